Source: an optimization exercise on an open RTL-to-GDS flow (aim: a short achievable clock period and few clock cycles). Production flows keep margins and buffers that such runs may drop.
The RTL was checked by simulation tests, not by an equivalence proof against the original design.
The runs stand in the order in which they began. Some may have run side by side, so a run need not build on the results above it, and the first need not be the original design.
The series may have gaps, and a smaller design here may also do less where the tests do not look.
Power is estimated from default activity; no workload was simulated.

==> flow/design.v <==
module pgrf (
    input  wire        clk,
    input  wire        rst,
    input  wire        req_valid,
    output wire        req_ready,
    input  wire [31:0] req_cmd,
    input  wire [63:0] req_data,
    output wire        rsp_valid,
    input  wire        rsp_ready,
    output wire [1:0]  rsp_status,
    output wire [63:0] rsp_data
);
    localparam [7:0] OPC_CLR   = 8'h01;
    localparam [7:0] OPC_GET   = 8'h02;
    localparam [7:0] OPC_SET   = 8'h03;
    localparam [7:0] OPC_GRAV  = 8'h04;
    localparam [7:0] OPC_GPASS = 8'h05;
    localparam [7:0] OPC_XPOSE = 8'h06;
    localparam [7:0] OPC_RDLO  = 8'h07;
    localparam [7:0] OPC_RDHI  = 8'h08;
    localparam [1:0] ST_OK      = 2'd0;
    localparam [1:0] ST_ERR_ARG = 2'd1;
    localparam [1:0] ST_ERR_OPC = 2'd2;
    localparam [1:0] ST_ERR_RSV = 2'd3;
    localparam [1:0] PH_IDLE = 2'd0;
    localparam [1:0] PH_BUSY = 2'd1;
    localparam [1:0] PH_RESP = 2'd2;
    reg [1:0]  phase;
    reg [63:0] lo, hi;           
    reg [31:0] cmd_q;            
    reg [63:0] data_q;           
    reg [1:0]  rsp_status_q;
    reg [63:0] rsp_data_q;
    reg [2:0]  row_q;            
    reg [5:0]  moves_q;          
    reg [3:0]  passes_q;         
    assign req_ready  = (phase == PH_IDLE) && !rst;
    assign rsp_valid  = (phase == PH_RESP);
    assign rsp_status = rsp_status_q;
    assign rsp_data   = rsp_data_q;
    wire accept = req_valid && req_ready;
    wire take   = rsp_valid && rsp_ready;
    wire [7:0] opc   = cmd_q[7:0];
    wire [7:0] f_row = cmd_q[15:8];
    wire [7:0] f_col = cmd_q[23:16];
    wire [7:0] f_val = cmd_q[31:24];
    wire opc_legal  = (opc >= OPC_CLR) && (opc <= OPC_RDHI);
    wire rsv_bad    = (opc == OPC_GET) ? (f_val != 8'd0)
                    : (opc == OPC_SET) ? 1'b0
                    : (cmd_q[31:8] != 24'd0);
    wire arg_bad    = (opc == OPC_GET) ? (f_row >= 8'd8 || f_col >= 8'd8)
                    : (opc == OPC_SET) ? (f_row >= 8'd8 || f_col >= 8'd8 || f_val >= 8'd4)
                    : 1'b0;
    wire [1:0] dec_status = !opc_legal ? ST_ERR_OPC
                          : rsv_bad    ? ST_ERR_RSV
                          : arg_bad    ? ST_ERR_ARG
                          :              ST_OK;
    wire dec_ok   = (dec_status == ST_OK);
    wire is_grav  = dec_ok && (opc == OPC_GRAV);
    wire is_gpass = dec_ok && (opc == OPC_GPASS);
    wire [5:0] cell_idx = {f_row[2:0], f_col[2:0]};
    function [63:0] delta_swap;
        input [63:0] m;
        input [63:0] k;
        input integer d;
        reg   [63:0] t;
        begin
            t = k & (m ^ (m << d));
            delta_swap = m ^ t ^ (t >> d);
        end
    endfunction
    wire [63:0] x1 = delta_swap(data_q, 64'h5500550055005500, 7);
    wire [63:0] x2 = delta_swap(x1,     64'h3333000033330000, 14);
    wire [63:0] xpose_out = delta_swap(x2, 64'h0f0f0f0f00000000, 28);
    wire [63:0] occ = lo | hi;
    reg  [63:0] src;             
    reg  [3:0]  step_moves;
    reg         below_full;
    reg         found;
    integer     c, r;
    always @(*) begin
        src = 64'd0;
        step_moves = 4'd0;
        below_full = 1'b1;
        found = 1'b0;
        for (c = 0; c < 8; c = c + 1) begin
            below_full = 1'b1;
            for (r = 0; r < 7; r = r + 1)
                if (r < row_q && !occ[r*8 + c])
                    below_full = 1'b0;
            if (!occ[row_q*8 + c] && below_full) begin
                found = 1'b0;
                for (r = 1; r < 8; r = r + 1)
                    if (r > row_q && !found && occ[r*8 + c]) begin
                        src[r*8 + c] = 1'b1;
                        found = 1'b1;
                    end
                if (found)
                    step_moves = step_moves + 4'd1;
            end
        end
    end
    wire [63:0] lo_step = (lo & ~src) | ((lo & src) >> 8);
    wire [63:0] hi_step = (hi & ~src) | ((hi & src) >> 8);
    wire [5:0]  pass_moves = moves_q + {2'b00, step_moves};
    wire        last_row   = (row_q == 3'd6);
    always @(posedge clk) begin
        if (rst) begin
            phase    <= PH_IDLE;
            lo       <= 64'd0;
            hi       <= 64'd0;
            row_q    <= 3'd0;
            moves_q  <= 6'd0;
            passes_q <= 4'd0;
        end else begin
            case (phase)
            PH_IDLE: begin
                if (accept) begin
                    cmd_q    <= req_cmd;
                    data_q   <= req_data;
                    row_q    <= 3'd0;
                    moves_q  <= 6'd0;
                    passes_q <= 4'd0;
                    phase    <= PH_BUSY;
                end
            end
            PH_BUSY: begin
                if (is_grav || is_gpass) begin
                    lo <= lo_step;
                    hi <= hi_step;
                    if (!last_row) begin
                        row_q   <= row_q + 3'd1;
                        moves_q <= pass_moves;
                    end else if (is_gpass) begin
                        rsp_status_q <= ST_OK;
                        rsp_data_q   <= {58'd0, pass_moves};
                        phase        <= PH_RESP;
                    end else if (pass_moves == 6'd0) begin
                        rsp_status_q <= ST_OK;
                        rsp_data_q   <= {60'd0, passes_q};
                        phase        <= PH_RESP;
                    end else begin
                        row_q    <= 3'd0;
                        moves_q  <= 6'd0;
                        passes_q <= passes_q + 4'd1;
                    end
                end else begin
                    rsp_status_q <= dec_status;
                    rsp_data_q   <= 64'd0;
                    phase        <= PH_RESP;
                    if (dec_ok) begin
                        case (opc)
                        OPC_CLR: begin
                            lo <= 64'd0;
                            hi <= 64'd0;
                        end
                        OPC_GET:
                            rsp_data_q <= {62'd0, hi[cell_idx], lo[cell_idx]};
                        OPC_SET: begin
                            lo[cell_idx] <= f_val[0];
                            hi[cell_idx] <= f_val[1];
                        end
                        OPC_XPOSE:
                            rsp_data_q <= xpose_out;
                        OPC_RDLO:
                            rsp_data_q <= lo;
                        OPC_RDHI:
                            rsp_data_q <= hi;
                        default: ;
                        endcase
                    end
                end
            end
            PH_RESP: begin
                if (take)
                    phase <= PH_IDLE;
            end
            default:
                phase <= PH_IDLE;
            endcase
        end
    end
endmodule
==> flow/run.sh <==
#!/bin/bash
# synth_recipe.tcl (not shown) runs the flow's synth.tcl, then flattens the netlist and writes it again
# the make line also repeats each setting of config.mk as NAME=value (left out here)
make -C /OpenROAD-flow-scripts/flow DESIGN_CONFIG=/design/flow/config.mk WORK_HOME=/design/flow/orfs CLKGATE_MAP_FILE= SYNTH_SCRIPT=/design/flow/synth_recipe.tcl finish
==> flow/config.mk <==
export PLATFORM = sky130hd
export DESIGN_NAME = pgrf
export DESIGN_NICKNAME = pgrf
export VERILOG_FILES = /design/flow/design.v
export SDC_FILE = /design/flow/constraint.sdc
export NUM_CORES = 4
export LEC_CHECK = 0
export CAP_MARGIN = 20
export CORE_MARGIN = 2
export CORE_UTILIZATION = 40
export PLACE_DENSITY = 0.6
export SLEW_MARGIN = 20
==> flow/constraint.sdc <==
create_clock -name core_clock -period 20.0 [get_ports {clk}]
set_input_delay 4.0000 -clock core_clock [delete_from_list [all_inputs] [get_ports {clk}]]
set_output_delay 4.0000 -clock core_clock [all_outputs]
set_load 0.01 [all_outputs]
==> reports/metrics.cfg, run 1 <==
[status]
status=complete, no violations

[floorplan]
initial_core_util_pct=40.69
die_w_um=221.9
rows=79
io_pins=168
dieArea_mm2=0.04922
core_area_mm2=0.04665
fp.dieH_um=221.9

[timing]
max_slew_margin_pct=21.10
period_needed_ns=10.55
rsz0062_at_grt=no
skew_ns=0.02405
final-setup-viol-count=0
maxSlewViolCount=0
tns_ns=0
post-route-period-util_pct=52.73
hold_viol=0
fin_ws_ns=9.455
fmax_mhz=94.83
worstMarginPinSlew_ns=1.173

[clocking]
ctsHoldBuffers=0
clockBufferDepth=3
clk_pin_slew_worst_paths_ns=0.06
clock_latency_ns=0.57
cts_resized=0
numClockSinks=305
cts_root_buffer=clkbuf_16
cts_buffers=37
cts_htree_levels=2
cts_tree=built
cts_setup_buffers=0

[yosys]
ys_seq_elements=305
synth_top_flop_cell=edfxtp_1
syn_inst=2099
syn_nets=2216
synthArstFlopShare_pct=0
syn_area_mm2=0.01898
avgSynthCellArea_um2=9.045
synthDistinctLibCells=76
yosysSeqAreaShare_pct=40.70
synth-edff-count=162
ys.warnings.count=1

[layout]
layout_common_cells=nor2_1, a22oi_1, clkdlybuf4s50_1, edfxtp_1, nand2_1
area_delta_synth_final_pct=18.47
nets=2310
drive_gt1_share_pct=11.79
final_common_cell=nor2_1
nFillCells=4472

[place]
port_buffers=167
pre_cts_slack_ns=9.550
routabilityCongestion=0.9725
dp_hpwl_mm=56.75

[worst_setup_path]
slowest_delay_ns=0.73
cp_max_fo=66
crit_arrival_ns=10.73
criticalPathCategory=register to register
cpMostUsedCell=ha_1
crit_path_top_delay_cell=buf_4
crit_path_start_kind=register
cp-startpoint=row_q[1]
required_ns=20.19
endpoint_kind=register
rr_startpoint=row_q[1]
rr_worst_depth=41

[drt]
drtIter0Drc=2586
vias=18870
wire_per_inst_um=28.72
viasPerCell=6.666
drt-total-wl_mm=81.27
drt-pass1-iter-count=7
drc_errors=0
ant_nets=0

[pwr]
pwr-share-clk_pct=47.4
power_leakage_nw=6.995
switching_power_mw=0.3436
peakVddDrop_v=0.00005510
combPwrFrac_pct=6.7
p_sw_share_pct=23.18
power_per_cell_area_mw_per_mm2=65.91
internal-power_mw=1.139
pwr-share-seq_pct=45.8

[grt]
grt_pass1_wl_mm=119.1
gr-total-overflow=0
antenna_found_initial=4
track_usage_pct=32.30
grt_max_degree=75
grt_pass1_vias=18160

[min_path]
min_from=moves_q[0]
holdPathStages=2
hold_path.class=register to register

[flow_run]
drv_cap=0

logic make-up after synthesis:
kind of cell             share of synthesized area, %
AND/OR/NAND/NOR                                 19.26
adder cells (fa/ha/maj)                         1.160
flip-flops                                      40.70
XOR/XNOR                                        1.542
multiplexers                                    10.45
AO/OA/AOI/OAI                                   23.25
buffers and inverters                           3.631
sequential cells by signal, indices dropped and copies added (netlist names):
register	cells
lo	64
moves_q	6
rsp_status_q	2
rsp_data_q	64
cmd_q	32
row_q	3
passes_q	4
phase	2
data_q	64
hi	64
through the flow:
stage	hold WS (ns)	total power [mW]	util, %	std cells	instance area, µm²
CTS	0.4720	1.489	48.14	2828	22460
global route	0.5089	1.522	48.20	2829	22490
finish	0.4698	1.482	48.21	2830	22490
detailed placement	0.4616	0.7902	45.45	2760	21210
global placement	0.4524	0.7888	45.38	2759	21170
floorplan	0.4362	0.7365	-	2099	18980
metal layers:
metal	vias up	track usage (%)	part of all wire [%]
met1	9234	42.90	41
met2	1187	49.99	44
met3	236	7.885	10
met4	2	14.30	4.5
li1	8207	-	-
met5	-	0	0.016
power by group through the flow:
stage | registers [mW] | logic [mW] | clock network (mW)
after floorplan | 0.692 | 0.0448 | 0
after global placement | 0.692 | 0.0963 | 0
after detailed placement | 0.693 | 0.0977 | 0
after CTS | 0.679 | 0.0981 | 0.712
after global routing | 0.680 | 0.104 | 0.737
final | 0.679 | 0.0998 | 0.703
worst max-delay path: cells and delay by family, from the launching register on:
| kind | cells | cell delay (ns) |
|---|---|---|
| flops | 1 | 0.31 |
| buf+inv | 6 | 1.83 |
| xor+xnor | 3 | 0.51 |
| simple gates | 11 | 2.12 |
| compound gates | 13 | 2.98 |
| fa+ha+maj | 6 | 1.75 |
| mux | 2 | 0.56 |
cells in the mapped netlist, types with 18 or more instances:
cell | number | share of area, %
nor2_1 | 339 | 6.7
a22oi_1 | 248 | 9.8
edfxtp_1 | 162 | 26
nand2_1 | 161 | 3.2
dfxtp_1 | 143 | 15
clkbuf_1 | 122 | 2.4
o21ai_0 | 117 | 3.1
nor3_1 | 98 | 2.6
a21oi_1 | 83 | 2.2
mux2_2 | 66 | 3.9
mux4_2 | 48 | 5.7
nand3_1 | 43 | 1.1
o22a_1 | 37 | 1.7
nor4_1 | 29 | 0.96
a211oi_1 | 24 | 0.95
inv_1 | 20 | 0.40
xnor2_1 | 18 | 0.83
worst paths after layout:
path	to	slack, ns
min reg2reg	moves_q[0]	0.47
min	moves_q[0]	0.47
max reg2reg	rsp_data_q[63]	9.45
max	rsp_data_q[63]	9.45
layout make-up:
| type | instances | area, µm² | area share (%) |
|---|---|---|---|
| Sequential cell | 305 | 7727 | 34.36 |
| Clock buffer | 54 | 1072 | 4.768 |
| Inverter | 23 | 88.84 | 0.3950 |
| Timing Repair Buffer | 209 | 2012 | 8.946 |
| Tap cell | 607 | 759.5 | 3.377 |
| Multi-Input combinational cell | 1617 | 10640 | 47.33 |
| Clock inverter | 14 | 183.9 | 0.8178 |
| Antenna cell | 1 | 2.502 | 0.01113 |
Testbench counts, summed over its fixed seeds: cycles 37,773.
==> run 2: changes to the inputs <==
==> flow/design.v (replaced) <==
module pgrf (
    input  wire        clk,
    input  wire        rst,
    input  wire        req_valid,
    output wire        req_ready,
    input  wire [31:0] req_cmd,
    input  wire [63:0] req_data,
    output wire        rsp_valid,
    input  wire        rsp_ready,
    output wire [1:0]  rsp_status,
    output wire [63:0] rsp_data
);
    localparam [7:0] OPC_CLR   = 8'h01;
    localparam [7:0] OPC_GET   = 8'h02;
    localparam [7:0] OPC_SET   = 8'h03;
    localparam [7:0] OPC_GRAV  = 8'h04;
    localparam [7:0] OPC_GPASS = 8'h05;
    localparam [7:0] OPC_XPOSE = 8'h06;
    localparam [7:0] OPC_RDLO  = 8'h07;
    localparam [7:0] OPC_RDHI  = 8'h08;
    localparam [1:0] ST_OK      = 2'd0;
    localparam [1:0] ST_ERR_ARG = 2'd1;
    localparam [1:0] ST_ERR_OPC = 2'd2;
    localparam [1:0] ST_ERR_RSV = 2'd3;
    function [12:0] col_therm;
        input [7:0] o;
        begin
            case (o)
            8'd0: col_therm = 13'h0000;
            8'd1: col_therm = 13'h0000;
            8'd2: col_therm = 13'h0001;
            8'd3: col_therm = 13'h0000;
            8'd4: col_therm = 13'h0003;
            8'd5: col_therm = 13'h0001;
            8'd6: col_therm = 13'h0001;
            8'd7: col_therm = 13'h0000;
            8'd8: col_therm = 13'h0007;
            8'd9: col_therm = 13'h0003;
            8'd10: col_therm = 13'h0003;
            8'd11: col_therm = 13'h0001;
            8'd12: col_therm = 13'h0007;
            8'd13: col_therm = 13'h0001;
            8'd14: col_therm = 13'h0001;
            8'd15: col_therm = 13'h0000;
            8'd16: col_therm = 13'h000f;
            8'd17: col_therm = 13'h0007;
            8'd18: col_therm = 13'h0007;
            8'd19: col_therm = 13'h0003;
            8'd20: col_therm = 13'h000f;
            8'd21: col_therm = 13'h0003;
            8'd22: col_therm = 13'h0003;
            8'd23: col_therm = 13'h0001;
            8'd24: col_therm = 13'h001f;
            8'd25: col_therm = 13'h0007;
            8'd26: col_therm = 13'h0007;
            8'd27: col_therm = 13'h0001;
            8'd28: col_therm = 13'h000f;
            8'd29: col_therm = 13'h0001;
            8'd30: col_therm = 13'h0001;
            8'd31: col_therm = 13'h0000;
            8'd32: col_therm = 13'h001f;
            8'd33: col_therm = 13'h000f;
            8'd34: col_therm = 13'h000f;
            8'd35: col_therm = 13'h0007;
            8'd36: col_therm = 13'h001f;
            8'd37: col_therm = 13'h0007;
            8'd38: col_therm = 13'h0007;
            8'd39: col_therm = 13'h0003;
            8'd40: col_therm = 13'h003f;
            8'd41: col_therm = 13'h000f;
            8'd42: col_therm = 13'h000f;
            8'd43: col_therm = 13'h0003;
            8'd44: col_therm = 13'h001f;
            8'd45: col_therm = 13'h0003;
            8'd46: col_therm = 13'h0003;
            8'd47: col_therm = 13'h0001;
            8'd48: col_therm = 13'h007f;
            8'd49: col_therm = 13'h001f;
            8'd50: col_therm = 13'h001f;
            8'd51: col_therm = 13'h0007;
            8'd52: col_therm = 13'h003f;
            8'd53: col_therm = 13'h0007;
            8'd54: col_therm = 13'h0007;
            8'd55: col_therm = 13'h0001;
            8'd56: col_therm = 13'h007f;
            8'd57: col_therm = 13'h000f;
            8'd58: col_therm = 13'h000f;
            8'd59: col_therm = 13'h0001;
            8'd60: col_therm = 13'h001f;
            8'd61: col_therm = 13'h0001;
            8'd62: col_therm = 13'h0001;
            8'd63: col_therm = 13'h0000;
            8'd64: col_therm = 13'h003f;
            8'd65: col_therm = 13'h001f;
            8'd66: col_therm = 13'h001f;
            8'd67: col_therm = 13'h000f;
            8'd68: col_therm = 13'h003f;
            8'd69: col_therm = 13'h000f;
            8'd70: col_therm = 13'h000f;
            8'd71: col_therm = 13'h0007;
            8'd72: col_therm = 13'h007f;
            8'd73: col_therm = 13'h001f;
            8'd74: col_therm = 13'h001f;
            8'd75: col_therm = 13'h0007;
            8'd76: col_therm = 13'h003f;
            8'd77: col_therm = 13'h0007;
            8'd78: col_therm = 13'h0007;
            8'd79: col_therm = 13'h0003;
            8'd80: col_therm = 13'h00ff;
            8'd81: col_therm = 13'h003f;
            8'd82: col_therm = 13'h003f;
            8'd83: col_therm = 13'h000f;
            8'd84: col_therm = 13'h007f;
            8'd85: col_therm = 13'h000f;
            8'd86: col_therm = 13'h000f;
            8'd87: col_therm = 13'h0003;
            8'd88: col_therm = 13'h00ff;
            8'd89: col_therm = 13'h001f;
            8'd90: col_therm = 13'h001f;
            8'd91: col_therm = 13'h0003;
            8'd92: col_therm = 13'h003f;
            8'd93: col_therm = 13'h0003;
            8'd94: col_therm = 13'h0003;
            8'd95: col_therm = 13'h0001;
            8'd96: col_therm = 13'h01ff;
            8'd97: col_therm = 13'h007f;
            8'd98: col_therm = 13'h007f;
            8'd99: col_therm = 13'h001f;
            8'd100: col_therm = 13'h00ff;
            8'd101: col_therm = 13'h001f;
            8'd102: col_therm = 13'h001f;
            8'd103: col_therm = 13'h0007;
            8'd104: col_therm = 13'h01ff;
            8'd105: col_therm = 13'h003f;
            8'd106: col_therm = 13'h003f;
            8'd107: col_therm = 13'h0007;
            8'd108: col_therm = 13'h007f;
            8'd109: col_therm = 13'h0007;
            8'd110: col_therm = 13'h0007;
            8'd111: col_therm = 13'h0001;
            8'd112: col_therm = 13'h03ff;
            8'd113: col_therm = 13'h007f;
            8'd114: col_therm = 13'h007f;
            8'd115: col_therm = 13'h000f;
            8'd116: col_therm = 13'h00ff;
            8'd117: col_therm = 13'h000f;
            8'd118: col_therm = 13'h000f;
            8'd119: col_therm = 13'h0001;
            8'd120: col_therm = 13'h01ff;
            8'd121: col_therm = 13'h001f;
            8'd122: col_therm = 13'h001f;
            8'd123: col_therm = 13'h0001;
            8'd124: col_therm = 13'h003f;
            8'd125: col_therm = 13'h0001;
            8'd126: col_therm = 13'h0001;
            8'd127: col_therm = 13'h0000;
            8'd128: col_therm = 13'h007f;
            8'd129: col_therm = 13'h003f;
            8'd130: col_therm = 13'h003f;
            8'd131: col_therm = 13'h001f;
            8'd132: col_therm = 13'h007f;
            8'd133: col_therm = 13'h001f;
            8'd134: col_therm = 13'h001f;
            8'd135: col_therm = 13'h000f;
            8'd136: col_therm = 13'h00ff;
            8'd137: col_therm = 13'h003f;
            8'd138: col_therm = 13'h003f;
            8'd139: col_therm = 13'h000f;
            8'd140: col_therm = 13'h007f;
            8'd141: col_therm = 13'h000f;
            8'd142: col_therm = 13'h000f;
            8'd143: col_therm = 13'h0007;
            8'd144: col_therm = 13'h01ff;
            8'd145: col_therm = 13'h007f;
            8'd146: col_therm = 13'h007f;
            8'd147: col_therm = 13'h001f;
            8'd148: col_therm = 13'h00ff;
            8'd149: col_therm = 13'h001f;
            8'd150: col_therm = 13'h001f;
            8'd151: col_therm = 13'h0007;
            8'd152: col_therm = 13'h01ff;
            8'd153: col_therm = 13'h003f;
            8'd154: col_therm = 13'h003f;
            8'd155: col_therm = 13'h0007;
            8'd156: col_therm = 13'h007f;
            8'd157: col_therm = 13'h0007;
            8'd158: col_therm = 13'h0007;
            8'd159: col_therm = 13'h0003;
            8'd160: col_therm = 13'h03ff;
            8'd161: col_therm = 13'h00ff;
            8'd162: col_therm = 13'h00ff;
            8'd163: col_therm = 13'h003f;
            8'd164: col_therm = 13'h01ff;
            8'd165: col_therm = 13'h003f;
            8'd166: col_therm = 13'h003f;
            8'd167: col_therm = 13'h000f;
            8'd168: col_therm = 13'h03ff;
            8'd169: col_therm = 13'h007f;
            8'd170: col_therm = 13'h007f;
            8'd171: col_therm = 13'h000f;
            8'd172: col_therm = 13'h00ff;
            8'd173: col_therm = 13'h000f;
            8'd174: col_therm = 13'h000f;
            8'd175: col_therm = 13'h0003;
            8'd176: col_therm = 13'h07ff;
            8'd177: col_therm = 13'h00ff;
            8'd178: col_therm = 13'h00ff;
            8'd179: col_therm = 13'h001f;
            8'd180: col_therm = 13'h01ff;
            8'd181: col_therm = 13'h001f;
            8'd182: col_therm = 13'h001f;
            8'd183: col_therm = 13'h0003;
            8'd184: col_therm = 13'h03ff;
            8'd185: col_therm = 13'h003f;
            8'd186: col_therm = 13'h003f;
            8'd187: col_therm = 13'h0003;
            8'd188: col_therm = 13'h007f;
            8'd189: col_therm = 13'h0003;
            8'd190: col_therm = 13'h0003;
            8'd191: col_therm = 13'h0001;
            8'd192: col_therm = 13'h07ff;
            8'd193: col_therm = 13'h01ff;
            8'd194: col_therm = 13'h01ff;
            8'd195: col_therm = 13'h007f;
            8'd196: col_therm = 13'h03ff;
            8'd197: col_therm = 13'h007f;
            8'd198: col_therm = 13'h007f;
            8'd199: col_therm = 13'h001f;
            8'd200: col_therm = 13'h07ff;
            8'd201: col_therm = 13'h00ff;
            8'd202: col_therm = 13'h00ff;
            8'd203: col_therm = 13'h001f;
            8'd204: col_therm = 13'h01ff;
            8'd205: col_therm = 13'h001f;
            8'd206: col_therm = 13'h001f;
            8'd207: col_therm = 13'h0007;
            8'd208: col_therm = 13'h0fff;
            8'd209: col_therm = 13'h01ff;
            8'd210: col_therm = 13'h01ff;
            8'd211: col_therm = 13'h003f;
            8'd212: col_therm = 13'h03ff;
            8'd213: col_therm = 13'h003f;
            8'd214: col_therm = 13'h003f;
            8'd215: col_therm = 13'h0007;
            8'd216: col_therm = 13'h07ff;
            8'd217: col_therm = 13'h007f;
            8'd218: col_therm = 13'h007f;
            8'd219: col_therm = 13'h0007;
            8'd220: col_therm = 13'h00ff;
            8'd221: col_therm = 13'h0007;
            8'd222: col_therm = 13'h0007;
            8'd223: col_therm = 13'h0001;
            8'd224: col_therm = 13'h1fff;
            8'd225: col_therm = 13'h03ff;
            8'd226: col_therm = 13'h03ff;
            8'd227: col_therm = 13'h007f;
            8'd228: col_therm = 13'h07ff;
            8'd229: col_therm = 13'h007f;
            8'd230: col_therm = 13'h007f;
            8'd231: col_therm = 13'h000f;
            8'd232: col_therm = 13'h0fff;
            8'd233: col_therm = 13'h00ff;
            8'd234: col_therm = 13'h00ff;
            8'd235: col_therm = 13'h000f;
            8'd236: col_therm = 13'h01ff;
            8'd237: col_therm = 13'h000f;
            8'd238: col_therm = 13'h000f;
            8'd239: col_therm = 13'h0001;
            8'd240: col_therm = 13'h1fff;
            8'd241: col_therm = 13'h01ff;
            8'd242: col_therm = 13'h01ff;
            8'd243: col_therm = 13'h001f;
            8'd244: col_therm = 13'h03ff;
            8'd245: col_therm = 13'h001f;
            8'd246: col_therm = 13'h001f;
            8'd247: col_therm = 13'h0001;
            8'd248: col_therm = 13'h07ff;
            8'd249: col_therm = 13'h003f;
            8'd250: col_therm = 13'h003f;
            8'd251: col_therm = 13'h0001;
            8'd252: col_therm = 13'h007f;
            8'd253: col_therm = 13'h0001;
            8'd254: col_therm = 13'h0001;
            8'd255: col_therm = 13'h0000;
            default: col_therm = 13'h0000;
            endcase
        end
    endfunction
    function [7:0] col_src;
        input [7:0] o;
        begin
            case (o)
            8'd0: col_src = 8'h00;
            8'd1: col_src = 8'h00;
            8'd2: col_src = 8'h02;
            8'd3: col_src = 8'h00;
            8'd4: col_src = 8'h04;
            8'd5: col_src = 8'h04;
            8'd6: col_src = 8'h06;
            8'd7: col_src = 8'h00;
            8'd8: col_src = 8'h08;
            8'd9: col_src = 8'h08;
            8'd10: col_src = 8'h0a;
            8'd11: col_src = 8'h08;
            8'd12: col_src = 8'h04;
            8'd13: col_src = 8'h0c;
            8'd14: col_src = 8'h0e;
            8'd15: col_src = 8'h00;
            8'd16: col_src = 8'h10;
            8'd17: col_src = 8'h10;
            8'd18: col_src = 8'h12;
            8'd19: col_src = 8'h10;
            8'd20: col_src = 8'h04;
            8'd21: col_src = 8'h14;
            8'd22: col_src = 8'h16;
            8'd23: col_src = 8'h10;
            8'd24: col_src = 8'h08;
            8'd25: col_src = 8'h08;
            8'd26: col_src = 8'h0a;
            8'd27: col_src = 8'h18;
            8'd28: col_src = 8'h04;
            8'd29: col_src = 8'h1c;
            8'd30: col_src = 8'h1e;
            8'd31: col_src = 8'h00;
            8'd32: col_src = 8'h20;
            8'd33: col_src = 8'h20;
            8'd34: col_src = 8'h22;
            8'd35: col_src = 8'h20;
            8'd36: col_src = 8'h04;
            8'd37: col_src = 8'h24;
            8'd38: col_src = 8'h26;
            8'd39: col_src = 8'h20;
            8'd40: col_src = 8'h08;
            8'd41: col_src = 8'h08;
            8'd42: col_src = 8'h0a;
            8'd43: col_src = 8'h28;
            8'd44: col_src = 8'h04;
            8'd45: col_src = 8'h2c;
            8'd46: col_src = 8'h2e;
            8'd47: col_src = 8'h20;
            8'd48: col_src = 8'h10;
            8'd49: col_src = 8'h10;
            8'd50: col_src = 8'h12;
            8'd51: col_src = 8'h10;
            8'd52: col_src = 8'h04;
            8'd53: col_src = 8'h14;
            8'd54: col_src = 8'h16;
            8'd55: col_src = 8'h30;
            8'd56: col_src = 8'h08;
            8'd57: col_src = 8'h08;
            8'd58: col_src = 8'h0a;
            8'd59: col_src = 8'h38;
            8'd60: col_src = 8'h04;
            8'd61: col_src = 8'h3c;
            8'd62: col_src = 8'h3e;
            8'd63: col_src = 8'h00;
            8'd64: col_src = 8'h40;
            8'd65: col_src = 8'h40;
            8'd66: col_src = 8'h42;
            8'd67: col_src = 8'h40;
            8'd68: col_src = 8'h04;
            8'd69: col_src = 8'h44;
            8'd70: col_src = 8'h46;
            8'd71: col_src = 8'h40;
            8'd72: col_src = 8'h08;
            8'd73: col_src = 8'h08;
            8'd74: col_src = 8'h0a;
            8'd75: col_src = 8'h48;
            8'd76: col_src = 8'h04;
            8'd77: col_src = 8'h4c;
            8'd78: col_src = 8'h4e;
            8'd79: col_src = 8'h40;
            8'd80: col_src = 8'h10;
            8'd81: col_src = 8'h10;
            8'd82: col_src = 8'h12;
            8'd83: col_src = 8'h10;
            8'd84: col_src = 8'h04;
            8'd85: col_src = 8'h14;
            8'd86: col_src = 8'h16;
            8'd87: col_src = 8'h50;
            8'd88: col_src = 8'h08;
            8'd89: col_src = 8'h08;
            8'd90: col_src = 8'h0a;
            8'd91: col_src = 8'h58;
            8'd92: col_src = 8'h04;
            8'd93: col_src = 8'h5c;
            8'd94: col_src = 8'h5e;
            8'd95: col_src = 8'h40;
            8'd96: col_src = 8'h20;
            8'd97: col_src = 8'h20;
            8'd98: col_src = 8'h22;
            8'd99: col_src = 8'h20;
            8'd100: col_src = 8'h04;
            8'd101: col_src = 8'h24;
            8'd102: col_src = 8'h26;
            8'd103: col_src = 8'h20;
            8'd104: col_src = 8'h08;
            8'd105: col_src = 8'h08;
            8'd106: col_src = 8'h0a;
            8'd107: col_src = 8'h28;
            8'd108: col_src = 8'h04;
            8'd109: col_src = 8'h2c;
            8'd110: col_src = 8'h2e;
            8'd111: col_src = 8'h60;
            8'd112: col_src = 8'h10;
            8'd113: col_src = 8'h10;
            8'd114: col_src = 8'h12;
            8'd115: col_src = 8'h10;
            8'd116: col_src = 8'h04;
            8'd117: col_src = 8'h14;
            8'd118: col_src = 8'h16;
            8'd119: col_src = 8'h70;
            8'd120: col_src = 8'h08;
            8'd121: col_src = 8'h08;
            8'd122: col_src = 8'h0a;
            8'd123: col_src = 8'h78;
            8'd124: col_src = 8'h04;
            8'd125: col_src = 8'h7c;
            8'd126: col_src = 8'h7e;
            8'd127: col_src = 8'h00;
            8'd128: col_src = 8'h80;
            8'd129: col_src = 8'h80;
            8'd130: col_src = 8'h82;
            8'd131: col_src = 8'h80;
            8'd132: col_src = 8'h04;
            8'd133: col_src = 8'h84;
            8'd134: col_src = 8'h86;
            8'd135: col_src = 8'h80;
            8'd136: col_src = 8'h08;
            8'd137: col_src = 8'h08;
            8'd138: col_src = 8'h0a;
            8'd139: col_src = 8'h88;
            8'd140: col_src = 8'h04;
            8'd141: col_src = 8'h8c;
            8'd142: col_src = 8'h8e;
            8'd143: col_src = 8'h80;
            8'd144: col_src = 8'h10;
            8'd145: col_src = 8'h10;
            8'd146: col_src = 8'h12;
            8'd147: col_src = 8'h10;
            8'd148: col_src = 8'h04;
            8'd149: col_src = 8'h14;
            8'd150: col_src = 8'h16;
            8'd151: col_src = 8'h90;
            8'd152: col_src = 8'h08;
            8'd153: col_src = 8'h08;
            8'd154: col_src = 8'h0a;
            8'd155: col_src = 8'h98;
            8'd156: col_src = 8'h04;
            8'd157: col_src = 8'h9c;
            8'd158: col_src = 8'h9e;
            8'd159: col_src = 8'h80;
            8'd160: col_src = 8'h20;
            8'd161: col_src = 8'h20;
            8'd162: col_src = 8'h22;
            8'd163: col_src = 8'h20;
            8'd164: col_src = 8'h04;
            8'd165: col_src = 8'h24;
            8'd166: col_src = 8'h26;
            8'd167: col_src = 8'h20;
            8'd168: col_src = 8'h08;
            8'd169: col_src = 8'h08;
            8'd170: col_src = 8'h0a;
            8'd171: col_src = 8'h28;
            8'd172: col_src = 8'h04;
            8'd173: col_src = 8'h2c;
            8'd174: col_src = 8'h2e;
            8'd175: col_src = 8'ha0;
            8'd176: col_src = 8'h10;
            8'd177: col_src = 8'h10;
            8'd178: col_src = 8'h12;
            8'd179: col_src = 8'h10;
            8'd180: col_src = 8'h04;
            8'd181: col_src = 8'h14;
            8'd182: col_src = 8'h16;
            8'd183: col_src = 8'hb0;
            8'd184: col_src = 8'h08;
            8'd185: col_src = 8'h08;
            8'd186: col_src = 8'h0a;
            8'd187: col_src = 8'hb8;
            8'd188: col_src = 8'h04;
            8'd189: col_src = 8'hbc;
            8'd190: col_src = 8'hbe;
            8'd191: col_src = 8'h80;
            8'd192: col_src = 8'h40;
            8'd193: col_src = 8'h40;
            8'd194: col_src = 8'h42;
            8'd195: col_src = 8'h40;
            8'd196: col_src = 8'h04;
            8'd197: col_src = 8'h44;
            8'd198: col_src = 8'h46;
            8'd199: col_src = 8'h40;
            8'd200: col_src = 8'h08;
            8'd201: col_src = 8'h08;
            8'd202: col_src = 8'h0a;
            8'd203: col_src = 8'h48;
            8'd204: col_src = 8'h04;
            8'd205: col_src = 8'h4c;
            8'd206: col_src = 8'h4e;
            8'd207: col_src = 8'h40;
            8'd208: col_src = 8'h10;
            8'd209: col_src = 8'h10;
            8'd210: col_src = 8'h12;
            8'd211: col_src = 8'h10;
            8'd212: col_src = 8'h04;
            8'd213: col_src = 8'h14;
            8'd214: col_src = 8'h16;
            8'd215: col_src = 8'h50;
            8'd216: col_src = 8'h08;
            8'd217: col_src = 8'h08;
            8'd218: col_src = 8'h0a;
            8'd219: col_src = 8'h58;
            8'd220: col_src = 8'h04;
            8'd221: col_src = 8'h5c;
            8'd222: col_src = 8'h5e;
            8'd223: col_src = 8'hc0;
            8'd224: col_src = 8'h20;
            8'd225: col_src = 8'h20;
            8'd226: col_src = 8'h22;
            8'd227: col_src = 8'h20;
            8'd228: col_src = 8'h04;
            8'd229: col_src = 8'h24;
            8'd230: col_src = 8'h26;
            8'd231: col_src = 8'h20;
            8'd232: col_src = 8'h08;
            8'd233: col_src = 8'h08;
            8'd234: col_src = 8'h0a;
            8'd235: col_src = 8'h28;
            8'd236: col_src = 8'h04;
            8'd237: col_src = 8'h2c;
            8'd238: col_src = 8'h2e;
            8'd239: col_src = 8'he0;
            8'd240: col_src = 8'h10;
            8'd241: col_src = 8'h10;
            8'd242: col_src = 8'h12;
            8'd243: col_src = 8'h10;
            8'd244: col_src = 8'h04;
            8'd245: col_src = 8'h14;
            8'd246: col_src = 8'h16;
            8'd247: col_src = 8'hf0;
            8'd248: col_src = 8'h08;
            8'd249: col_src = 8'h08;
            8'd250: col_src = 8'h0a;
            8'd251: col_src = 8'hf8;
            8'd252: col_src = 8'h04;
            8'd253: col_src = 8'hfc;
            8'd254: col_src = 8'hfe;
            8'd255: col_src = 8'h00;
            default: col_src = 8'h00;
            endcase
        end
    endfunction
    function [1:0] dec_status;
        input [31:0] cmd;
        reg [7:0] opc, row, col, val;
        reg rsv_bad, arg_bad;
        begin
            opc = cmd[7:0]; row = cmd[15:8]; col = cmd[23:16]; val = cmd[31:24];
            rsv_bad = (opc == OPC_GET) ? (val != 8'd0)
                    : (opc == OPC_SET) ? 1'b0
                    : (cmd[31:8] != 24'd0);
            arg_bad = (opc == OPC_GET) ? (row >= 8'd8 || col >= 8'd8)
                    : (opc == OPC_SET) ? (row >= 8'd8 || col >= 8'd8 || val >= 8'd4)
                    : 1'b0;
            dec_status = (opc < OPC_CLR || opc > OPC_RDHI) ? ST_ERR_OPC
                       : rsv_bad ? ST_ERR_RSV
                       : arg_bad ? ST_ERR_ARG
                       : ST_OK;
        end
    endfunction
    reg ph_idle, ph_busy, ph_resp;
    reg acc_q;                   
    reg rst_q;                   
    assign req_ready = ph_idle;
    assign rsp_valid = ph_resp;
    reg        in_v;
    reg [31:0] in_cmd;
    reg [63:0] in_data;
    reg [31:0] pf_cmd;
    reg [63:0] pf_data;
    reg [63:0] lo, hi;
    reg [1:0]  rsp_status_q;
    reg [63:0] rsp_data_q;
    assign rsp_status = rsp_status_q;
    assign rsp_data   = rsp_data_q;
    reg s1_v, s2_v;
    wire empty   = !s1_v && !s2_v;
    wire match   = (pf_cmd == in_cmd) && (pf_data == in_data);
    wire restart = acc_q && !empty && !match;
    wire start   = !rst_q && in_v &&
                   ((!ph_busy && empty) || (acc_q && (empty || !match)));
    wire commit  = ph_busy && s2_v && !restart;
    always @(posedge clk) begin
        in_v    <= req_valid;
        in_cmd  <= req_cmd;
        in_data <= req_data;
        rst_q   <= rst;
        acc_q   <= req_valid && ph_idle && !rst;
        if (rst) begin
            ph_idle <= 1'b1;
            ph_busy <= 1'b0;
            ph_resp <= 1'b0;
        end else begin
            if (ph_idle && req_valid) begin
                ph_idle <= 1'b0;
                ph_busy <= 1'b1;
            end
            if (ph_busy && commit) begin
                ph_busy <= 1'b0;
                ph_resp <= 1'b1;
            end
            if (ph_resp && rsp_ready) begin
                ph_resp <= 1'b0;
                ph_idle <= 1'b1;
            end
        end
    end
    wire [1:0] st1  = dec_status(in_cmd);
    wire [7:0] opc1 = in_cmd[7:0];
    wire       ok1  = (st1 == ST_OK);
    wire [5:0] idx1 = {in_cmd[10:8], in_cmd[18:16]};
    wire [1:0] val1 = in_cmd[25:24];
    wire [63:0] occ = lo | hi;
    reg [63:0] g_lo, g_hi;       
    reg [63:0] p_lo, p_hi;       
    reg [12:0] therm;            
    reg [23:0] pmoves;           
    reg [7:0]  co, cs, clo, chi;
    reg [12:0] ct;
    reg [3:0]  k;
    integer    c, r, s;
    always @(*) begin
        g_lo = 64'd0; g_hi = 64'd0;
        p_lo = 64'd0; p_hi = 64'd0;
        therm = 13'd0;
        pmoves = 24'd0;
        for (c = 0; c < 8; c = c + 1) begin
            for (r = 0; r < 8; r = r + 1) begin
                co[r]  = occ[r*8 + c];
                clo[r] = lo[r*8 + c];
                chi[r] = hi[r*8 + c];
            end
            ct = col_therm(co);
            therm = therm | ct;
            cs = col_src(co);
            pmoves[c*3 +: 3] = cs[1] + cs[2] + cs[3] + cs[4] + cs[5] + cs[6] + cs[7];
            for (r = 0; r < 8; r = r + 1) begin
                if (r < 7 && cs[(r < 7) ? r + 1 : 7]) begin
                    p_lo[r*8 + c] = clo[(r < 7) ? r + 1 : 7];
                    p_hi[r*8 + c] = chi[(r < 7) ? r + 1 : 7];
                end else if (!cs[r]) begin
                    p_lo[r*8 + c] = clo[r];
                    p_hi[r*8 + c] = chi[r];
                end
            end
            k = 4'd0;
            for (s = 0; s < 8; s = s + 1) begin
                for (r = 0; r < 8; r = r + 1)
                    if (co[s] && k == r) begin
                        g_lo[r*8 + c] = clo[s];
                        g_hi[r*8 + c] = chi[s];
                    end
                k = k + co[s];
            end
        end
    end
    reg [63:0] n_lo, n_hi;
    always @(*) begin
        n_lo = lo;
        n_hi = hi;
        if (ok1) begin
            case (opc1)
            OPC_CLR: begin
                n_lo = 64'd0;
                n_hi = 64'd0;
            end
            OPC_SET: begin
                n_lo[idx1] = val1[0];
                n_hi[idx1] = val1[1];
            end
            OPC_GRAV: begin
                n_lo = g_lo;
                n_hi = g_hi;
            end
            OPC_GPASS: begin
                n_lo = p_lo;
                n_hi = p_hi;
            end
            default: ;
            endcase
        end
    end
    reg [63:0] s1_lo, s1_hi;
    reg [12:0] s1_therm;
    reg [23:0] s1_moves;
    reg [1:0]  s1_status;
    always @(posedge clk) begin
        s1_v <= start;
        if (start) begin
            pf_cmd    <= in_cmd;
            pf_data   <= in_data;
            s1_lo     <= n_lo;
            s1_hi     <= n_hi;
            s1_therm  <= therm;
            s1_moves  <= pmoves;
            s1_status <= st1;
        end
    end
    function [63:0] xpose;
        input [63:0] d;
        integer i, j;
        begin
            for (i = 0; i < 8; i = i + 1)
                for (j = 0; j < 8; j = j + 1)
                    xpose[i*8 + j] = d[j*8 + i];
        end
    endfunction
    wire [7:0] opc2 = pf_cmd[7:0];
    wire [5:0] idx2 = {pf_cmd[10:8], pf_cmd[18:16]};
    wire [3:0] npass = s1_therm[12] ? 4'd13 : s1_therm[11] ? 4'd12 :
                       s1_therm[10] ? 4'd11 : s1_therm[9]  ? 4'd10 :
                       s1_therm[8]  ? 4'd9  : s1_therm[7]  ? 4'd8  :
                       s1_therm[6]  ? 4'd7  : s1_therm[5]  ? 4'd6  :
                       s1_therm[4]  ? 4'd5  : s1_therm[3]  ? 4'd4  :
                       s1_therm[2]  ? 4'd3  : s1_therm[1]  ? 4'd2  :
                       s1_therm[0]  ? 4'd1  : 4'd0;
    wire [5:0] nmoves = s1_moves[2:0]   + s1_moves[5:3]   + s1_moves[8:6]   +
                        s1_moves[11:9]  + s1_moves[14:12] + s1_moves[17:15] +
                        s1_moves[20:18] + s1_moves[23:21];
    reg [63:0] d2;
    always @(*) begin
        d2 = 64'd0;
        if (s1_status == ST_OK) begin
            case (opc2)
            OPC_GET:   d2 = {62'd0, hi[idx2], lo[idx2]};
            OPC_GRAV:  d2 = {60'd0, npass};
            OPC_GPASS: d2 = {58'd0, nmoves};
            OPC_XPOSE: d2 = xpose(pf_data);
            OPC_RDLO:  d2 = lo;
            OPC_RDHI:  d2 = hi;
            default: ;
            endcase
        end
    end
    reg [63:0] s2_data;
    reg [1:0]  s2_status;
    always @(posedge clk) begin
        s2_v <= !rst_q && !commit && !restart && (s1_v || s2_v);
        if (s1_v) begin
            s2_data   <= d2;
            s2_status <= s1_status;
        end
    end
    always @(posedge clk) begin
        if (rst_q) begin
            lo <= 64'd0;
            hi <= 64'd0;
        end else if (commit) begin
            lo <= s1_lo;
            hi <= s1_hi;
        end
        if (commit) begin
            rsp_status_q <= s2_status;
            rsp_data_q   <= s2_data;
        end
    end
endmodule
==> run 2 against run 1 <==
Design area rose to 2.5 times the previous value. Final cell count rose to 2.7 times the previous value. Combinational power rose to 4.3 times the previous value. Sequential cell count rose by 322. Sequential share of layout area fell by 5.2 points. The layout now fails its checks (antenna violations). Total power rose by 120%. Critical path depth fell by 25. Die area rose to 2.6 times the previous value. Fmax rose by 68%. Register-to-register slack improved by 4.3 ns. Non-clock buffer count rose by 166. Clock skew rose by 0.023 ns.
==> reports/metrics.cfg, run 2 <==
[grt]
grt_pass1_vias=47010  ; was 18160
track_usage_pct=36.76  ; was 32.30%
antenna_found_initial=33  ; was 4
grt_pass1_wl_mm=347.5  ; was 119.1 mm
grt_max_degree=69  ; was 75
gr-total-overflow=0  ; unchanged

[worst_setup_path]
endpoint_kind=register  ; unchanged
slowest_delay_ns=0.71  ; was 0.73 ns
cp_max_fo=21  ; was 66
rr_startpoint=lo[23]  ; was row_q[1]
cp_top_family=adder cells  ; was compound AO/OA/AOI/OAI gates
crit_arrival_ns=6.71  ; was 10.73 ns
cpMostUsedCell=ha_1  ; unchanged
r2r_end=s1_lo[63]  ; was rsp_data_q[63]
cp-startpoint=lo[23]  ; was row_q[1]
required_ns=20.42  ; was 20.19 ns
crit_cells=16  ; was 41
cp_num_buf_inv=2  ; was 6
rr_worst_depth=16  ; was 41
criticalPathCategory=register to register  ; unchanged
crit_path_start_kind=register  ; unchanged
crit_path_top_delay_cell=fa_1  ; was buf_4
rrSetupSlack_ns=13.71  ; was 9.45 ns
path_cells=or2_2, inv_1, fa_1, inv_1, ha_1, fa_1, ha_1, ha_1, ha_1, or2_2, o21ai_0, a221oi_1, o21bai_1, nor3b_1, nor3_1, a221o_1
cp-endpoint=s1_lo[63]  ; was rsp_data_q[63]

[pwr]
peakVddDrop_v=0.00005754  ; was 0.00005510 V
power_leakage_nw=21.18  ; was 6.995 nW
total_power_mw=3.323  ; was 1.482 mW
power_per_cell_area_mw_per_mm2=58.74  ; was 65.91 mW/mm²

[layout]
fin_util_pct=45.10  ; was 48.21%
final_common_cell=nor2_1  ; unchanged
register_area_mm2=0.01651  ; was 0.007727 mm²
final_cells=7593  ; was 2830
drive_gt1_share_pct=10.13  ; was 11.79%
nFillCells=12240  ; was 4472
area_delta_synth_final_pct=11.99  ; was 18.47%
design_area_mm2=0.05656  ; was 0.02249 mm²
layout_common_cells=nor2_1, nand2_1, edfxtp_1, mux2i_1, o21ai_0  ; was nor2_1, a22oi_1, clkdlybuf4s50_1, edfxtp_1, nand2_1
multi_input_area_mm2=0.03136  ; was 0.01064 mm²
nets=6140  ; was 2310

[drt]
ant_nets=2  ; was 0
drc_errors=0  ; unchanged
drt-total-wl_mm=247.2  ; was 81.27 mm
drt-pass1-iter-count=10  ; was 7
vias=51830  ; was 18870
viasPerCell=6.826  ; was 6.666
wire_per_inst_um=32.55  ; was 28.72 µm
drtIter0Drc=8163  ; was 2586

[yosys]
synth_top_flop_cell=edfxtp_1  ; unchanged
synth_area_leaders=edfxtp_1, dfxtp_1, mux2i_1  ; was edfxtp_1, dfxtp_1, a22oi_1
synthArstFlopShare_pct=0  ; unchanged
syn_nets=6179  ; was 2216
yosysMostFrequentCell=nor2_1  ; unchanged
syn_area_mm2=0.05050  ; was 0.01898 mm²
ys_top_cells_by_count=nor2_1, nand2_1, edfxtp_1  ; was nor2_1, a22oi_1, edfxtp_1
syn_inst=5894  ; was 2099
ys_seq_elements=627  ; was 305
synthDistinctLibCells=109  ; was 76
ys.warnings.count=1  ; unchanged
synth-edff-count=395  ; was 162
avgSynthCellArea_um2=8.569  ; was 9.045 µm²
synth_top_area_share_pct=23.49  ; was 25.62%
yosysTopAreaCell=edfxtp_1  ; unchanged
yosysSeqAreaShare_pct=32.68  ; was 40.70%

[floorplan]
core_area_mm2=0.1254  ; was 0.04665 mm²
dieArea_mm2=0.1291  ; was 0.04922 mm²
die_w_um=359.3  ; was 221.9 µm
io_pins=168  ; unchanged
fp.dieH_um=359.3  ; was 221.9 µm
rows=130  ; was 79
initial_core_util_pct=40.27  ; was 40.69%

[min_path]
hold_path.class=register to register  ; unchanged

[clocking]
clock_latency_ns=0.69  ; was 0.57 ns
cts_tree=built  ; unchanged
cts_buffers=73  ; was 37
clk_pin_slew_worst_paths_ns=0.06  ; about the same
cts_setup_buffers=0  ; unchanged
cts_root_buffer=clkbuf_16  ; unchanged
numClockSinks=627  ; was 305
cts_htree_levels=3  ; was 2
clockBufferDepth=3  ; unchanged
cts_resized=0  ; unchanged
ctsHoldBuffers=0  ; unchanged

[place]
port_buffers=167  ; unchanged
routabilityCongestion=1.111  ; was 0.9725
dp_cells=7429  ; was 2760
placed_cell_area_mm2=0.05395  ; was 0.02121 mm²
dp_hpwl_mm=182.4  ; was 56.75 mm

[status]
so.violations=antenna violations
status=complete, but fails checks  ; was complete, no violations

[flow_run]
drv_cap=0  ; unchanged

[timing]
period_needed_ns=6.289  ; was 10.55 ns
post-route-period-util_pct=31.45  ; was 52.73%
worstMarginPinSlew_ns=1.234  ; was 1.173 ns
maxSlewViolCount=0  ; unchanged
fmax_mhz=159.0  ; was 94.83 MHz
tns_ns=0  ; unchanged
final-setup-viol-count=0  ; unchanged
hold_viol=0  ; unchanged
rsz0062_at_grt=no  ; unchanged
skew_ns=0.04677  ; was 0.02405 ns
max_slew_margin_pct=17.61  ; was 21.10%

run 2: logic make-up (layout without fill, tap and decap cells):
kind of cell             count (synthesis)  count (layout)  share of synthesized area [%]
XOR/XNOR                               166             166                          3.307
buffers and inverters                  700             721                          5.517
adder cells (fa/ha/maj)                185             185                          5.549
multiplexers                           541             541                          11.97
AND/OR/NAND/NOR                       2113            2113                          20.14
flip-flops                             627             627                          32.68
other                                    0              28                              0
AO/OA/AOI/OAI                         1562            1562                          20.83
run 2: worst register-to-register path: stages, from the launching register on:
cell      delay, ns
dfxtp_1        0.68
or2_2          0.51
inv_1          0.36
fa_1           0.69
inv_1          0.10
ha_1           0.23
fa_1           0.71
ha_1           0.37
ha_1           0.43
ha_1           0.30
or2_2          0.30
o21ai_0        0.15
a221oi_1       0.10
o21bai_1       0.30
nor3b_1        0.40
nor3_1         0.09
a221o_1        0.28
run 2: final cells by class:
class | count | area share, %
well taps | 1650 | 3.650
clock buffers | 99 | 3.657
repair buffers | 375 | 5.729
multi-input cells | 4567 | 55.44
clock inverters | 36 | 0.8052
flip-flops and latches | 627 | 29.20
inverters | 211 | 1.400
diodes | 28 | 0.1239
run 2: worst min-delay path by stage:
stage,start,to,slack (ns),cells past startpoint
floorplan,s2_data[0],rsp_data_q[0],0.40,0
global placement,s2_data[27],rsp_data_q[27],0.40,0
detailed placement,s2_data[11],rsp_data_q[11],0.40,0
CTS,s2_data[30],rsp_data_q[30],0.42,0
global route,s2_data[17],rsp_data_q[17],0.43,0
finish,s2_data[30],rsp_data_q[30],0.42,0
run 2: power breakdown:
group	leakage, nW	switching, mW	total, mW	internal (mW)
Sequential	5.65	0.0405	1.47	1.43
Combinational	14.3	0.291	0.430	0.139
Clock	1.22	0.590	1.43	0.837
run 2: per-layer routing:
layer	global-route usage [%]	vias to the layer above	share of wire, %	routed length [µm]
met5	1.332	-	0.14	356
met4	23.05	20	7.4	18220
met3	9.803	772	12	28750
met2	53.02	3550	41	102400
met1	48.54	25350	39	97400
li1	-	22140	-	-
run 2: per-stage QoR:
stage / setup slack (ns) / hold slack, ns
floorplan: 11.53 / 0.4003
global placement: 13.95 / 0.4024
detailed placement: 13.86 / 0.4045
CTS: 13.82 / 0.4166
global route: 13.31 / 0.4260
finish: 13.71 / 0.4166
Testbench counts for the RTL of run 2, summed over its fixed seeds: cycles 17,422.
==> run 3: changes to the inputs <==
--- a/flow/design.v
+++ b/flow/design.v
@@ -629,3 +629,4 @@
     reg [12:0] ct;
-    reg [3:0]  k;
+    reg [63:0] cg;
+    reg [7:0]  cnt;
     integer    c, r, s;
@@ -655,10 +656,12 @@
             end
-            k = 4'd0;
+            cnt = 8'd1;
             for (s = 0; s < 8; s = s + 1) begin
                 for (r = 0; r < 8; r = r + 1)
-                    if (co[s] && k == r) begin
-                        g_lo[r*8 + c] = clo[s];
-                        g_hi[r*8 + c] = chi[s];
-                    end
-                k = k + co[s];
+                    cg[r*8 + s] = co[s] && cnt[r];
+                if (co[s])
+                    cnt = {cnt[6:0], 1'b0};
+            end
+            for (r = 0; r < 8; r = r + 1) begin
+                g_lo[r*8 + c] = |(cg[r*8 +: 8] & clo);
+                g_hi[r*8 + c] = |(cg[r*8 +: 8] & chi);
             end
--- a/flow/config.mk
+++ b/flow/config.mk
@@ -9,4 +9,4 @@
 export CORE_MARGIN = 2
-export CORE_UTILIZATION = 40
-export PLACE_DENSITY = 0.6
+export CORE_UTILIZATION = 30
+export PLACE_DENSITY = 0.5
 export SLEW_MARGIN = 20
==> run 3 against run 2 <==
Now clean on timing, DRC and antenna. Non-clock buffer count increased by 16. Critical path depth decreased by 15. Worst setup slack improved by 0.66 ns. Clock power increased by 4%. Design area decreased by 9.0%. Sequential share of layout area increased by 2.9 points. Global-route usage decreased by 4.3 points. Clock skew increased by 0.0070 ns. Largest cell class unchanged. Highest routed layer unchanged.
==> reports/metrics.cfg, run 3 <==
[worst_setup_path]
rr_startpoint=hi[6]  ; was lo[23]
crit_path_top_delay_cell=clkdlybuf4s50_1  ; was fa_1
rr_worst_depth=14  ; was 16
criticalPathCategory=register to primary output  ; was register to register
crit_arrival_ns=1.63  ; was 6.71 ns
cp_num_buf_inv=1  ; was 2
cp_top_family=buffers and inverters  ; was adder cells
endpoint_kind=primary output  ; was register
r2r_end=s1_moves[19]  ; was s1_lo[63]
crit_path_start_kind=register  ; unchanged
required_ns=16.00  ; was 20.42 ns
rrSetupSlack_ns=14.79  ; was 13.71 ns
path_cells=clkdlybuf4s50_1  ; was or2_2, inv_1, fa_1, inv_1, ha_1, fa_1, ha_1, ha_1, ha_1, or2_2, o21ai_0, a221oi_1, o21bai_1, nor3b_1, nor3_1, a221o_1
slowest_delay_ns=0.56  ; was 0.71 ns
cp_max_fo=4  ; was 21

[floorplan]
dieArea_mm2=0.1525  ; was 0.1291 mm²
fp.dieH_um=390.6  ; was 359.3 µm
core_area_mm2=0.1480  ; was 0.1254 mm²
rows=141  ; was 130
die_w_um=390.6  ; was 359.3 µm
initial_core_util_pct=30.29  ; was 40.27%
io_pins=168  ; unchanged

[clocking]
cts_buffers=79  ; was 73
cts_tree=built  ; unchanged
cts_root_buffer=clkbuf_16  ; unchanged
numClockSinks=627  ; unchanged
cts_resized=0  ; unchanged
clk_pin_slew_worst_paths_ns=0.06  ; about the same
cts_htree_levels=3  ; unchanged
clock_latency_ns=0.74  ; was 0.69 ns
ctsHoldBuffers=0  ; unchanged
cts_setup_buffers=0  ; unchanged
clockBufferDepth=3  ; unchanged

[yosys]
yosysTopAreaCell=edfxtp_1  ; unchanged
yosysMostFrequentCell=nand2_1  ; was nor2_1
avgSynthCellArea_um2=8.438  ; was 8.569 µm²
synth_top_flop_cell=edfxtp_1  ; unchanged
ys.warnings.count=1  ; unchanged
synth-edff-count=395  ; unchanged
synth_top_area_share_pct=26.46  ; was 23.49%
yosysSeqAreaShare_pct=36.82  ; was 32.68%
synthArstFlopShare_pct=0  ; unchanged
syn_inst=5313  ; was 5894
syn_nets=5504  ; was 6179
synth_area_leaders=edfxtp_1, dfxtp_1, nand2_1  ; was edfxtp_1, dfxtp_1, mux2i_1
synthDistinctLibCells=102  ; was 109
ys_top_cells_by_count=nand2_1, nor2_1, clkbuf_1  ; was nor2_1, nand2_1, edfxtp_1
syn_area_mm2=0.04483  ; was 0.05050 mm²
ys_seq_elements=627  ; unchanged

[status]
status=complete, no violations  ; was complete, but fails checks

[timing]
skew_ns=0.05376  ; was 0.04677 ns
rsz0062_at_grt=no  ; unchanged
max_slew_margin_pct=15.02  ; was 17.61%
holdWs_ns=0.4122  ; was 0.4166 ns
hold_viol=0  ; unchanged
worstMarginPinSlew_ns=1.243  ; was 1.234 ns
period_needed_ns=5.626  ; was 6.289 ns
tns_ns=0  ; unchanged
fmax_mhz=177.7  ; was 159.0 MHz
maxSlewViolCount=0  ; unchanged
fin_ws_ns=14.37  ; was 13.71 ns
post-route-period-util_pct=28.13  ; was 31.45%
final-setup-viol-count=0  ; unchanged

[min_path]
holdPathStages=0  ; unchanged
whs_endpoint=rsp_data_q[26]  ; was rsp_data_q[30]
min_from=s2_data[26]  ; was s2_data[30]
hold_path.class=register to register  ; unchanged

[place]
dp_cells=7113  ; was 7429
routabilityCongestion=1.062  ; was 1.111
port_buffers=167  ; unchanged
dp_hpwl_mm=189.3  ; was 182.4 mm
pre_cts_slack_ns=14.97  ; was 13.86 ns

[pwr]
power_per_cell_area_mw_per_mm2=66.17  ; was 58.74 mW/mm²
total_power_mw=3.405  ; was 3.323 mW
peakVddDrop_v=0.00005567  ; was 0.00005754 V
power_leakage_nw=18.46  ; was 21.18 nW

[layout]
area_delta_synth_final_pct=14.78  ; was 11.99%
nFillCells=15380  ; was 12240
final_common_cell=nand2_1  ; was nor2_1
final_cells=7283  ; was 7593
layout_common_cells=nand2_1, nor2_1, o21ai_0, edfxtp_1, a21oi_1  ; was nor2_1, nand2_1, edfxtp_1, mux2i_1, o21ai_0
nets=5456  ; was 6140
drive_gt1_share_pct=10.09  ; was 10.13%

[drt]
drtIter0Drc=8699  ; was 8163
wire_per_inst_um=35.32  ; was 32.55 µm
drt-total-wl_mm=257.2  ; was 247.2 mm
drc_errors=0  ; unchanged
drt-pass1-iter-count=9  ; was 10
vias=47510  ; was 51830
ant_nets=0  ; was 2
viasPerCell=6.523  ; was 6.826

[grt]
grt_max_degree=104  ; was 69
grt_pass1_wl_mm=352.4  ; was 347.5 mm
antenna_found_initial=49  ; was 33
gr-total-overflow=0  ; unchanged
grt_pass1_vias=43110  ; was 47010
track_usage_pct=32.47  ; was 36.76%

[flow_run]
drv_cap=0  ; unchanged

run 3: cell type report:
| cell class | instances | area, µm² | share of cell area, % |
|---|---|---|---|
| tap | 1930 | 2415 | 4.693 |
| timing repair buffer | 391 | 3376 | 6.561 |
| antenna | 23 | 57.56 | 0.1119 |
| multi-input combinational | 3994 | 25770 | 50.08 |
| clock buffer | 109 | 2273 | 4.418 |
| sequential | 627 | 16510 | 32.09 |
| inverter | 172 | 646.9 | 1.257 |
| clock inverter | 37 | 406.6 | 0.7903 |
run 3: worst reg2reg max path, cell delays in order (launching register included):
cell and delay (ns):
dfxtp_1 0.59, nor2_1 0.20, inv_1 0.09, ha_1 0.14, buf_4 0.30, nor3b_1 0.79
o21ai_0 0.26, o21ai_1 0.41, o21ai_0 0.16, o22ai_1 0.42, inv_1 0.15, fa_1 0.52
inv_1 0.06, fa_1 0.43, fa_1 0.47
run 3: metrics by stage:
step           instance area (µm²)  utilization [%]
6_report                     51450            34.76
3_5_place_dp                 48710            32.91
4_1_cts                      51390            34.72
2_1_floorplan                44830                -
5_1_grt                      51400            34.72
3_3_place_gp                 48710            32.91
run 3: per-layer routing:
| metal | global-route usage (%) | part of all wire, % | vias to the layer above |
|---|---|---|---|
| met2 | 46.63 | 42 | 3391 |
| met1 | 44.76 | 41 | 23600 |
| met3 | 8.219 | 11 | 582 |
| met5 | 0 | 0.14 | - |
| met4 | 16.48 | 5.6 | 44 |
| li1 | - | - | 19890 |
run 3: how the worst max path moves through the flow:
stage | to | cells past startpoint | startpoint | slack (ns)
after floorplan | s1_v | 2 | s1_v | 11.53
after global placement | s1_moves[2] | 13 | lo[8] | 14.97
after detailed placement | s1_moves[1] | 13 | lo[8] | 14.97
after CTS | req_ready | 1 | ph_idle | 14.32
after global routing | req_ready | 1 | ph_idle | 14.33
final | req_ready | 1 | ph_idle | 14.37
run 3: kinds of logic after synthesis:
family | share of synthesized area (%)
compound gates | 27.45
simple gates | 16.99
buf+inv | 5.975
flops | 36.82
mux | 6.966
xor+xnor | 2.442
fa+ha+maj | 3.360
run 3: power by group:
part / leakage, nW / switching, mW / internal (mW)
Combinational: 11.5 / 0.314 / 0.137
Clock: 1.31 / 0.640 / 0.848
Sequential: 5.66 / 0.0395 / 1.43
Testbench counts for the RTL of run 3, summed over its fixed seeds: cycles 17,422.
==> run 4: changes to the inputs <==
==> flow/flow/run.sh (new file) <==
#!/bin/bash
# The standard layout, with timing repair aiming well below the clock
# period (setup margin), so the resizer shortens every path it can.
# make's full output goes to flow_make.log; ORFS keeps each step's tool
# log under orfs/logs/.
set -euo pipefail
bash standard.sh SETUP_SLACK_MARGIN=15.5 finish > flow_make.log 2>&1
==> flow/standard.sh (new file) <==
#!/bin/bash
# synth_recipe.tcl (not shown) runs the flow's synth.tcl, then flattens the netlist and writes it again
# the make line also repeats each setting of config.mk as NAME=value (left out here)
make -C /OpenROAD-flow-scripts/flow DESIGN_CONFIG=/design/flow/config.mk WORK_HOME=/design/flow/orfs CLKGATE_MAP_FILE= SYNTH_SCRIPT=/design/flow/synth_recipe.tcl "${@:-finish}"
--- a/flow/config.mk
+++ b/flow/config.mk
@@ -9,4 +9,4 @@
 export CORE_MARGIN = 2
-export CORE_UTILIZATION = 30
-export PLACE_DENSITY = 0.5
+export CORE_UTILIZATION = 25
+export PLACE_DENSITY = 0.45
 export SLEW_MARGIN = 20
removed: flow/run.sh
==> run 4 against run 3 <==
Clock power grew 3%. Largest power group unchanged. Sequential share of layout area shrank 0.62 points. Largest cell class unchanged. Highest routed layer unchanged. Total power grew 2.4%. Critical path depth is the same.
==> reports/metrics.cfg, run 4 <==
[pwr]
peakVddDrop_v=0.00006664  ; was 0.00005567 V
power_leakage_nw=18.75  ; was 18.46 nW
power_per_cell_area_mw_per_mm2=66.32  ; was 66.17 mW/mm²

[timing]
fmax_mhz=188.2  ; was 177.7 MHz
maxSlewViolCount=0  ; unchanged
post-route-period-util_pct=26.57  ; was 28.13%
max_slew_margin_pct=13.44  ; was 15.02%
skew_ns=0.07335  ; was 0.05376 ns
tns_ns=0  ; unchanged
period_needed_ns=5.313  ; was 5.626 ns
worstMarginPinSlew_ns=1.282  ; was 1.243 ns
rsz0062_at_grt=yes  ; was no
final-setup-viol-count=0  ; unchanged
hold_viol=0  ; unchanged

[clocking]
cts_root_buffer=clkbuf_16  ; unchanged
cts_htree_levels=3  ; unchanged
cts_tree=built  ; unchanged
clock_latency_ns=0.76  ; was 0.74 ns
clockBufferDepth=3  ; unchanged
clk_pin_slew_worst_paths_ns=0.06  ; about the same
numClockSinks=627  ; unchanged
cts_buffers=79  ; unchanged

[worst_setup_path]
rr_startpoint=s1_moves[7]  ; was hi[6]
cp_max_fo=1  ; was 4
rr_worst_depth=9  ; was 14
required_ns=16.00  ; about the same
cp_top_family=flip-flops  ; was buffers and inverters
slowest_delay_ns=0.44  ; was 0.56 ns
crit_arrival_ns=1.31  ; was 1.63 ns
rrSetupSlack_ns=15.48  ; was 14.79 ns
path_cells=buf_6  ; was clkdlybuf4s50_1
endpoint_kind=primary output  ; unchanged
r2r_end=s2_data[1]  ; was s1_moves[19]
crit_path_start_kind=register  ; unchanged
criticalPathCategory=register to primary output  ; unchanged
crit_path_top_delay_cell=edfxtp_1  ; was clkdlybuf4s50_1
cp_num_buf_inv=1  ; unchanged

[floorplan]
die_w_um=427.5  ; was 390.6 µm
initial_core_util_pct=25.15  ; was 30.29%
fp.dieH_um=427.5  ; was 390.6 µm
dieArea_mm2=0.1827  ; was 0.1525 mm²
core_area_mm2=0.1782  ; was 0.1480 mm²
io_pins=168  ; unchanged
rows=155  ; was 141

[flow_run]
drv_cap=0  ; unchanged

[drt]
drt-total-wl_mm=264.4  ; was 257.2 mm
ant_nets=0  ; unchanged
drt-pass1-iter-count=9  ; unchanged
vias=47930  ; was 47510
viasPerCell=6.182  ; was 6.523
drtIter0Drc=7973  ; was 8699
wire_per_inst_um=34.10  ; was 35.32 µm
drc_errors=0  ; unchanged

[layout]
layout_common_cells=nand2_1, nor2_1, edfxtp_1, o21ai_0, a21oi_1  ; was nand2_1, nor2_1, o21ai_0, edfxtp_1, a21oi_1
final_common_cell=nand2_1  ; unchanged
drive_gt1_share_pct=13.55  ; was 10.09%
area_delta_synth_final_pct=17.20  ; was 14.78%
nets=5496  ; was 5456
fin_util_pct=29.48  ; was 34.76%

[min_path]
hold_path.class=register to register  ; unchanged
min_from=s2_data[12]  ; was s2_data[26]
holdPathStages=0  ; unchanged
whs_endpoint=rsp_data_q[12]  ; was rsp_data_q[26]

[yosys]
yosysTopAreaCell=edfxtp_1  ; unchanged
syn_inst=5313  ; unchanged
synth_area_leaders=edfxtp_1, dfxtp_1, nand2_1  ; unchanged
synthDistinctLibCells=102  ; unchanged
synthArstFlopShare_pct=0  ; unchanged
yosysMostFrequentCell=nand2_1  ; unchanged
ys.warnings.count=1  ; unchanged
ys_top_cells_by_count=nand2_1, nor2_1, clkbuf_1  ; unchanged
synth_top_flop_cell=edfxtp_1  ; unchanged
syn_nets=5504  ; unchanged
ys_seq_elements=627  ; unchanged
synth-edff-count=395  ; unchanged
synth_top_area_share_pct=26.46  ; unchanged
yosysSeqAreaShare_pct=36.82  ; unchanged
avgSynthCellArea_um2=8.438  ; unchanged
syn_area_mm2=0.04483  ; unchanged

[grt]
grt_max_degree=72  ; was 104
gr-total-overflow=0  ; unchanged
antenna_found_initial=48  ; was 49
track_usage_pct=27.82  ; was 32.47%
grt_pass1_wl_mm=360.8  ; was 352.4 mm
grt_pass1_vias=43760  ; was 43110

[place]
port_buffers=167  ; unchanged
routabilityCongestion=1.064  ; was 1.062
dp_hpwl_mm=193.6  ; was 189.3 mm

[status]
status=complete, no violations  ; unchanged

[run 4: per-stage QoR]
stage | area, µm² | setup WS (ns) | hold slack, ns | instances | total power, mW
6_report | 52540 | 14.69 | 0.4037 | 7752 | 3.485
5_1_grt | 52480 | 14.65 | 0.4180 | 7728 | 3.581
4_1_cts | 52170 | 14.64 | 0.4026 | 7714 | 3.484
3_5_place_dp | 49380 | 14.31 | 0.4045 | 7560 | 1.934
3_3_place_gp | 49380 | 14.30 | 0.4036 | 7559 | 1.935
2_1_floorplan | 44830 | 15.61 | 0.4003 | 5313 | 1.713
[run 4: layer usage]
layer | track usage, % | wire length (µm) | up-vias
li1 | - | - | 19970
met1 | 37.47 | 106900 | 23930
met2 | 41.55 | 112900 | 3375
met3 | 6.986 | 29410 | 630
met4 | 12.92 | 14950 | 20
met5 | 0 | 157 | -
[run 4: cell families (layout without fill, tap and decap cells)]
family | count (synthesis) | in the layout | share of synthesized area (%)
other | 0 | 25 | 0
adder cells (fa/ha/maj) | 91 | 91 | 3.360
AND/OR/NAND/NOR | 1683 | 1685 | 16.99
XOR/XNOR | 125 | 125 | 2.442
flip-flops | 627 | 627 | 36.82
AO/OA/AOI/OAI | 1832 | 1832 | 27.45
multiplexers | 263 | 263 | 6.966
buffers and inverters | 692 | 749 | 5.975
[run 4: repair_timing]
action / CTS / global route
pin swaps: 4 / 14
gates cloned: 1 / 1
setup buffers: 5 / 12
endpoints found under the setup margin: 307 / 206
gates resized for setup: 348 / 55
hold buffers: 0 / 0
[run 4: report_power, final]
part,switching [mW],internal (mW)
registers,0.0390,1.43
logic,0.330,0.148
clock network,0.644,0.898
[run 4: worst max path at each step]
stage | startpoint | to | slack [ns] | depth (start not counted)
global route | rsp_data_q[37] | rsp_data[37] | 14.65 | 1
CTS | rsp_data_q[37] | rsp_data[37] | 14.64 | 1
global placement | pf_cmd[16] | s1_hi[56] | 14.30 | 11
detailed placement | pf_cmd[16] | s1_lo[12] | 14.31 | 11
floorplan | rsp_data_q[0] | rsp_data[0] | 15.61 | 0
finish | rsp_data_q[58] | rsp_data[58] | 14.69 | 1
[run 4: layout make-up]
cell class,instances,area [µm²]
clock inverter,36,486.7
multi-input combinational,3996,26130
clock buffer,112,2316
tap,2355,2947
sequential,627,16540
fill,19010,125700
timing repair buffer,429,3411
inverter,172,650.6
antenna,25,62.56
==> run 5: changes to the inputs <==
--- a/flow/design.v
+++ b/flow/design.v
@@ -581,8 +581,8 @@
     reg [63:0] lo, hi;
-    reg [1:0]  rsp_status_q;
-    reg [63:0] rsp_data_q;
+    reg [1:0]  rsp_status_q, rsp_status_h;
+    reg [63:0] rsp_data_q, rsp_data_h;
     assign rsp_status = rsp_status_q;
     assign rsp_data   = rsp_data_q;
-    reg s1_v, s2_v;
-    wire empty   = !s1_v && !s2_v;
+    reg s1_v, rdy;
+    wire empty   = !s1_v && !rdy;
     wire match   = (pf_cmd == in_cmd) && (pf_data == in_data);
@@ -591,3 +591,3 @@
                    ((!ph_busy && empty) || (acc_q && (empty || !match)));
-    wire commit  = ph_busy && s2_v && !restart;
+    wire commit  = ph_busy && (s1_v || rdy) && !restart;
     always @(posedge clk) begin
@@ -747,11 +747,4 @@
     end
-    reg [63:0] s2_data;
-    reg [1:0]  s2_status;
-    always @(posedge clk) begin
-        s2_v <= !rst_q && !commit && !restart && (s1_v || s2_v);
-        if (s1_v) begin
-            s2_data   <= d2;
-            s2_status <= s1_status;
-        end
-    end
+    always @(posedge clk)
+        rdy <= !rst_q && !commit && !restart && (s1_v || rdy);
     always @(posedge clk) begin
@@ -765,4 +758,11 @@
         if (commit) begin
-            rsp_status_q <= s2_status;
-            rsp_data_q   <= s2_data;
+            rsp_status_h <= s1_status;
+            rsp_data_h   <= d2;
+        end
+        if (commit || !ph_resp) begin
+            rsp_status_q <= s1_status;
+            rsp_data_q   <= d2;
+        end else begin
+            rsp_status_q <= rsp_status_h;
+            rsp_data_q   <= rsp_data_h;
         end
--- a/flow/flow/run.sh
+++ b/flow/flow/run.sh
@@ -6,2 +6,2 @@
 set -euo pipefail
-bash standard.sh SETUP_SLACK_MARGIN=15.5 finish > flow_make.log 2>&1
+bash standard.sh SETUP_SLACK_MARGIN=16 finish > flow_make.log 2>&1
==> run 5 against run 4 <==
Still clean. Non-clock buffer count increased by 61. Critical path depth unchanged. Total power grew 9.3%. Die area increased by 0.14%. Fmax grew 3.1%. Register-to-register slack improved by 0.08 ns. Global-route usage grew 0.90 points. Core utilization grew 0.91 points. First-iteration DRC count increased by 2.8%. Clock skew down 0.023 ns. Critical path type unchanged. Highest routed layer unchanged.
==> reports/metrics.cfg, run 5 <==
[drt]
vias=48730  ; was 47930
drt-pass1-iter-count=10  ; was 9
wire_per_inst_um=34.71  ; was 34.10 µm
drt-total-wl_mm=273.1  ; was 264.4 mm
drtIter0Drc=8200  ; was 7973
viasPerCell=6.194  ; was 6.182
ant_nets=0  ; unchanged
drc_errors=0  ; unchanged

[worst_setup_path]
crit_arrival_ns=1.15  ; was 1.31 ns
cp_max_fo=2  ; was 1
slowest_delay_ns=0.33  ; was 0.44 ns
crit_path_start_kind=register  ; unchanged
cp_top_family=flip-flops  ; unchanged
endpoint_kind=primary output  ; unchanged
path_cells=buf_6  ; unchanged
criticalPathCategory=register to primary output  ; unchanged
crit_path_top_delay_cell=dfxtp_2  ; was edfxtp_1
required_ns=16.00  ; about the same
cp_num_buf_inv=1  ; unchanged

[place]
dp_hpwl_mm=201.4  ; was 193.6 mm
dp_cells=7614  ; was 7560
port_buffers=167  ; unchanged
pre_cts_slack_ns=14.73  ; was 14.31 ns
placed_cell_area_mm2=0.04949  ; was 0.04938 mm²
routabilityCongestion=1.056  ; was 1.064

[yosys]
avgSynthCellArea_um2=8.323  ; was 8.438 µm²
yosysMostFrequentCell=nor2_1  ; was nand2_1
synthDistinctLibCells=91  ; was 102
synth-edff-count=329  ; was 395
synth_top_flop_cell=edfxtp_1  ; unchanged
synth_top_area_share_pct=22.01  ; was 26.46%
synth_area_leaders=edfxtp_1, dfxtp_1, o21ai_0  ; was edfxtp_1, dfxtp_1, nand2_1
syn_inst=5394  ; was 5313
syn_area_mm2=0.04489  ; was 0.04483 mm²
syn_nets=5585  ; was 5504
yosysSeqAreaShare_pct=35.30  ; was 36.82%
yosysTopAreaCell=edfxtp_1  ; unchanged
ys_top_cells_by_count=nor2_1, nand2_1, clkbuf_1  ; was nand2_1, nor2_1, clkbuf_1
ys.warnings.count=1  ; unchanged
ys_seq_elements=627  ; unchanged
synthArstFlopShare_pct=0  ; unchanged

[clocking]
numClockSinks=627  ; unchanged
cts_buffers=80  ; was 79
ctsHoldBuffers=0  ; unchanged
cts_tree=built  ; unchanged
clk_pin_slew_worst_paths_ns=0.06  ; about the same
clockBufferDepth=3  ; unchanged
cts_root_buffer=clkbuf_16  ; unchanged
cts_htree_levels=3  ; unchanged
clock_latency_ns=0.74  ; was 0.76 ns

[timing]
worstMarginPinSlew_ns=1.396  ; was 1.282 ns
maxSlewViolCount=0  ; unchanged
holdWs_ns=0.4429  ; was 0.4037 ns
period_needed_ns=5.152  ; was 5.313 ns
fin_ws_ns=14.85  ; was 14.69 ns
skew_ns=0.05080  ; was 0.07335 ns
hold_viol=0  ; unchanged
final-setup-viol-count=0  ; unchanged
fmax_mhz=194.1  ; was 188.2 MHz
tns_ns=0  ; unchanged
max_slew_margin_pct=6.930  ; was 13.44%
rsz0062_at_grt=yes  ; unchanged
post-route-period-util_pct=25.76  ; was 26.57%

[layout]
design_area_mm2=0.05422  ; was 0.05254 mm²
area_delta_synth_final_pct=20.77  ; was 17.20%
final_common_cell=nor2_1  ; was nand2_1
fin_util_pct=30.39  ; was 29.48%
drive_gt1_share_pct=18.88  ; was 13.55%
final_cells=7867  ; was 7752
nets=5620  ; was 5496
layout_common_cells=nor2_1, nand2_1, o21ai_0, edfxtp_1, a21oi_1  ; was nand2_1, nor2_1, edfxtp_1, o21ai_0, a21oi_1

[pwr]
peakVddDrop_v=0.00006302  ; was 0.00006664 V
total_power_mw=3.808  ; was 3.485 mW
power_leakage_nw=19.38  ; was 18.75 nW
power_per_cell_area_mw_per_mm2=70.24  ; was 66.32 mW/mm²

[grt]
track_usage_pct=28.72  ; was 27.82%
grt_max_degree=61  ; was 72
gr-total-overflow=0  ; unchanged
antenna_found_initial=36  ; was 48
grt_pass1_vias=44130  ; was 43760
grt_pass1_wl_mm=372.6  ; was 360.8 mm

[floorplan]
core_area_mm2=0.1784  ; was 0.1782 mm²
rows=155  ; unchanged
die_w_um=427.8  ; was 427.5 µm
fp.dieH_um=427.8  ; was 427.5 µm
initial_core_util_pct=25.16  ; was 25.15%
dieArea_mm2=0.1830  ; was 0.1827 mm²
io_pins=168  ; unchanged

[min_path]
hold_path.class=register to register  ; unchanged

[flow_run]
drv_cap=0  ; unchanged

[status]
status=complete, no violations  ; unchanged

==> run 5: cells by family after synthesis <==
group / after synthesis / share of synthesized area (%)
adders and majority gates: 91 / 3.356
muxes: 326 / 8.306
xor gates and xnor gates: 127 / 2.478
buffers and inverters: 717 / 6.168
and+or+nand+nor: 1724 / 17.59
AOI/OAI and AO/OA: 1782 / 26.81
DFF: 627 / 35.30
==> run 5: layout make-up <==
cell class / instances / area (µm²)
fill: 18970 / 124200
clock buffer: 122 / 2385
multi-input combinational: 4054 / 27390
clock inverter: 28 / 404.1
inverter: 175 / 673.1
tap: 2355 / 2947
antenna: 15 / 37.54
timing repair buffer: 490 / 4365
timing repair inverter: 1 / 5.005
sequential: 627 / 16010
==> run 5: per-layer routing <==
layer | routed length, µm | vias up | global-route usage, %
met4 | 14750 | 32 | 13.74
met3 | 30190 | 619 | 7.812
met5 | 192 | - | 0
li1 | - | 20390 | -
met2 | 113600 | 3256 | 41.36
met1 | 114300 | 24430 | 39.42
==> run 5: power breakdown <==
part	switching, mW	internal (mW)	total (mW)
clock network	0.639	0.899	1.54
registers	0.0470	1.42	1.46
logic	0.550	0.256	0.805
total	1.24	2.57	3.81
==> run 5: worst paths after layout <==
path,slack [ns],to,cells past startpoint,startpoint
max,14.85,req_ready,1,ph_idle
max reg2reg,15.56,rsp_data_q[3],11,s1_moves[8]
min,0.44,pf_data[37],0,in_data[37]
min reg2reg,0.44,pf_data[37],0,in_data[37]
==> run 5: timing repair <==
item | 4_1_cts | 5_1_grt
gates cloned | 6 | 0
endpoints found under the hold margin | 0 | 0
setup buffers | 42 | 39
pin swaps | 24 | 37
endpoints found under the setup margin | 572 | 435
resized for setup | 554 | 102
Testbench counts for the RTL of run 5, summed over its fixed seeds: cycles 17,414.
==> run 6: changes to the inputs <==
--- a/flow/config.mk
+++ b/flow/config.mk
@@ -7,3 +7,3 @@
 export LEC_CHECK = 0
-export CAP_MARGIN = 20
+export CAP_MARGIN = 35
 export CORE_MARGIN = 2
@@ -11,2 +11,2 @@
 export PLACE_DENSITY = 0.45
-export SLEW_MARGIN = 20
+export SLEW_MARGIN = 30
==> run 6 against run 5 <==
Combinational power is essentially flat. Critical path depth is the same. Register-to-register slack better by 0.04 ns. Synthesized cell count stayed put. Non-clock buffer count grew 8. Die area unchanged. Worst hold slack improved by 0.00075 ns. Clock skew is 0.014 ns higher. Worst setup slack worse by 0.0068 ns. Design area increased by 0.17%. Area after synthesis did not move. Total power grew 0.56%. Critical path type unchanged. Critical endpoint is now rsp_data[40].
==> reports/metrics.cfg, run 6 <==
[yosys]
yosysTopAreaCell=edfxtp_1  ; unchanged
synthDistinctLibCells=91  ; unchanged
synth_area_leaders=edfxtp_1, dfxtp_1, o21ai_0  ; unchanged
syn_area_mm2=0.04489  ; unchanged
syn_inst=5394  ; unchanged
synth_top_flop_cell=edfxtp_1  ; unchanged
yosysMostFrequentCell=nor2_1  ; unchanged
synth-edff-count=329  ; unchanged
ys_seq_elements=627  ; unchanged
synth_top_area_share_pct=22.01  ; unchanged
synthArstFlopShare_pct=0  ; unchanged
ys_top_cells_by_count=nor2_1, nand2_1, clkbuf_1  ; unchanged
ys.warnings.count=1  ; unchanged
avgSynthCellArea_um2=8.323  ; unchanged
syn_nets=5585  ; unchanged
yosysSeqAreaShare_pct=35.30  ; unchanged

[layout]
fin_util_pct=30.44  ; was 30.39%
multi_input_area_mm2=0.02740  ; was 0.02739 mm²
final_cells=7877  ; was 7867
area_delta_synth_final_pct=20.98  ; was 20.77%
nFillCells=18960  ; was 18970
layout_common_cells=nor2_1, nand2_1, o21ai_0, edfxtp_1, a21oi_1  ; unchanged
register_area_mm2=0.01602  ; was 0.01601 mm²
nets=5626  ; was 5620
drive_gt1_share_pct=19.08  ; was 18.88%
final_common_cell=nor2_1  ; unchanged

[place]
dp_hpwl_mm=201.7  ; was 201.4 mm
dp_cells=7622  ; was 7614
routabilityCongestion=1.056  ; unchanged
port_buffers=167  ; unchanged

[worst_setup_path]
endpoint_kind=primary output  ; unchanged
r2r_end=rsp_data_q[3]  ; unchanged
crit_arrival_ns=1.16  ; was 1.15 ns
rrSetupSlack_ns=15.60  ; was 15.56 ns
rr_startpoint=s1_moves[11]  ; was s1_moves[8]
slowest_delay_ns=0.32  ; was 0.33 ns
crit_path_top_delay_cell=dfxtp_2  ; unchanged
crit_cells=1  ; unchanged
cp_top_family=flip-flops  ; unchanged
required_ns=16.00  ; about the same
criticalPathCategory=register to primary output  ; unchanged
cp-startpoint=rsp_data_q[40]  ; was ph_idle
rr_worst_depth=13  ; was 11
cp_max_fo=1  ; was 2
path_cells=buf_6  ; unchanged
cp-endpoint=rsp_data[40]  ; was req_ready
cp_num_buf_inv=1  ; unchanged
crit_path_start_kind=register  ; unchanged

[drt]
drc_errors=0  ; unchanged
drt-pass1-iter-count=10  ; unchanged
ant_nets=0  ; unchanged
wire_per_inst_um=34.73  ; was 34.71 µm
drt-total-wl_mm=273.5  ; was 273.1 mm
viasPerCell=6.169  ; was 6.194
drtIter0Drc=7808  ; was 8200
vias=48600  ; was 48730

[pwr]
peakVddDrop_v=0.00006648  ; was 0.00006302 V
power_per_cell_area_mw_per_mm2=70.51  ; was 70.24 mW/mm²
power_leakage_nw=19.45  ; was 19.38 nW

[floorplan]
dieArea_mm2=0.1830  ; unchanged
fp.dieH_um=427.8  ; unchanged
initial_core_util_pct=25.16  ; unchanged
io_pins=168  ; unchanged
rows=155  ; unchanged
die_w_um=427.8  ; unchanged
core_area_mm2=0.1784  ; unchanged

[grt]
gr-total-overflow=0  ; unchanged
grt_pass1_vias=44290  ; was 44130
track_usage_pct=28.73  ; was 28.72%
grt_pass1_wl_mm=372.8  ; was 372.6 mm
antenna_found_initial=40  ; was 36
grt_max_degree=61  ; unchanged

[clocking]
cts_htree_levels=3  ; unchanged
cts_tree=built  ; unchanged
cts_root_buffer=clkbuf_16  ; unchanged
numClockSinks=627  ; unchanged
clk_pin_slew_worst_paths_ns=0.06  ; about the same
clockBufferDepth=3  ; unchanged
cts_buffers=79  ; was 80
clock_latency_ns=0.76  ; was 0.74 ns

[min_path]
holdPathStages=0  ; unchanged
hold_path.class=register to register  ; unchanged

[status]
status=complete, no violations  ; unchanged

[timing]
fmax_mhz=193.8  ; was 194.1 MHz
post-route-period-util_pct=25.80  ; was 25.76%
final-setup-viol-count=0  ; unchanged
hold_viol=0  ; unchanged
maxSlewViolCount=0  ; unchanged
period_needed_ns=5.159  ; was 5.152 ns
worstMarginPinSlew_ns=1.063  ; was 1.396 ns
max_slew_margin_pct=28.72  ; was 6.930%
rsz0062_at_grt=yes  ; unchanged
skew_ns=0.06505  ; was 0.05080 ns
tns_ns=0  ; unchanged

[flow_run]
drv_cap=0  ; unchanged

[run 6: cell counts after synthesis]
No cell type changed its count.
[run 6: cell families after synthesis]
group           share of synthesized area, %
simple gates                           17.59
flops                                  35.30
compound gates                         26.81
buf+inv                                6.168
xor+xnor                               2.478
mux                                    8.306
fa+ha+maj                              3.356
[run 6: metal layers]
layer	up-vias	track usage, %	wire length [µm]
met5	-	0	339
met2	3210	40.58	112800
met1	24300	39.35	115200
met4	26	15.42	16280
met3	643	7.979	28930
li1	20420	-	-
[run 6: worst min-delay path by stage]
stage	start	to	slack [ns]
2_1_floorplan	in_cmd[24]	pf_cmd[24]	0.41
3_3_place_gp	in_data[18]	pf_data[18]	0.43
3_5_place_dp	in_data[34]	pf_data[34]	0.44
4_1_cts	in_data[37]	pf_data[37]	0.44
5_1_grt	in_data[37]	pf_data[37]	0.44
6_report	in_data[37]	pf_data[37]	0.44
[run 6: cell type report]
| class | instances | area share, % |
|---|---|---|
| Clock inverter | 37 | 0.9284 |
| Timing Repair Buffer | 498 | 8.158 |
| Clock buffer | 111 | 4.202 |
| Sequential cell | 627 | 29.49 |
| Tap cell | 2355 | 5.426 |
| Multi-Input combinational cell | 4053 | 50.46 |
| Antenna cell | 20 | 0.09215 |
| Timing Repair inverter | 1 | 0.009215 |
| Inverter | 175 | 1.239 |
[run 6: timing repair]
action | CTS | global route
hold buffers | 0 | 0
gates resized for setup | 553 | 99
gates cloned | 5 | 0
endpoints found under the setup margin | 570 | 377
pin swaps | 37 | 30
setup buffers | 36 | 36
[run 6: where the power goes]
group          internal [mW]  switching (mW)
clock                  0.913           0.646
combinational          0.255           0.551
sequential              1.42          0.0470
total                   2.59            1.24
[run 6: per-stage QoR]
step	total power, mW	hold WS (ns)	setup slack [ns]	area [µm²]
after CTS	3.808	0.4432	14.80	53530
final	3.829	0.4437	14.84	54310
after detailed placement	2.213	0.4362	14.70	49610
after global routing	3.932	0.4441	14.81	54260
after global placement	2.213	0.4340	14.84	49460
after floorplan	1.886	0.4074	14.65	45050
==> run 7: changes to the inputs <==
--- a/flow/config.mk
+++ b/flow/config.mk
@@ -9,4 +9,4 @@
 export CORE_MARGIN = 2
-export CORE_UTILIZATION = 25
-export PLACE_DENSITY = 0.45
+export CORE_UTILIZATION = 32
+export PLACE_DENSITY = 0.5
 export SLEW_MARGIN = 30
==> run 7 against run 6 <==
Still clean. First-iteration DRC count grew 13%. Sequential cell count is the same. Area after synthesis unchanged. Non-clock buffer count down 1. Clock power decreased by 6%. Sequential share of layout area increased by 0.39 points. Via count increased by 0.95%. Final cell count down 6.1%. Die area decreased by 22%. Global-route usage grew 6.5 points. Total power decreased by 1.5%. Worst hold slack lost 0.012 ns. Largest cell class unchanged.
==> reports/metrics.cfg, run 7 <==
[layout]
layout_common_cells=nor2_1, nand2_1, o21ai_0, edfxtp_1, a21oi_1  ; unchanged
final_common_cell=nor2_1  ; unchanged
multi_input_area_mm2=0.02736  ; was 0.02740 mm²
nets=5621  ; was 5626
nFillCells=14220  ; was 18960
area_delta_synth_final_pct=19.26  ; was 20.98%
fin_util_pct=38.42  ; was 30.44%
drive_gt1_share_pct=18.41  ; was 19.08%
register_area_mm2=0.01600  ; was 0.01602 mm²

[pwr]
power_leakage_nw=19.28  ; was 19.45 nW
peakVddDrop_v=0.00005661  ; was 0.00006648 V
power_per_cell_area_mw_per_mm2=70.42  ; was 70.51 mW/mm²

[worst_setup_path]
crit_arrival_ns=1.20  ; was 1.16 ns
slowest_delay_ns=0.36  ; was 0.32 ns
r2r_end=rsp_data_q[3]  ; unchanged
crit_path_start_kind=register  ; unchanged
rr_startpoint=s1_moves[20]  ; was s1_moves[11]
required_ns=16.00  ; about the same
cp-endpoint=rsp_data[3]  ; was rsp_data[40]
endpoint_kind=primary output  ; unchanged
criticalPathCategory=register to primary output  ; unchanged
rr_worst_depth=12  ; was 13
path_cells=buf_6  ; unchanged
crit_cells=1  ; unchanged
rrSetupSlack_ns=15.75  ; was 15.60 ns
cp_top_family=flip-flops  ; unchanged
cp_num_buf_inv=1  ; unchanged
crit_path_top_delay_cell=dfxtp_4  ; was dfxtp_2
cp-startpoint=rsp_data_q[3]  ; was rsp_data_q[40]
cp_max_fo=1  ; unchanged

[grt]
met3_usage_pct=10.91  ; was 7.979%
gr-total-overflow=0  ; unchanged
met1_usage_pct=46.79  ; was 39.35%
grt_max_degree=136  ; was 61
grt_pass1_vias=44210  ; was 44290
grtUsageMet2_pct=50.30  ; was 40.58%
grt_pass1_wl_mm=358.6  ; was 372.8 mm
track_usage_pct=35.18  ; was 28.73%
antenna_found_initial=40  ; unchanged
busiest_layer=met2  ; unchanged

[clocking]
cts_htree_levels=3  ; unchanged
numClockSinks=627  ; unchanged
cts_buffers=76  ; was 79
clk_pin_slew_worst_paths_ns=0.06  ; about the same
clockBufferDepth=3  ; unchanged
cts_tree=built  ; unchanged
clock_latency_ns=0.75  ; was 0.76 ns
ctsHoldBuffers=0  ; unchanged
cts_root_buffer=clkbuf_16  ; unchanged

[drt]
wire_per_inst_um=35.32  ; was 34.73 µm
drc_errors=0  ; unchanged
viasPerCell=6.629  ; was 6.169
drtIter0Drc=8853  ; was 7808
ant_nets=0  ; unchanged
vias=49060  ; was 48600
drt-pass1-iter-count=12  ; was 10
drt-total-wl_mm=261.4  ; was 273.5 mm

[floorplan]
rows=137  ; was 155
fp.dieH_um=378.6  ; was 427.8 µm
initial_core_util_pct=32.21  ; was 25.16%
core_area_mm2=0.1394  ; was 0.1784 mm²
dieArea_mm2=0.1433  ; was 0.1830 mm²
io_pins=168  ; unchanged
die_w_um=378.6  ; was 427.8 µm

[place]
dp_hpwl_mm=190.6  ; was 201.7 mm
port_buffers=167  ; unchanged
routabilityCongestion=1.075  ; was 1.056

[flow_run]
drv_cap=0  ; unchanged

[yosys]
yosysMostFrequentCell=nor2_1  ; unchanged
synthArstFlopShare_pct=0  ; unchanged
synth_area_leaders=edfxtp_1, dfxtp_1, o21ai_0  ; unchanged
yosysTopAreaCell=edfxtp_1  ; unchanged
syn_nets=5585  ; unchanged
synth-edff-count=329  ; unchanged
avgSynthCellArea_um2=8.323  ; unchanged
syn_inst=5394  ; unchanged
synth_top_area_share_pct=22.01  ; unchanged
ys.warnings.count=1  ; unchanged
ys_top_cells_by_count=nor2_1, nand2_1, clkbuf_1  ; unchanged
ys_seq_elements=627  ; unchanged
synth_top_flop_cell=edfxtp_1  ; unchanged
synthDistinctLibCells=91  ; unchanged
yosysSeqAreaShare_pct=35.30  ; unchanged
syn_area_mm2=0.04489  ; unchanged

[min_path]
hold_path.class=register to register  ; unchanged

[timing]
post-route-period-util_pct=25.99  ; was 25.80%
rsz0062_at_grt=yes  ; unchanged
final-setup-viol-count=0  ; unchanged
skew_ns=0.07285  ; was 0.06505 ns
maxSlewViolCount=0  ; unchanged
fmax_mhz=192.4  ; was 193.8 MHz
tns_ns=0  ; unchanged
hold_viol=0  ; unchanged
worstMarginPinSlew_ns=1.079  ; was 1.063 ns
period_needed_ns=5.198  ; was 5.159 ns
max_slew_margin_pct=27.38  ; was 28.72%

[status]
status=complete, no violations  ; unchanged

-- run 7: area by class of cell --
class	count	area share, %
inverter	175	1.250
tap	1876	4.384
timing repair buffer	497	8.399
antenna	31	0.1449
multi-input combinational	4052	51.10
timing repair inverter	1	0.009348
clock inverter	34	0.8250
sequential	627	29.88
clock buffer	107	4.001
-- run 7: metal layers --
| metal | up-vias | wire, µm |
|---|---|---|
| li1 | 20410 | - |
| met2 | 3722 | 107000 |
| met5 | - | 160 |
| met3 | 790 | 32600 |
| met4 | 22 | 17450 |
| met1 | 24110 | 104200 |
-- run 7: cell families (layout without fill, tap and decap cells) --
kind of cell / after synthesis / count (layout) / synth area share, %
simple gates: 1724 / 1726 / 17.59
buf+inv: 717 / 814 / 6.168
xor+xnor: 127 / 127 / 2.478
compound gates: 1782 / 1782 / 26.81
mux: 326 / 326 / 8.306
fa+ha+maj: 91 / 91 / 3.356
flops: 627 / 627 / 35.30
other cells: 0 / 31 / 0
-- run 7: how the worst min path moves through the flow --
| stage | from | depth (start not counted) | endpoint |
|---|---|---|---|
| 3_3_place_gp | in_data[24] | 0 | pf_data[24] |
| 4_1_cts | in_data[25] | 0 | pf_data[25] |
| 2_1_floorplan | in_cmd[24] | 0 | pf_cmd[24] |
| 3_5_place_dp | in_data[19] | 0 | pf_data[19] |
| 6_report | in_data[25] | 0 | pf_data[25] |
| 5_1_grt | in_data[9] | 0 | pf_data[9] |
-- run 7: stage by stage --
step                hold slack, ns  power, mW  instance area (µm²)  instances  setup WS, ns
floorplan                   0.4074      1.886                45050       5394         14.65
global placement            0.4329      2.228                48810       7128         14.92
detailed placement          0.4366      2.227                48940       7140         14.90
CTS                         0.4424      3.730                52740       7329         14.77
global route                0.4586      3.870                53460       7370         14.80
finish                      0.4319      3.770                53540       7400         14.80
-- run 7: repair_timing --
action	CTS	global route
gates resized for setup	553	104
setup buffers	46	31
setup endpoints to repair	488	333
cloned	2	2
pin swaps	39	39
-- run 7: where the power goes --
group	internal [mW]	leakage, nW	switching [mW]	total (mW)
registers	1.42	5.54	0.0450	1.46
clock network	0.826	1.25	0.631	1.46
logic	0.277	12.5	0.574	0.851

==> what the ideal ports hide <==
The flow's constraints put no driver on any port. The routed layouts listed below were extracted and timed again, unchanged, in two steps.
Step 1 assumes that a clkbuf_16 drives the clock port and a buf_2 every other input.
Step 2 times the ports against the registers' clock, not the clock port: input delays grow and output delays shrink by t, the midpoint of the rising clock arrivals with the driver on.
Slacks: ideal ports / drivers / drivers and shift; pairs: ideal ports / drivers.
run | shift t [ns] | setup slack, ns | worst setup path at the end | clock arrival spread, ns
run 1 | 0.615 | 9.455 / 9.455 / 9.455 | register to register | 0.024 / 0.024
run 2 | 0.744 | 13.711 / 13.711 / 13.711 | register to register | 0.047 / 0.047
run 3 | 0.800 | 14.374 / 14.289 / 14.794 | register to register | 0.058 / 0.058
run 4 | 0.809 | 14.687 / 14.601 / 15.097 | input to register | 0.076 / 0.076
run 5 | 0.805 | 14.848 / 14.760 / 15.246 | input to register | 0.055 / 0.054
run 6 | 0.810 | 14.841 / 14.757 / 15.232 | input to register | 0.066 / 0.066
run 7 | 0.787 | 14.802 / 14.729 / 15.301 | input to register | 0.073 / 0.073
